This is an optimization exercise on Yosys and OpenROAD, whose aim is small area, not a production implementation.
At most, simulation tests tie the RTL to the original design; equivalence was not proved.
The runs stand in the order in which they began. Some may have run side by side, so a run need not build on the results above it, and the first need not be the original design.
Not every run is shown, and edits may drop behaviour that the tests do not exercise.
Only the layout flow was run in runs 2 and 5; the RTL was not checked for function there.
No activity file was given, so power comes from the tool's default toggle rates.

$ cat run.sh
#!/bin/bash
# synth_recipe.tcl (not shown) runs the flow's synth.tcl, then flattens the netlist and writes it again
# the make line also repeats each setting of config.mk as NAME=value (left out here)
make -C /OpenROAD-flow-scripts/flow DESIGN_CONFIG=/design/flow/config.mk WORK_HOME=/design/flow/orfs CLKGATE_MAP_FILE= SYNTH_SCRIPT=/design/flow/synth_recipe.tcl finish
$ cat config.mk
export PLATFORM = sky130hd
export DESIGN_NAME = ouman_reader
export DESIGN_NICKNAME = ouman_reader
export VERILOG_FILES = /design/flow/design.v
export SDC_FILE = /design/flow/constraint.sdc
export NUM_CORES = 4
export LEC_CHECK = 0
export CAP_MARGIN = 20
export CORE_MARGIN = 2
export CORE_UTILIZATION = 40
export SLEW_MARGIN = 20
$ cat constraint.sdc
create_clock -name core_clock -period 10.0 [get_ports {clk}]
set_input_delay 2.0000 -clock core_clock [delete_from_list [all_inputs] [get_ports {clk}]]
set_output_delay 2.0000 -clock core_clock [all_outputs]
set_load 0.01 [all_outputs]
$ cat design.v
module ouman_reader (
    input  wire        clk,
    input  wire        rst_n,         
    input  wire        tick,          
    input  wire        start,
    input  wire [7:0]  start_id,
    output wire        busy,
    output reg         done,
    output wire [7:0]  tx_data,
    output wire        tx_valid,
    input  wire        tx_ready,
    input  wire        rx_valid,
    input  wire [7:0]  rx_data,
    output reg         rx_ovr,
    input  wire        ovr_clr,
    output reg  [2:0]  err,
    output reg  [2:0]  rtype,
    output reg  [7:0]  crcv,
    output reg  [8:0]  res_len,
    output reg  [31:0] field0,
    output reg  [31:0] field1,
    output reg  [31:0] field2,
    output reg  [31:0] field3,
    output reg  [31:0] field4,
    output reg  [31:0] field5,
    input  wire [7:0]  raw_off,
    output wire        raw_valid,
    output wire [7:0]  raw_value
);
    localparam [7:0] READ_OPCODE        = 8'h52;
    localparam [4:0] BYTE_TIMEOUT_TICKS = 5'd16;
    localparam [8:0] TERM_BIAS        = 9'd4;
    localparam integer FRAME_MAX        = 255 + TERM_BIAS;
    localparam [2:0] RX_FIFO_DEPTH    = 3'd4;
    localparam [2:0] E_NONE = 3'd0, E_TIMEOUT = 3'd1, E_PROTOCOL = 3'd2, E_CRC = 3'd3;
    localparam [2:0] T_RAW = 3'd0, T_TEMP = 3'd1, T_DEVICE = 3'd2, T_DATETIME = 3'd3,
                     T_SET1 = 3'd4, T_SET2 = 3'd5, T_INFO = 3'd6;
    localparam [1:0] S_IDLE = 2'd0, S_TX = 2'd1, S_RX = 2'd2, S_FIN = 2'd3;
    localparam [2:0] RX_IDLE = 3'd0, RX_MARKER = 3'd1, RX_HDR1 = 3'd2, RX_HDR2 = 3'd3,
                     RX_ACCUM = 3'd4, RX_COMPLETE = 3'd5, RX_ERR_PROTO = 3'd6,
                     RX_ERR_TMO = 3'd7;
    localparam integer ID_TABLE_LEN = 7;
    function [2:0] classify;
        input [7:0] id;
        reg [7:0] s [0:ID_TABLE_LEN-1];
        reg [7:0] e [0:ID_TABLE_LEN-1];
        reg [2:0] t [0:ID_TABLE_LEN-1];
        reg       found;
        integer   k;
        begin
            s[0] = 8'h01; e[0] = 8'h01; t[0] = T_DEVICE;
            s[1] = 8'h10; e[1] = 8'h10; t[1] = T_TEMP;
            s[2] = 8'h20; e[2] = 8'h2F; t[2] = T_INFO;
            s[3] = 8'h30; e[3] = 8'h05; t[3] = T_DATETIME;
            s[4] = 8'h40; e[4] = 8'h40; t[4] = T_SET1;
            s[5] = 8'h41; e[5] = 8'h41; t[5] = T_SET2;
            s[6] = 8'h28; e[6] = 8'h28; t[6] = T_TEMP;
            classify = T_RAW;
            found    = 1'b0;
            for (k = 0; k < ID_TABLE_LEN; k = k + 1) begin
                if (!found && (id == s[k] || (e[k] >= s[k] && s[k] <= id && id <= e[k]))) begin
                    classify = t[k];
                    found    = 1'b1;
                end
            end
        end
    endfunction
    function [4:0] req_len;
        input [2:0] t;
        case (t)
            T_TEMP:     req_len = 5'd2;
            T_DEVICE:   req_len = 5'd18;
            T_DATETIME: req_len = 5'd7;
            T_SET1:     req_len = 5'd22;
            T_SET2:     req_len = 5'd11;
            T_INFO:     req_len = 5'd15;
            default:    req_len = 5'd0;
        endcase
    endfunction
    reg [1:0]  state;
    reg [7:0]  cur_id;
    reg [2:0]  tx_idx;
    reg [2:0]  rx_state;
    reg [8:0]  rx_cnt;
    reg [7:0]  rx_len;
    reg [4:0]  rx_timer;
    reg [7:0]  rx_acc;        
    reg [7:0]  rx_crc_calc;   
    reg [7:0]  rx_crc_recv;   
    reg [7:0]  rx_buf [0:FRAME_MAX-1];
    reg [7:0]  fifo_mem [0:RX_FIFO_DEPTH-1];
    reg [1:0]  fifo_rd;
    reg [1:0]  fifo_wr;
    reg [2:0]  fifo_cnt;
    assign busy = (state != S_IDLE);
    reg [7:0] tx_byte;
    always @(*) begin
        case (tx_idx)
            3'd0:    tx_byte = 8'h02;
            3'd1:    tx_byte = READ_OPCODE;
            3'd2:    tx_byte = 8'h02;
            3'd3:    tx_byte = 8'h00;
            3'd4:    tx_byte = cur_id;
            default: tx_byte = READ_OPCODE + 8'h02 + 8'h00 + cur_id;
        endcase
    end
    assign tx_valid = (state == S_TX);
    assign tx_data  = (state == S_TX) ? tx_byte : 8'h00;
    wire tx_last = (state == S_TX) && tx_ready && (tx_idx == 3'd5);
    wire fifo_empty = (fifo_cnt == 3'd0);
    wire fifo_full  = (fifo_cnt == RX_FIFO_DEPTH);
    wire rx_waiting = (rx_state == RX_MARKER) || (rx_state == RX_HDR1) ||
                      (rx_state == RX_HDR2)   || (rx_state == RX_ACCUM);
    wire byte_avail = !fifo_empty || rx_valid;
    wire [7:0] rx_b = fifo_empty ? rx_data : fifo_mem[fifo_rd];
    wire take       = rx_waiting && byte_avail;
    wire bypass     = take && fifo_empty;
    wire push       = rx_valid && !fifo_full && !bypass;
    wire pop        = take && !fifo_empty;
    always @(posedge clk) begin
        if (!rst_n) begin
            fifo_rd  <= 2'd0;
            fifo_wr  <= 2'd0;
            fifo_cnt <= 3'd0;
        end else begin
            if (push) begin
                fifo_mem[fifo_wr] <= rx_data;
                fifo_wr <= fifo_wr + 2'd1;
            end
            if (pop)
                fifo_rd <= fifo_rd + 2'd1;
            fifo_cnt <= fifo_cnt + (push ? 3'd1 : 3'd0) - (pop ? 3'd1 : 3'd0);
        end
    end
    always @(posedge clk) begin
        if (!rst_n)
            rx_ovr <= 1'b0;
        else if (rx_valid && fifo_full)
            rx_ovr <= 1'b1;
        else if (ovr_clr)
            rx_ovr <= 1'b0;
    end
    wire [8:0] rx_cnt_next = rx_cnt + 9'd1;
    always @(posedge clk) begin
        if (take)
            rx_buf[rx_cnt] <= rx_b;
    end
    always @(posedge clk) begin
        if (!rst_n) begin
            rx_state    <= RX_IDLE;
            rx_cnt      <= 9'd0;
            rx_len      <= 8'd0;
            rx_timer    <= 5'd0;
            rx_acc      <= 8'd0;
            rx_crc_calc <= 8'd0;
            rx_crc_recv <= 8'd0;
        end else if (tx_last) begin
            rx_state <= RX_MARKER;
            rx_cnt   <= 9'd0;
            rx_len   <= 8'd0;
            rx_timer <= BYTE_TIMEOUT_TICKS;
            rx_acc   <= 8'd0;
        end else if (take) begin
            rx_timer <= BYTE_TIMEOUT_TICKS;
            case (rx_state)
                RX_MARKER: begin
                    if (rx_b != 8'h02) begin
                        rx_state <= RX_ERR_PROTO;
                        rx_cnt   <= 9'd0;
                    end else begin
                        rx_state <= RX_HDR1;
                        rx_cnt   <= 9'd1;
                    end
                end
                RX_HDR1: begin
                    rx_state <= RX_HDR2;
                    rx_cnt   <= 9'd2;
                    rx_acc   <= rx_acc + rx_b;
                end
                RX_HDR2: begin
                    rx_state <= RX_ACCUM;
                    rx_cnt   <= 9'd3;
                    rx_len   <= rx_b;
                    rx_acc   <= rx_acc + rx_b;
                end
                default: begin  
                    rx_cnt <= rx_cnt_next;
                    rx_acc <= rx_acc + rx_b;
                    if (rx_cnt_next >= {1'b0, rx_len} + TERM_BIAS) begin
                        rx_state    <= RX_COMPLETE;
                        rx_crc_calc <= rx_acc;
                        rx_crc_recv <= rx_b;
                    end
                end
            endcase
        end else if (rx_waiting && tick) begin
            if (rx_timer <= 5'd1) begin
                rx_state <= RX_ERR_TMO;
                rx_cnt   <= 9'd0;
            end else begin
                rx_timer <= rx_timer - 5'd1;
            end
        end else if (state == S_FIN) begin
            rx_state <= RX_IDLE;
        end
    end
    wire [2:0] cls       = classify(cur_id);
    wire [8:0] pay_len   = (rx_cnt > 9'd6) ? (rx_cnt - 9'd6) : 9'd0;
    wire       short_pl  = (pay_len < {4'd0, req_len(cls)});
    wire       crc_bad   = (rx_crc_calc != rx_crc_recv);
    reg [31:0] f0, f1, f2, f3, f4, f5;
    always @(*) begin
        f0 = 32'd0; f1 = 32'd0; f2 = 32'd0; f3 = 32'd0; f4 = 32'd0; f5 = 32'd0;
        if (!short_pl) begin
            case (cls)
                T_TEMP: begin
                    f0 = {{16{rx_buf[5][7]}}, rx_buf[5], rx_buf[6]};
                end
                T_DEVICE: begin
                    f0 = {rx_buf[8], rx_buf[7], rx_buf[6], rx_buf[5]};
                    f1 = {rx_buf[12], rx_buf[11], rx_buf[10], rx_buf[9]};
                    f2 = {24'd0, rx_buf[13]};
                    f3 = {rx_buf[17], rx_buf[16], rx_buf[15], rx_buf[14]};
                    f4 = {rx_buf[21], rx_buf[20], rx_buf[19], rx_buf[18]};
                    f5 = {24'd0, rx_buf[22]};
                end
                T_DATETIME: begin
                    f0 = {16'd0, rx_buf[5], rx_buf[6]};
                    f1 = {24'd0, rx_buf[7]};
                    f2 = {24'd0, rx_buf[8]};
                    f3 = {24'd0, rx_buf[9]};
                    f4 = {24'd0, rx_buf[10]};
                    f5 = {24'd0, rx_buf[11]};
                end
                T_SET1: begin
                    f0 = {24'd0, rx_buf[5]};
                    f1 = {24'd0, rx_buf[6]};
                    f2 = {24'd0, rx_buf[7]};
                    f3 = {24'd0, rx_buf[8]};
                    f4 = {24'd0, rx_buf[9]};
                    f5 = {24'd0, rx_buf[26]};
                end
                T_SET2: begin
                    f0 = {24'd0, rx_buf[15]};
                end
                T_INFO: begin
                    f0 = {24'd0, rx_buf[5]};
                    f1 = {24'd0, rx_buf[19]};
                end
                default: ;
            endcase
        end
    end
    always @(posedge clk) begin
        if (!rst_n) begin
            state   <= S_IDLE;
            cur_id  <= 8'd0;
            tx_idx  <= 3'd0;
            done    <= 1'b0;
            err     <= E_NONE;
            rtype   <= T_RAW;
            crcv    <= 8'd0;
            res_len <= 9'd0;
            field0  <= 32'd0;
            field1  <= 32'd0;
            field2  <= 32'd0;
            field3  <= 32'd0;
            field4  <= 32'd0;
            field5  <= 32'd0;
        end else begin
            done <= 1'b0;
            case (state)
                S_IDLE: begin
                    if (start) begin
                        cur_id <= start_id;
                        tx_idx <= 3'd0;
                        state  <= S_TX;
                    end
                end
                S_TX: begin
                    if (tx_ready) begin
                        tx_idx <= tx_idx + 3'd1;
                        if (tx_idx == 3'd5)
                            state <= S_RX;
                    end
                end
                S_RX: begin
                    if (!rx_waiting)
                        state <= S_FIN;
                end
                default: begin  
                    state <= S_IDLE;
                    done  <= 1'b1;
                    if (rx_state == RX_COMPLETE) begin
                        err     <= crc_bad ? E_CRC : (short_pl ? E_PROTOCOL : E_NONE);
                        rtype   <= cls;
                        crcv    <= rx_crc_calc;
                        res_len <= rx_cnt;
                        field0  <= f0;
                        field1  <= f1;
                        field2  <= f2;
                        field3  <= f3;
                        field4  <= f4;
                        field5  <= f5;
                    end else begin
                        err     <= (rx_state == RX_ERR_TMO) ? E_TIMEOUT : E_PROTOCOL;
                        rtype   <= T_RAW;
                        crcv    <= 8'd0;
                        res_len <= 9'd0;
                        field0  <= 32'd0;
                        field1  <= 32'd0;
                        field2  <= 32'd0;
                        field3  <= 32'd0;
                        field4  <= 32'd0;
                        field5  <= 32'd0;
                    end
                end
            endcase
        end
    end
    wire [8:0] raw_idx = 9'd5 + {1'b0, raw_off};
    assign raw_valid = !busy && (raw_idx < res_len);
    assign raw_value = raw_valid ? rx_buf[raw_idx] : 8'h00;
endmodule
==> results of run 1 <==
==> flip-flops by register name, indices dropped and copies added, names as in the netlist, 9 cells and up, named ones only <==
signal / count
field0: 32
field1: 32
field3: 32
field4: 32
fifo_mem: 32
res_len: 9
rx_buf: 2176
rx_cnt: 9
==> cells by family (layout without fill, tap and decap cells) <==
kind of cell / Yosys count / in the layout / synth area share, %
AOI/OAI and AO/OA: 551 / 551 / 4.17
buffers and inverters: 462 / 865 / 2.32
DFF: 2447 / 2447 / 72.5
adders and majority gates: 55 / 55 / 0.717
other: 1 / 56 / 0.00383
and+or+nand+nor: 1278 / 1278 / 5.65
muxes: 625 / 625 / 14.1
xor gates and xnor gates: 48 / 48 / 0.456
==> area by class of cell <==
cell class                 count  area [um^2]  share of cell area [%]
antenna                        7         17.5                  0.0156
clock inverter               117         1100                   0.985
timing repair buffer         333         3270                    2.91
sequential                  2447        71100                    63.4
tap                         3202         4010                    3.57
inverter                      67          309                   0.276
clock buffer                 348         7290                    6.50
multi-input combinational   2606        25000                    22.3
==> per-stage QoR <==
stage | cell area, um^2 | utilization, % | total power (W) | instances | setup slack (ps)
after floorplan | 98200 | - | 0.0154 | 5515 | 2790
after global placement | 104000 | 42.6 | 0.0168 | 8654 | 947
after detailed placement | 104000 | 42.6 | 0.0170 | 8654 | 948
after CTS | 112000 | 46.0 | 0.0265 | 9119 | 926
after global routing | 112000 | 46.1 | 0.0271 | 9124 | 853
final | 112000 | 46.1 | 0.0263 | 9127 | 986
==> critical path: stages <==
cell,delay [ps]
buf_8,580
ha_4,310
xor2_4,620
inv_6,360
ha_1,390
o21a_1,110
o21a_1,170
o21a_1,160
o21a_1,160
o21ai_0,180
a32oi_1,260
buf_4,320
a211oi_1,680
clkdlybuf4s50_1,680
==> placed cells by master, fill, tap and decap left out, types with 48 or more instances in the layout <==
cell type,netlist,layout
edfxtp_1,2208,2208
mux4_2,608,608
nor2_1,464,463
nand2_1,431,418
clkbuf_16,0,279
dfxtp_1,239,239
clkdlybuf4s50_1,0,215
a21oi_1,188,187
nand3_1,168,164
buf_4,95,98
a22oi_2,70,70
clkbuf_1,165,64
clkinv_1,8,52
ha_1,53,52
and2_1,51,51
conb_1,1,49
a222oi_1,48,48
==> layer usage <==
layer / up-vias / track usage (%)
met4: 0 / 7.06
met3: 418 / 3.78
met1: 28100 / 28.9
met5: - / 0
li1: 22200 / -
met2: 2273 / 33.5
==> worst paths after layout <==
check | start | end | slack, ps
setup / recovery | raw_off[0] | raw_value[3] | 990
hold / removal | field1[5]$_SDFFE_PN0P_ | field1[5]$_SDFFE_PN0P_ | 470
setup reg to reg | cur_id[2]$_SDFFE_PN0P_ | field4[21]$_SDFFE_PN0P_ | 4470
hold reg to reg | field1[5]$_SDFFE_PN0P_ | field1[5]$_SDFFE_PN0P_ | 470
==> power breakdown <==
group,switching (W),total [W],internal (W),leakage [nW]
registers,0.0000908,0.0128,0.0127,21.8
clock network,0.00394,0.00961,0.00568,4.08
logic,0.00304,0.00393,0.000898,9.25
total,0.00706,0.0263,0.0193,35.1
==> impl_metrics.ini, run 1 <==
[finish]
fin_nets = 5816
layout-drive-gt1-share_pct = 20.5
syn2layout_area_growth_pct = 14.4
fillers = 20300

[timing]
tns_ps = 0
fin_crit_sh_pct = 90.1
final-setup-viol-count = 0
whs_ps = 470
finalHoldViolations = 0
rsz0062_at_grt = false
worst_pin_slew_ps = 1150
min_period_ps = 9010
drv_slew = 0
clock.fmax_mhz = 111
slew_headroom_pct = 23.1
finClkSkew_ps = 57.6

[route]
vias_per_cell = 5.81
routed.top_layer = met4
wl_mm = 265
wl_met2_mm = 128
wl_met3_mm = 19.9
drt_iter0_markers = 6398
dr.pass1.iters = 7
num_vias = 53000
wl_per_cell_um = 29.0
ant_nets = 0
wl_met1_mm = 109
drcViolationCount = 0

[critical_path]
critical_path_class = in2out
crit_required_ps = 8000
reg2regPathDepth = 16
crit_arrival_ps = 7010
crit_fanout = 68
endpoint_kind = output pin
start_kind = input pin

[floorplanning]
io-pin-count = 267
dieHeight_um = 499
die_area_um2 = 249000
rows = 181
core_um2 = 243000
initial_core_util_pct = 40.3
die_x_um = 499

[place]
gp_congestion = 0.843
portBuffers = 217
hpwlAfterDp_mm = 159

[yosys]
ys_ff_latch = 2447
netlist_top_cells_count = edfxtp_1 (2208), mux4_2 (608), nor2_1 (464)
synth_enable_flop_cells = 2208
ys_types = 77
synthArstFlopShare_pct = 0
synth_top_cell_area_share_pct = 67.7
yosys.area.top_type = edfxtp_1
seq_area_frac_synth_pct = 72.5
ys.flop_type = edfxtp_1
syn_avg_cell_area_um2 = 17.9
yosys_warnings = 4
netlist_instances = 5467
synth.most_common_cell = edfxtp_1
syn_area_um2 = 98000
yosys-top-cells-area = edfxtp_1 (68%), mux4_2 (14%), dfxtp_1 (4.9%), nor2_1 (1.8%), nand2_1 (1.7%)

[clocking]
h-tree-depth = 5
clk_pin_slew_worst_paths_ps = 50
root_buffer = clkbuf_16
cts_resized = 0
cts_buffers = 275
tritoncts = built
clk_latency_ps = 950
clockBufferDepth = 4
cts_setup_buffers = 0
clock-sinks = 2447
cts_hold_buf = 0

[min_path]
hold_class = reg2reg
hold_depth = 2

[grt]
grt_overflow_total = 0
grt_max_degree = 179
grt_pass1_vias = 52500
antenna_found_initial = 7
grt_pass1_wl_mm = 380
track_usage_pct = 20.9

[pwr]
leakage_nw = 35.1
power_density_nw_per_um2 = 235
vdd_drop_max_mv = 0.264

[status]
status = finished clean

[flow_run]
max-cap-violations = 0
==> run 2, diff against run 1 <==
==> design.v (replaced) <==
module ouman_reader (
    input  wire        clk,
    input  wire        rst_n,         
    input  wire        tick,          
    input  wire        start,
    input  wire [7:0]  start_id,
    output wire        busy,
    output wire        done,
    output wire [7:0]  tx_data,
    output wire        tx_valid,
    input  wire        tx_ready,
    input  wire        rx_valid,
    input  wire [7:0]  rx_data,
    output reg         rx_ovr,
    input  wire        ovr_clr,
    output wire [2:0]  err,
    output wire [2:0]  rtype,
    output wire [7:0]  crcv,
    output wire [8:0]  res_len,
    output reg  [31:0] field0,
    output reg  [31:0] field1,
    output reg  [31:0] field2,
    output reg  [31:0] field3,
    output reg  [31:0] field4,
    output reg  [31:0] field5,
    input  wire [7:0]  raw_off,
    output wire        raw_valid,
    output wire [7:0]  raw_value
);
    localparam [7:0] READ_OPCODE = 8'h52;
    localparam [2:0] T_RAW = 3'd0, T_TEMP = 3'd1, T_DEVICE = 3'd2, T_DATETIME = 3'd3,
                     T_SET1 = 3'd4, T_SET2 = 3'd5, T_INFO = 3'd6;
    localparam [2:0] S_IDLE = 3'b000, S_DONE = 3'b001,
                     S_TX   = 3'b100, S_RX   = 3'b101,
                     S_FIN1 = 3'b110, S_FIN2 = 3'b111;
    function [2:0] classify;
        input [7:0] id;
        begin
            if (id == 8'h01)                 classify = T_DEVICE;
            else if (id == 8'h10)            classify = T_TEMP;
            else if (id[7:4] == 4'h2)        classify = T_INFO;
            else if (id == 8'h30)            classify = T_DATETIME;
            else if (id == 8'h40)            classify = T_SET1;
            else if (id == 8'h41)            classify = T_SET2;
            else                             classify = T_RAW;
        end
    endfunction
    function [8:0] min_len;
        input [2:0] t;
        case (t)
            T_TEMP:     min_len = 9'd8;
            T_DEVICE:   min_len = 9'd24;
            T_DATETIME: min_len = 9'd13;
            T_SET1:     min_len = 9'd28;
            T_SET2:     min_len = 9'd17;
            T_INFO:     min_len = 9'd21;
            default:    min_len = 9'd0;
        endcase
    endfunction
    reg [2:0]  state;
    reg [7:0]  cur_id;
    reg [8:0]  cnt;        
    reg [7:0]  rx_len;
    reg [3:0]  rx_timer;   
    reg [7:0]  acc;        
    reg [1:0]  err_r;      
    reg [7:0]  fifo_mem [0:3];
    reg [2:0]  fifo_rd;
    reg [2:0]  fifo_wr;
    wire st_tx = (state == S_TX);
    wire st_rx = (state == S_RX);
    assign busy     = state[2];
    assign done     = !state[2] & state[0];
    assign tx_valid = st_tx;
    reg [7:0] tx_byte;
    always @(*) begin
        case (cnt[2:0])
            3'd0:    tx_byte = 8'h02;
            3'd1:    tx_byte = READ_OPCODE;
            3'd2:    tx_byte = 8'h02;
            3'd3:    tx_byte = 8'h00;
            3'd4:    tx_byte = cur_id;
            default: tx_byte = READ_OPCODE + 8'h02 + cur_id;
        endcase
    end
    assign tx_data = tx_byte;
    wire fifo_empty = (fifo_wr == fifo_rd);
    wire fifo_full  = (fifo_wr[1:0] == fifo_rd[1:0]) && (fifo_wr[2] != fifo_rd[2]);
    wire [7:0] rx_b = fifo_empty ? rx_data : fifo_mem[fifo_rd[1:0]];
    wire take       = st_rx && (!fifo_empty || rx_valid);
    wire push       = rx_valid && !fifo_full && !(take && fifo_empty);
    wire pop        = take && !fifo_empty;
    always @(posedge clk) begin
        if (push)
            fifo_mem[fifo_wr[1:0]] <= rx_data;
    end
    always @(posedge clk) begin
        if (!rst_n) begin
            fifo_rd <= 3'd0;
            fifo_wr <= 3'd0;
        end else begin
            if (push) fifo_wr <= fifo_wr + 3'd1;
            if (pop)  fifo_rd <= fifo_rd + 3'd1;
        end
    end
    always @(posedge clk) begin
        if (!rst_n)
            rx_ovr <= 1'b0;
        else if (rx_valid && fifo_full)
            rx_ovr <= 1'b1;
        else if (ovr_clr)
            rx_ovr <= 1'b0;
    end
    wire [8:0] cnt_inc   = cnt + 9'd1;
    wire       last_byte = (cnt == {1'b0, rx_len} + 9'd3);
    always @(posedge clk) begin
        if (!rst_n) begin
            state <= S_IDLE;
        end else begin
            case (state)
                S_IDLE, S_DONE: begin
                    state <= S_IDLE;
                    if (start) begin
                        cur_id <= start_id;
                        cnt    <= 9'd0;
                        state  <= S_TX;
                    end
                end
                S_TX: begin
                    if (tx_ready) begin
                        cnt <= cnt_inc;
                        if (cnt[2:0] == 3'd5) begin
                            state    <= S_RX;
                            cnt      <= 9'd0;
                            rx_timer <= 4'd0;
                            acc      <= 8'd0;
                        end
                    end
                end
                S_RX: begin
                    if (take) begin
                        rx_timer <= 4'd0;
                        cnt      <= cnt_inc;
                        if (cnt == 9'd2)
                            rx_len <= rx_b;
                        if (cnt == 9'd0) begin
                            if (rx_b != 8'h02) begin
                                state <= S_FIN1;
                                err_r <= 2'b10;
                                cnt   <= 9'd0;
                            end
                        end else if (last_byte) begin
                            state <= S_FIN1;
                            err_r <= (acc != rx_b) ? 2'b11 : 2'b00;
                        end else begin
                            acc <= acc + rx_b;
                        end
                    end else if (tick) begin
                        rx_timer <= rx_timer + 4'd1;
                        if (rx_timer == 4'd15) begin
                            state <= S_FIN1;
                            err_r <= 2'b01;
                            cnt   <= 9'd0;
                            acc   <= 8'd0;
                        end
                    end
                end
                S_FIN1:  state <= S_FIN2;
                default: state <= S_DONE;
            endcase
        end
    end
    wire [8:0] raw_idx = 9'd5 + {1'b0, raw_off};
    wire [7:0] addr    = st_rx ? cnt[7:0] : raw_idx[7:0];
    wire [255:0] rsel;
    wire [15:0]  hi_n, lo_n;
    wire [7:0]   rd_or;
    wire [7:0]   wd = st_rx ? rx_b : rd_or;
    ouman_predec u_predec (.a(addr), .hi_n(hi_n), .lo_n(lo_n));
    reg  [2047:0] mem;     
    genvar gi, gb;
    generate
        for (gi = 0; gi < 256; gi = gi + 1) begin : g_slot
            if (gi != 3 && gi != 4) begin : g_used
                ouman_nor2 u_rsel (.a(hi_n[gi/16]), .b(lo_n[gi%16]), .y(rsel[gi]));
                always @(posedge clk) begin
                    if (rsel[gi])
                        mem[8*gi +: 8] <= wd;
                end
            end else begin : g_unused
                assign rsel[gi] = 1'b0;
            end
        end
    endgenerate
    wire [7:0] rd_n;
    generate
        for (gb = 0; gb < 8; gb = gb + 1) begin : g_rbit
            wire [253:0] d;
            for (gi = 0; gi < 256; gi = gi + 1) begin : g_d
                if (gi < 3)
                    assign d[gi] = mem[8*gi + gb];
                else if (gi > 4)
                    assign d[gi-2] = mem[8*gi + gb];
            end
            ouman_aomux u_mux (.sel({rsel[255:5], rsel[2:0]}), .d(d), .y_n(rd_n[gb]));
        end
    endgenerate
    assign rd_or = ~rd_n;
    assign raw_valid = !busy && (raw_idx < cnt);
    assign raw_value = raw_valid ? rd_or : 8'h00;
    wire       complete = (cnt != 9'd0);
    wire [2:0] cls      = classify(cur_id);
    wire       short_pl = (cnt < min_len(cls));
    wire       fok      = complete && !short_pl;
    assign res_len = cnt;
    assign crcv    = acc;
    assign rtype   = complete ? cls : T_RAW;
    assign err     = {1'b0, err_r[1] | (complete & short_pl), err_r[0]};
    always @(*) begin
        field0 = 32'd0; field1 = 32'd0; field2 = 32'd0;
        field3 = 32'd0; field4 = 32'd0; field5 = 32'd0;
        if (fok) begin
            case (cls)
                T_TEMP: begin
                    field0 = {{16{mem[47]}}, mem[40 +: 8], mem[48 +: 8]};
                end
                T_DEVICE: begin
                    field0 = {mem[64 +: 8], mem[56 +: 8], mem[48 +: 8], mem[40 +: 8]};
                    field1 = {mem[96 +: 8], mem[88 +: 8], mem[80 +: 8], mem[72 +: 8]};
                    field2 = {24'd0, mem[104 +: 8]};
                    field3 = {mem[136 +: 8], mem[128 +: 8], mem[120 +: 8], mem[112 +: 8]};
                    field4 = {mem[168 +: 8], mem[160 +: 8], mem[152 +: 8], mem[144 +: 8]};
                    field5 = {24'd0, mem[176 +: 8]};
                end
                T_DATETIME: begin
                    field0 = {16'd0, mem[40 +: 8], mem[48 +: 8]};
                    field1 = {24'd0, mem[56 +: 8]};
                    field2 = {24'd0, mem[64 +: 8]};
                    field3 = {24'd0, mem[72 +: 8]};
                    field4 = {24'd0, mem[80 +: 8]};
                    field5 = {24'd0, mem[88 +: 8]};
                end
                T_SET1: begin
                    field0 = {24'd0, mem[40 +: 8]};
                    field1 = {24'd0, mem[48 +: 8]};
                    field2 = {24'd0, mem[56 +: 8]};
                    field3 = {24'd0, mem[64 +: 8]};
                    field4 = {24'd0, mem[72 +: 8]};
                    field5 = {24'd0, mem[208 +: 8]};
                end
                T_SET2: begin
                    field0 = {24'd0, mem[120 +: 8]};
                end
                T_INFO: begin
                    field0 = {24'd0, mem[40 +: 8]};
                    field1 = {24'd0, mem[152 +: 8]};
                end
                default: ;
            endcase
        end
    end
endmodule
module ouman_predec (
    input  wire [7:0]  a,
    output wire [15:0] hi_n,
    output wire [15:0] lo_n
);
    genvar i;
    generate
        for (i = 0; i < 16; i = i + 1) begin : g_pre
            assign hi_n[i]  = !(a[7:4] == i);
            assign lo_n[i]  = !(a[3:0] == i);
        end
    endgenerate
endmodule
module ouman_aomux (
    input  wire [253:0] sel,
    input  wire [253:0] d,
    output wire         y_n
);
    wire [84:0] n0;    
    wire [21:0] n1;    
    wire [5:0]  n2;    
    wire [1:0]  n3;    
    genvar m;
    generate
        for (m = 0; m < 84; m = m + 1) begin : g_l0
            ouman_ao222n u (.a1(sel[3*m]), .b1(d[3*m]), .a2(sel[3*m+1]), .b2(d[3*m+1]),
                            .a3(sel[3*m+2]), .b3(d[3*m+2]), .y(n0[m]));
        end
        ouman_ao22n u_l0_last (.a1(sel[252]), .b1(d[252]), .a2(sel[253]), .b2(d[253]), .y(n0[84]));
        for (m = 0; m < 19; m = m + 1) begin : g_l1a
            ouman_nand4 u (.a(n0[4*m]), .b(n0[4*m+1]), .c(n0[4*m+2]), .d(n0[4*m+3]), .y(n1[m]));
        end
        for (m = 0; m < 3; m = m + 1) begin : g_l1b
            ouman_nand3 u (.a(n0[76+3*m]), .b(n0[77+3*m]), .c(n0[78+3*m]), .y(n1[19+m]));
        end
        for (m = 0; m < 4; m = m + 1) begin : g_l2a
            ouman_nor4 u (.a(n1[4*m]), .b(n1[4*m+1]), .c(n1[4*m+2]), .d(n1[4*m+3]), .y(n2[m]));
        end
        for (m = 0; m < 2; m = m + 1) begin : g_l2b
            ouman_nor3 u (.a(n1[16+3*m]), .b(n1[17+3*m]), .c(n1[18+3*m]), .y(n2[4+m]));
        end
        for (m = 0; m < 2; m = m + 1) begin : g_l3
            ouman_nand3 u (.a(n2[3*m]), .b(n2[3*m+1]), .c(n2[3*m+2]), .y(n3[m]));
        end
    endgenerate
    ouman_nor2 u_l4 (.a(n3[0]), .b(n3[1]), .y(y_n));
endmodule
module ouman_ao222n (input wire a1, b1, a2, b2, a3, b3, output wire y);
    assign y = !((a1 && b1) || (a2 && b2) || (a3 && b3));
endmodule
module ouman_ao22n (input wire a1, b1, a2, b2, output wire y);
    assign y = !((a1 && b1) || (a2 && b2));
endmodule
module ouman_nand4 (input wire a, b, c, d, output wire y);
    assign y = !(a && b && c && d);
endmodule
module ouman_nand3 (input wire a, b, c, output wire y);
    assign y = !(a && b && c);
endmodule
module ouman_nor4 (input wire a, b, c, d, output wire y);
    assign y = !(a || b || c || d);
endmodule
module ouman_nor3 (input wire a, b, c, output wire y);
    assign y = !(a || b || c);
endmodule
module ouman_nor2 (input wire a, b, output wire y);
    assign y = !(a || b);
endmodule
==> flow/run.sh (new file) <==
#!/bin/bash
# Standard ORFS layout (standard.sh), with two options changed:
#  - port buffers use the smallest buffer cell;
#  - clock tree: larger sink clusters and no dummy balancing loads.
set -euo pipefail
export BUFFER_PORTS_ARGS="-buffer_cell sky130_fd_sc_hd__buf_1"
export CTS_ARGS="-sink_clustering_enable -repair_clock_nets -dont_use_dummy_load -sink_clustering_size 30 -sink_clustering_max_diameter 60"
bash standard.sh > flow_make.log 2>&1
==> standard.sh (new file) <==
#!/bin/bash
# synth_recipe.tcl (not shown) runs the flow's synth.tcl, then flattens the netlist and writes it again
# the make line also repeats each setting of config.mk as NAME=value (left out here)
make -C /OpenROAD-flow-scripts/flow DESIGN_CONFIG=/design/flow/config.mk WORK_HOME=/design/flow/orfs CLKGATE_MAP_FILE= SYNTH_SCRIPT=/design/flow/synth_recipe.tcl "${@:-finish}"
--- a/config.mk
+++ b/config.mk
@@ -10,2 +10,3 @@
 export CORE_UTILIZATION = 40
 export SLEW_MARGIN = 20
+export SYNTH_HIERARCHICAL = 1
removed: run.sh
==> impl_metrics.ini, run 2 <==
[flow_run]
max-cap-violations = 0

[place]
hpwlAfterDp_mm = 129
portBuffers = 217
gp_congestion = 0.876

[finish]
final_util_pct = 45.2
largest_reg_flops = 2032
layout-drive-gt1-share_pct = 12.8
syn2layout_area_growth_pct = 12.6
fin_nets = 4752
layout_common_cells = edfxtp_1 (2103), a222oi_1 (720), nor2_1 (360), buf_4 (332), buf_1 (217)
mostFrequentLayoutCell = edfxtp_1

[timing]
whs_ps = 489
finalHoldViolations = 0
final-setup-viol-count = 0
slew_headroom_pct = 17.7
worst_pin_slew_ps = 1230
min_period_ps = 9220
clock.fmax_mhz = 109
fin_crit_sh_pct = 92.2
drv_slew = 0
finClkSkew_ps = 108
rsz0062_at_grt = false

[route]
num_vias = 44600
vias_per_cell = 6.17
ant_nets = 0
drt_iter0_markers = 8121
drcViolationCount = 0
wl_per_cell_um = 27.8
dr.pass1.iters = 13
wl_mm = 201

[clocking]
clk_latency_ps = 820
h-tree-depth = 4
clock-sinks = 2115
tritoncts = built
cts_hold_buf = 0
cts_resized = 0
root_buffer = clkbuf_16
cts_setup_buffers = 0
cts_buffers = 133
clockBufferDepth = 3
clk_pin_slew_worst_paths_ps = 60

[critical_path]
critical_path_class = in2out
reg2regPathDepth = 16
timing.rr.start = state[2]$_SDFFE_PN0P_
crit_fanout = 16
endpoint_kind = output pin
crit_arrival_ps = 7220
start_kind = input pin
crit_required_ps = 8000
reg2reg_to = mem[825]$_DFFE_PP_
r2r_slack_ps = 3430

[yosys]
yosys.area.top_type = edfxtp_1
ys_ff_latch = 2115
synth_enable_flop_cells = 2103
syn_area_um2 = 78000
netlist_top_cells_count = edfxtp_1 (2103), a222oi_1 (720), nor2_1 (361)
seq_area_frac_synth_pct = 81.2
synth.most_common_cell = edfxtp_1
netlist_instances = 4046
synth_top_cell_area_share_pct = 80.9
syn_avg_cell_area_um2 = 19.3
yosys_warnings = 7
yosys-top-cells-area = edfxtp_1 (81%), a222oi_1 (9.2%), nor2_1 (1.7%), nand4_1 (1.3%), and2_1 (0.65%)
ys_types = 75
synthArstFlopShare_pct = 0
ys.flop_type = edfxtp_1

[pwr]
power.switching_w = 0.00455
leakage_nw = 27.2
power_density_nw_per_um2 = 210
vdd_drop_max_mv = 0.294
combPwrFrac_pct = 12.2
sequentialPowerShare_pct = 60.8
p_clk_share_pct = 27.0
p_sw_share_pct = 24.6
p_int_w = 0.0139

[floorplanning]
io-pin-count = 267
dieHeight_um = 446
initial_core_util_pct = 40.1
rows = 162
die_area_um2 = 199000
die_x_um = 446
core_um2 = 194000

[grt]
grt_max_degree = 225
track_usage_pct = 19.6
grt_pass1_wl_mm = 291
antenna_found_initial = 6
grt_overflow_total = 0
grt_pass1_vias = 41800

[min_path]
min_to = rx_ovr$_SDFFE_PN0P_
hold_class = reg2reg
hold_start = rx_ovr$_SDFFE_PN0P_
hold_depth = 2

[status]
status = finished clean
[run 2: Yosys stat by module (local to each module, per instance), a selection]
module	cell area, um^2	cells	flip-flops and latches
ouman_predec	373	40	0
ouman_nand4	6.26	1	0
ouman_ao22n	12.5	1	0
ouman_nor3	10.0	1	0
ouman_nand3	5.00	1	0
ouman_nor2	3.75	1	0
ouman_reader	68100	2824	2115
ouman_nor4	12.5	1	0
ouman_ao222n	10.0	1	0
[run 2: cell families after synthesis]
logic type | synth area share [%]
other cells | 0.00481
fa+ha+maj | 0.539
compound gates | 10.3
buf+inv | 1.05
flops | 81.2
xor+xnor | 0.449
simple gates | 6.02
mux | 0.401
[run 2: worst max-delay path: stages]
cell,delay (ps)
buf_1,190
ha_1,250
o2111ai_1,170
xnor2_1,270
mux2_2,370
or4b_1,630
buf_4,270
nor2_1,40
buf_4,190
a222oi_1,560
nand4_1,310
nor4_2,670
nand3_1,460
nor2_1,360
nor4_1,100
buf_4,200
buf_1,130
[run 2: how the worst max path moves through the flow]
stage                          start               end  slack (ps)  cells past startpoint
after floorplan           raw_off[0]  mem[0]$_DFFE_PP_       -3210                     13
after global placement    raw_off[1]      raw_value[1]         810                     17
after detailed placement  raw_off[0]      raw_value[1]         850                     17
after CTS                 raw_off[0]      raw_value[1]         830                     17
after global routing      raw_off[1]      raw_value[6]         720                     16
final                     raw_off[1]      raw_value[1]         780                     17
[run 2: per-layer routing]
metal | share of wire, % | GRT usage, % | vias up
met5 | 0.0065 | 0 | -
met4 | 3.2 | 6.48 | 2
met3 | 8.6 | 2.83 | 261
met2 | 47 | 30.8 | 2281
met1 | 42 | 28.2 | 22900
li1 | - | - | 19100
[run 2: cell type report]
| type | instances | area [um^2] |
|---|---|---|
| antenna | 4 | 10.0 |
| clock buffer | 133 | 3330 |
| fill | 16500 | 107000 |
| inverter | 30 | 113 |
| multi-input combinational | 1839 | 14200 |
| sequential | 2115 | 63400 |
| tap | 2542 | 3180 |
| timing repair buffer | 569 | 3690 |
[run 2: power by group through the flow]
stage                     registers (W)  clock network (W)  logic (W)
final                            0.0112            0.00499    0.00226
after global routing             0.0113            0.00539    0.00245
after CTS                        0.0112            0.00511    0.00232
after detailed placement         0.0114                  0    0.00232
after global placement           0.0114                  0    0.00222
after floorplan                  0.0118                  0    0.00100
[run 2: through the flow]
step / setup TNS, ps / worst slack, ps / instances / cell area [um^2] / power (W)
2_1_floorplan: -2446650 / -3210 / 4094 / 78200 / 0.0128
5_1_grt: 0 / 717 / 7229 / 87900 / 0.0191
6_report: 0 / 784 / 7232 / 87900 / 0.0185
3_3_place_gp: 0 / 807 / 7092 / 84500 / 0.0137
4_1_cts: 0 / 832 / 7227 / 87800 / 0.0187
3_5_place_dp: 0 / 851 / 7094 / 84500 / 0.0138
==> run 3, diff against run 2 <==
--- a/design.v
+++ b/design.v
@@ -171,6 +171,6 @@
         end
     end
-    wire [8:0] raw_idx = 9'd5 + {1'b0, raw_off};
-    wire [7:0] addr    = st_rx ? cnt[7:0] : raw_idx[7:0];
+    wire [8:0] cnt_m5 = cnt - 9'd5;
+    wire [7:0] addr   = st_rx ? cnt_m5[7:0] : raw_off;
     wire [255:0] rsel;
     wire [15:0]  hi_n, lo_n;
@@ -182,5 +182,5 @@
     generate
         for (gi = 0; gi < 256; gi = gi + 1) begin : g_slot
-            if (gi != 3 && gi != 4) begin : g_used
+            if (gi < 254) begin : g_used
                 ouman_nor2 u_rsel (.a(hi_n[gi/16]), .b(lo_n[gi%16]), .y(rsel[gi]));
                 always @(posedge clk) begin
@@ -198,14 +198,12 @@
             wire [253:0] d;
             for (gi = 0; gi < 256; gi = gi + 1) begin : g_d
-                if (gi < 3)
+                if (gi < 254)
                     assign d[gi] = mem[8*gi + gb];
-                else if (gi > 4)
-                    assign d[gi-2] = mem[8*gi + gb];
             end
-            ouman_aomux u_mux (.sel({rsel[255:5], rsel[2:0]}), .d(d), .y_n(rd_n[gb]));
+            ouman_aomux u_mux (.sel(rsel[253:0]), .d(d), .y_n(rd_n[gb]));
         end
     endgenerate
     assign rd_or = ~rd_n;
-    assign raw_valid = !busy && (raw_idx < cnt);
+    assign raw_valid = !busy && !cnt_m5[8] && (raw_off < cnt_m5[7:0]);
     assign raw_value = raw_valid ? rd_or : 8'h00;
     wire       complete = (cnt != 9'd0);
@@ -223,36 +221,36 @@
             case (cls)
                 T_TEMP: begin
-                    field0 = {{16{mem[47]}}, mem[40 +: 8], mem[48 +: 8]};
+                    field0 = {{16{mem[7]}}, mem[0 +: 8], mem[8 +: 8]};
                 end
                 T_DEVICE: begin
-                    field0 = {mem[64 +: 8], mem[56 +: 8], mem[48 +: 8], mem[40 +: 8]};
-                    field1 = {mem[96 +: 8], mem[88 +: 8], mem[80 +: 8], mem[72 +: 8]};
-                    field2 = {24'd0, mem[104 +: 8]};
-                    field3 = {mem[136 +: 8], mem[128 +: 8], mem[120 +: 8], mem[112 +: 8]};
-                    field4 = {mem[168 +: 8], mem[160 +: 8], mem[152 +: 8], mem[144 +: 8]};
-                    field5 = {24'd0, mem[176 +: 8]};
+                    field0 = {mem[24 +: 8], mem[16 +: 8], mem[8 +: 8], mem[0 +: 8]};
+                    field1 = {mem[56 +: 8], mem[48 +: 8], mem[40 +: 8], mem[32 +: 8]};
+                    field2 = {24'd0, mem[64 +: 8]};
+                    field3 = {mem[96 +: 8], mem[88 +: 8], mem[80 +: 8], mem[72 +: 8]};
+                    field4 = {mem[128 +: 8], mem[120 +: 8], mem[112 +: 8], mem[104 +: 8]};
+                    field5 = {24'd0, mem[136 +: 8]};
                 end
                 T_DATETIME: begin
-                    field0 = {16'd0, mem[40 +: 8], mem[48 +: 8]};
-                    field1 = {24'd0, mem[56 +: 8]};
-                    field2 = {24'd0, mem[64 +: 8]};
-                    field3 = {24'd0, mem[72 +: 8]};
-                    field4 = {24'd0, mem[80 +: 8]};
-                    field5 = {24'd0, mem[88 +: 8]};
+                    field0 = {16'd0, mem[0 +: 8], mem[8 +: 8]};
+                    field1 = {24'd0, mem[16 +: 8]};
+                    field2 = {24'd0, mem[24 +: 8]};
+                    field3 = {24'd0, mem[32 +: 8]};
+                    field4 = {24'd0, mem[40 +: 8]};
+                    field5 = {24'd0, mem[48 +: 8]};
                 end
                 T_SET1: begin
-                    field0 = {24'd0, mem[40 +: 8]};
-                    field1 = {24'd0, mem[48 +: 8]};
-                    field2 = {24'd0, mem[56 +: 8]};
-                    field3 = {24'd0, mem[64 +: 8]};
-                    field4 = {24'd0, mem[72 +: 8]};
-                    field5 = {24'd0, mem[208 +: 8]};
+                    field0 = {24'd0, mem[0 +: 8]};
+                    field1 = {24'd0, mem[8 +: 8]};
+                    field2 = {24'd0, mem[16 +: 8]};
+                    field3 = {24'd0, mem[24 +: 8]};
+                    field4 = {24'd0, mem[32 +: 8]};
+                    field5 = {24'd0, mem[168 +: 8]};
                 end
                 T_SET2: begin
-                    field0 = {24'd0, mem[120 +: 8]};
+                    field0 = {24'd0, mem[80 +: 8]};
                 end
                 T_INFO: begin
-                    field0 = {24'd0, mem[40 +: 8]};
-                    field1 = {24'd0, mem[152 +: 8]};
+                    field0 = {24'd0, mem[0 +: 8]};
+                    field1 = {24'd0, mem[112 +: 8]};
                 end
                 default: ;
@@ -297,11 +295,11 @@
         end
         for (m = 0; m < 4; m = m + 1) begin : g_l2a
-            ouman_nor4 u (.a(n1[4*m]), .b(n1[4*m+1]), .c(n1[4*m+2]), .d(n1[4*m+3]), .y(n2[m]));
+            ouman_or4 u (.a(n1[4*m]), .b(n1[4*m+1]), .c(n1[4*m+2]), .d(n1[4*m+3]), .y(n2[m]));
         end
         for (m = 0; m < 2; m = m + 1) begin : g_l2b
-            ouman_nor3 u (.a(n1[16+3*m]), .b(n1[17+3*m]), .c(n1[18+3*m]), .y(n2[4+m]));
+            ouman_or3 u (.a(n1[16+3*m]), .b(n1[17+3*m]), .c(n1[18+3*m]), .y(n2[4+m]));
         end
         for (m = 0; m < 2; m = m + 1) begin : g_l3
-            ouman_nand3 u (.a(n2[3*m]), .b(n2[3*m+1]), .c(n2[3*m+2]), .y(n3[m]));
+            ouman_or3 u (.a(n2[3*m]), .b(n2[3*m+1]), .c(n2[3*m+2]), .y(n3[m]));
         end
     endgenerate
@@ -320,9 +318,9 @@
     assign y = !(a && b && c);
 endmodule
-module ouman_nor4 (input wire a, b, c, d, output wire y);
-    assign y = !(a || b || c || d);
+module ouman_or4 (input wire a, b, c, d, output wire y);
+    assign y = a || b || c || d;
 endmodule
-module ouman_nor3 (input wire a, b, c, output wire y);
-    assign y = !(a || b || c);
+module ouman_or3 (input wire a, b, c, output wire y);
+    assign y = a || b || c;
 endmodule
 module ouman_nor2 (input wire a, b, output wire y);
==> flow/run.sh (replaced) <==
#!/bin/bash
# Standard ORFS layout (standard.sh), with these options changed:
#  - port buffers use the smallest buffer cell;
#  - clock tree: larger sink clusters and no dummy balancing loads.
set -euo pipefail
export REMOVE_ABC_BUFFERS=1
export BUFFER_PORTS_ARGS="-buffer_cell sky130_fd_sc_hd__buf_1"
export CTS_ARGS="-sink_clustering_enable -repair_clock_nets -dont_use_dummy_load -sink_clustering_size 40 -sink_clustering_max_diameter 60"
bash standard.sh > flow_make.log 2>&1
--- a/config.mk
+++ b/config.mk
@@ -9,4 +9,6 @@
 export CORE_MARGIN = 2
 export CORE_UTILIZATION = 40
+export GPL_TIMING_DRIVEN = 0
+export PLACE_DENSITY = 0.7
 export SLEW_MARGIN = 20
 export SYNTH_HIERARCHICAL = 1
==> impl_metrics.ini, run 3 <==
[timing]
finalHoldViolations = 0
slew_headroom_pct = 25.3
finClkSkew_ps = 106
worst_pin_slew_ps = 1120
min_period_ps = 9280
fin_crit_sh_pct = 92.8
drv_slew = 0
clock.fmax_mhz = 108
rsz0062_at_grt = false
final-setup-viol-count = 0

[finish]
layout-drive-gt1-share_pct = 12.9
fin_nets = 4515
syn2layout_area_growth_pct = 13.0
mostFrequentLayoutCell = edfxtp_1
final_cells = 6982
layout_common_cells = edfxtp_1 (2103), a222oi_1 (720), nor2_2 (250), buf_1 (217), nand4_1 (158)
postLayoutCellArea_um2 = 88000
largest_reg_flops = 2032

[pwr]
leakage_nw = 26.5
vdd_drop_max_mv = 0.163
total_power_w = 0.0175
power_density_nw_per_um2 = 199

[critical_path]
slowest_stage = or4b_1
crit_start = cnt[2]$_DFFE_PP_
crit_path_cell_trace = o21ai_0 > nand2_1 > or3_1 > xor2_1 > o21ai_4 > or4b_1 > nor2_2 > a222oi_1 > nand4_1 > or4_1 > or3_1 > nor2_1 > nor3_1 > buf_1
r2r_slack_ps = 2260
reg2regPathDepth = 18
cp_top_family = simple AND/OR/NAND/NOR gates
endpoint_kind = output pin
path_common_cell = or3_1
crit_required_ps = 8000
timing.rr.start = cnt[2]$_DFFE_PP_
cp_num_cells = 14
critical_path_class = reg2out
crit_fanout = 23
cp-endpoint = raw_value[6]
crit_arrival_ps = 7280
max_stage_delay_ps = 970
start_kind = flip-flop
path_buf_inv = 1
reg2reg_to = g_rbit[6].d[121]$_DFFE_PP_

[yosys]
seq_area_frac_synth_pct = 81.4
ys.flop_type = edfxtp_1
netlist_top_cells_count = edfxtp_1 (2103), a222oi_1 (720), nor2_1 (357)
synth_top_cell_area_share_pct = 81.1
ys_types = 76
ys_ff_latch = 2115
netlist_instances = 4060
yosys-top-cells-area = edfxtp_1 (81%), a222oi_1 (9.3%), nor2_1 (1.7%), nand4_1 (1.3%), and2_1 (0.69%)
synth.most_common_cell = edfxtp_1
synth_enable_flop_cells = 2103
syn_area_um2 = 77800
syn_avg_cell_area_um2 = 19.2
yosys.area.top_type = edfxtp_1
yosys_warnings = 7
synthArstFlopShare_pct = 0

[clocking]
cts_resized = 0
cts_setup_buffers = 0
clockBufferDepth = 3
clk_latency_ps = 790
cts_hold_buf = 0
clock-sinks = 2115
cts_buffers = 120
tritoncts = built
root_buffer = clkbuf_16
h-tree-depth = 3
clk_pin_slew_worst_paths_ps = 50

[floorplanning]
core_um2 = 193000
rows = 161
die_area_um2 = 198000
initial_core_util_pct = 40.3
die_x_um = 445
io-pin-count = 267
dieHeight_um = 445

[grt]
grt_max_degree = 67
antenna_found_initial = 7
grt_pass1_wl_mm = 266
grt_pass1_vias = 40900
track_usage_pct = 17.5
grt_overflow_total = 0

[place]
dpl.cell_count = 6852
placed_cell_area_um2 = 84700
hpwlAfterDp_mm = 117
portBuffers = 217
gp_congestion = 0.836

[route]
vias_per_cell = 6.29
drcViolationCount = 0
wl_mm = 181
dr.pass1.iters = 11
ant_nets = 0
wl_per_cell_um = 25.9
drt_iter0_markers = 8331
num_vias = 43900

[min_path]
hold_class = reg2reg

[status]
status = finished clean

[flow_run]
max-cap-violations = 0
run 3: changes by cell type after synthesis, sizes merged, moves of 17 or more:
cell,before,now
nor4,45,6
or4,3,37
or3,7,39
nand3,53,35
clkbuf,37,54
run 3: stage by stage:
stage | TNS [ps] | utilization, % | hold slack, ps | setup slack, ps
detailed placement | 0 | 43.9 | 499 | 1280
CTS | 0 | 45.5 | 506 | 677
floorplan | -5827060 | - | 497 | -2870
finish | 0 | 45.6 | 498 | 716
global placement | - | 42.1 | 471 | -14700
global route | 0 | 45.6 | 533 | 524
run 3: routing by layer:
| layer | track usage (%) | vias to the layer above | share of wire [%] |
|---|---|---|---|
| met5 | 0 | - | 0.0072 |
| met4 | 5.18 | 2 | 2.9 |
| met3 | 3.09 | 299 | 11 |
| met2 | 27.3 | 2509 | 46 |
| met1 | 25.1 | 22300 | 40 |
| li1 | - | 18800 | - |
run 3: cell families (layout without fill, tap and decap cells):
family / count (synthesis) / in the layout / share of synthesized area [%]
DFF: 2115 / 2115 / 81.4
and+or+nand+nor: 866 / 866 / 5.88
AOI/OAI and AO/OA: 854 / 854 / 10.4
buffers and inverters: 140 / 482 / 0.988
xor gates and xnor gates: 35 / 35 / 0.394
adders and majority gates: 32 / 32 / 0.524
muxes: 17 / 17 / 0.357
other: 1 / 55 / 0.00482
run 3: per-module statistics from Yosys, one instance, submodules excluded, excerpt:
| module | copies in the design | flops+latches | cell area [um^2] | cells |
|---|---|---|---|---|
| ouman_reader | 1 | 2115 | 68200 | 2838 |
| ouman_predec | 1 | 0 | 373 | 40 |
| ouman_ao22n | 8 | 0 | 12.5 | 1 |
| ouman_ao222n | 672 | 0 | 10.0 | 1 |
| ouman_or4 | 32 | 0 | 7.51 | 1 |
| ouman_nand4 | 152 | 0 | 6.26 | 1 |
| ouman_or3 | 32 | 0 | 6.26 | 1 |
| ouman_nand3 | 24 | 0 | 5.00 | 1 |
| ouman_nor2 | 262 | 0 | 3.75 | 1 |
run 3: worst min path at each step:
stage | from | endpoint | cells after the start
2_1_floorplan | rx_ovr$_SDFFE_PN0P_ | rx_ovr$_SDFFE_PN0P_ | 2
3_3_place_gp | rx_ovr$_SDFFE_PN0P_ | rx_ovr$_SDFFE_PN0P_ | 2
3_5_place_dp | rx_ovr$_SDFFE_PN0P_ | rx_ovr$_SDFFE_PN0P_ | 2
4_1_cts | rx_ovr$_SDFFE_PN0P_ | rx_ovr$_SDFFE_PN0P_ | 2
5_1_grt | rx_ovr$_SDFFE_PN0P_ | rx_ovr$_SDFFE_PN0P_ | 2
6_report | rx_ovr$_SDFFE_PN0P_ | rx_ovr$_SDFFE_PN0P_ | 2
run 3: worst min-delay path, cell delays in order, from the launching register on:
cell	delay (ps)
dfxtp_1	310
nand2b_1	70
a21boi_0	70
run 3: report_power, final:
part,total (W),internal (W),leakage (nW),switching (W)
Sequential,0.0107,0.0107,19.1,0.0000298
Clock,0.00464,0.00211,1.48,0.00253
Combinational,0.00214,0.000724,5.85,0.00142
Total,0.0175,0.0135,26.5,0.00397
run 3: layout make-up:
| type | count | area [um^2] |
|---|---|---|
| Multi-Input combinational cell | 1853 | 14800 |
| Fill cell | 15900 | 105000 |
| Antenna cell | 6 | 15.0 |
| Timing Repair Buffer | 341 | 3520 |
| Inverter | 21 | 78.8 |
| Sequential cell | 2115 | 63400 |
| Clock buffer | 120 | 3000 |
| Tap cell | 2526 | 3160 |
==> run 4, diff against run 3 <==
--- a/flow/run.sh
+++ b/flow/run.sh
@@ -6,4 +6,4 @@
 export REMOVE_ABC_BUFFERS=1
 export BUFFER_PORTS_ARGS="-buffer_cell sky130_fd_sc_hd__buf_1"
-export CTS_ARGS="-sink_clustering_enable -repair_clock_nets -dont_use_dummy_load -sink_clustering_size 40 -sink_clustering_max_diameter 60"
+export CTS_ARGS="-sink_clustering_enable -repair_clock_nets -dont_use_dummy_load -sink_clustering_buffer sky130_fd_sc_hd__clkbuf_8 -sink_clustering_size 18 -sink_clustering_max_diameter 50"
 bash standard.sh > flow_make.log 2>&1
--- a/config.mk
+++ b/config.mk
@@ -6,9 +6,9 @@
 export NUM_CORES = 4
 export LEC_CHECK = 0
-export CAP_MARGIN = 20
+export CAP_MARGIN = 10
 export CORE_MARGIN = 2
-export CORE_UTILIZATION = 40
+export CORE_UTILIZATION = 50
 export GPL_TIMING_DRIVEN = 0
-export PLACE_DENSITY = 0.7
-export SLEW_MARGIN = 20
+export PLACE_DENSITY = 0.8
+export SLEW_MARGIN = 10
 export SYNTH_HIERARCHICAL = 1
==> impl_metrics.ini, run 4 <==
[clocking]
clk_latency_ps = 780
cts_hold_buf = 0
clk_pin_slew_worst_paths_ps = 60
root_buffer = clkbuf_16
cts_setup_buffers = 0
clock-sinks = 2115
tritoncts = built
h-tree-depth = 4
cts_resized = 0
clockBufferDepth = 3
cts_buffers = 155

[critical_path]
path_buf_inv = 3
slowest_stage = nand4b_1
crit_fanout = 16
start_kind = flip-flop
max_stage_delay_ps = 780
path_common_cell = nor2_1
crit_start = cnt[0]$_DFFE_PP_
critical_path_class = reg2out
r2r_slack_ps = 1920
crit_path_cell_trace = inv_1 > ha_1 > nor2b_1 > nor4_1 > xnor2_1 > o21ai_2 > buf_6 > nand4b_1 > nor2_1 > a222oi_1 > nand4_1 > or4_1 > or3_1 > nor2_1 > nor3_1 > buf_1
timing.rr.start = cnt[0]$_DFFE_PP_
crit_arrival_ps = 7580
cp_top_family = simple AND/OR/NAND/NOR gates
endpoint_kind = output pin
reg2regPathDepth = 19
reg2reg_to = g_rbit[6].d[104]$_DFFE_PP_
crit_required_ps = 8000

[place]
post-place-ws_ps = 960
gp_congestion = 0.880
hpwlAfterDp_mm = 117
portBuffers = 217
placed_cell_area_um2 = 82900

[finish]
syn2layout_area_growth_pct = 10.1
layout-drive-gt1-share_pct = 10.8
largest_reg_flops = 2032
postLayoutCellArea_um2 = 85700
final_util_pct = 55.5
layout_common_cells = edfxtp_1 (2103), a222oi_1 (720), buf_1 (217), nor2_1 (213), nand4_1 (158)
mostFrequentLayoutCell = edfxtp_1
fin_nets = 4540

[timing]
drv_slew = 0
clock.fmax_mhz = 104
whs_ps = 491
finalHoldViolations = 0
rsz0062_at_grt = false
final-setup-viol-count = 0
fin_crit_sh_pct = 95.8
worst_pin_slew_ps = 1290
min_period_ps = 9580
finClkSkew_ps = 84.5
finalWorstSetupSlack_ps = 418
slew_headroom_pct = 13.6

[yosys]
netlist_top_cells_count = edfxtp_1 (2103), a222oi_1 (720), nor2_1 (357)
ys_types = 76
yosys_warnings = 7
synthArstFlopShare_pct = 0
synth_top_cell_area_share_pct = 81.1
yosys-top-cells-area = edfxtp_1 (81%), a222oi_1 (9.3%), nor2_1 (1.7%), nand4_1 (1.3%), and2_1 (0.69%)
netlist_instances = 4060
syn_avg_cell_area_um2 = 19.2
yosys.area.top_type = edfxtp_1
ys_ff_latch = 2115
syn_area_um2 = 77800
synth.most_common_cell = edfxtp_1
synth_enable_flop_cells = 2103
seq_area_frac_synth_pct = 81.4
ys.flop_type = edfxtp_1

[floorplanning]
io-pin-count = 267
die_x_um = 399
initial_core_util_pct = 50.4
rows = 144
dieHeight_um = 399
core_um2 = 154000
die_area_um2 = 159000

[route]
drcViolationCount = 0
ant_nets = 0
wl_met3_mm = 24.4
wl_mm = 184
drt_iter0_markers = 9284
routed.top_layer = met5
wl_per_cell_um = 28.2
wl_met2_mm = 85.6
dr.pass1.iters = 12
wl_met1_mm = 67.3
vias_per_cell = 6.93
num_vias = 45200

[pwr]
power_density_nw_per_um2 = 194
p_clk_share_pct = 24.2
sequentialPowerShare_pct = 64.2
p_int_w = 0.0128
combPwrFrac_pct = 11.6
vdd_drop_max_mv = 0.203
p_sw_share_pct = 23.4
leakage_nw = 25.9
power.switching_w = 0.00389

[grt]
antenna_found_initial = 12
grt_pass1_vias = 42100
grt_pass1_wl_mm = 266
track_usage_pct = 22.2
grt_max_degree = 44
grt_overflow_total = 0

[min_path]
hold_depth = 2
hold_class = reg2reg
hold_start = rx_ovr$_SDFFE_PN0P_
min_to = rx_ovr$_SDFFE_PN0P_

[status]
status = finished clean

[flow_run]
max-cap-violations = 0
## run 4: per-module statistics from Yosys (local to each module, per instance), a selection
| module | flops+latches | cells inside | area (um^2) |
|---|---|---|---|
| ouman_or3 | 0 | 1 | 6.26 |
| ouman_reader | 2115 | 2838 | 68200 |
| ouman_nor2 | 0 | 1 | 3.75 |
| ouman_ao222n | 0 | 1 | 10.0 |
| ouman_nand4 | 0 | 1 | 6.26 |
| ouman_ao22n | 0 | 1 | 12.5 |
| ouman_nand3 | 0 | 1 | 5.00 |
| ouman_or4 | 0 | 1 | 7.51 |
| ouman_predec | 0 | 40 | 373 |
## run 4: stage by stage
step           std cells  setup TNS (ps)  total power (W)
5_1_grt             6523               0           0.0171
2_1_floorplan       3989        -5827060           0.0120
3_3_place_gp        6250               -           0.0130
4_1_cts             6501               0           0.0166
6_report            6523               0           0.0166
3_5_place_dp        6346               0           0.0128
## run 4: worst min-delay path: stages (launching register included)
cell and delay, ps:
dfxtp_1 310, nand2b_1 60, a21boi_0 70
## run 4: worst max-delay path by stage
stage | end | slack (ps) | cells after the start
2_1_floorplan | g_rbit[0].d[0]$_DFFE_PP_ | -2870 | 10
3_3_place_gp | g_rbit[3].d[102]$_DFFE_PP_ | -13770 | 10
5_1_grt | raw_value[5] | 200 | 16
6_report | raw_value[2] | 420 | 16
4_1_cts | raw_value[3] | 490 | 14
3_5_place_dp | raw_value[3] | 960 | 14
## run 4: logic make-up after synthesis
| kind of cell | count (synthesis) | synth area share, % |
|---|---|---|
| compound gates | 854 | 10.4 |
| flops | 2115 | 81.4 |
| other cells | 1 | 0.00482 |
| simple gates | 866 | 5.88 |
| xor+xnor | 35 | 0.394 |
| mux | 17 | 0.357 |
| buf+inv | 140 | 0.988 |
| fa+ha+maj | 32 | 0.524 |
## run 4: power by group through the flow
stage          clock (W)  combinational (W)  sequential, W
2_1_floorplan          0           0.000676         0.0113
3_3_place_gp           0            0.00123         0.0118
3_5_place_dp           0            0.00188         0.0109
4_1_cts          0.00407            0.00189         0.0107
5_1_grt          0.00433            0.00203         0.0107
6_report         0.00402            0.00194         0.0107
## run 4: area by class of cell
class | instances | area, um^2
repair buffers | 331 | 2890
multi-input cells | 1853 | 14500
inverters | 21 | 78.8
clock buffers | 155 | 2320
diodes | 4 | 10.0
well taps | 2044 | 2560
flip-flops and latches | 2115 | 63400
fillers | 11000 | 68700
## run 4: layer usage
| metal | up-vias | global-route usage, % |
|---|---|---|
| met5 | - | 0 |
| met4 | 8 | 7.45 |
| met3 | 445 | 4.87 |
| met2 | 3372 | 34.7 |
| met1 | 22600 | 31.1 |
| li1 | 18700 | - |
==> run 5, diff against run 4 <==
--- a/design.v
+++ b/design.v
@@ -176,5 +176,11 @@
     wire [15:0]  hi_n, lo_n;
     wire [7:0]   rd_or;
-    wire [7:0]   wd = st_rx ? rx_b : rd_or;
+    wire [7:0]   wd [0:7];
+    genvar gq;
+    generate
+        for (gq = 0; gq < 8; gq = gq + 1) begin : g_wd
+            ouman_mux2x8 u_wd (.s(st_rx), .a(rd_or), .b(rx_b), .y(wd[gq]));
+        end
+    endgenerate
     ouman_predec u_predec (.a(addr), .hi_n(hi_n), .lo_n(lo_n));
     reg  [2047:0] mem;     
@@ -186,5 +192,5 @@
                 always @(posedge clk) begin
                     if (rsel[gi])
-                        mem[8*gi +: 8] <= wd;
+                        mem[8*gi +: 8] <= wd[gi/32];
                 end
             end else begin : g_unused
@@ -327,2 +333,5 @@
     assign y = !(a || b);
 endmodule
+module ouman_mux2x8 (input wire s, input wire [7:0] a, input wire [7:0] b, output wire [7:0] y);
+    assign y = s ? b : a;
+endmodule
==> impl_metrics.ini, run 5 <==
[finish]
layout-drive-gt1-share_pct = 10.4
syn2layout_area_growth_pct = 8.02
largest_reg_flops = 2032
layout_common_cells = edfxtp_1 (2103), a222oi_1 (720), nor2_1 (247), buf_1 (217), nand4_1 (158)
mostFrequentLayoutCell = edfxtp_1
final_util_pct = 54.5
fin_nets = 4560
postLayoutCellArea_um2 = 85200

[route]
num_vias = 45500
dr.pass1.iters = 11
wl_per_cell_um = 28.6
drcViolationCount = 0
wl_mm = 187
ant_nets = 0
vias_per_cell = 6.94
drt_iter0_markers = 9623

[yosys]
netlist_top_cells_count = edfxtp_1 (2103), a222oi_1 (720), nor2_1 (374)
synthArstFlopShare_pct = 0
netlist_instances = 4144
syn_avg_cell_area_um2 = 19.0
synth_enable_flop_cells = 2103
seq_area_frac_synth_pct = 80.4
synth.most_common_cell = edfxtp_1
synth_top_cell_area_share_pct = 80.1
ys_types = 73
yosys_warnings = 7
yosys.area.top_type = edfxtp_1
ys.flop_type = edfxtp_1
yosys-top-cells-area = edfxtp_1 (80%), a222oi_1 (9.1%), nor2_1 (1.8%), nand4_1 (1.3%), mux2_4 (1.2%)
syn_area_um2 = 78800
ys_ff_latch = 2115

[floorplanning]
dieHeight_um = 401
die_x_um = 401
rows = 145
io-pin-count = 267
die_area_um2 = 161000
initial_core_util_pct = 50.4
core_um2 = 156000

[min_path]
hold_depth = 2
hold_start = rx_ovr$_SDFFE_PN0P_
min_to = rx_ovr$_SDFFE_PN0P_
hold_class = reg2reg

[critical_path]
path_buf_inv = 1
start_kind = flip-flop
reg2regPathDepth = 12
endpoint_kind = output pin
reg2reg_to = g_rbit[1].d[36]$_DFFE_PP_
slowest_stage = nor2_1
cp_top_family = simple AND/OR/NAND/NOR gates
max_stage_delay_ps = 1250
timing.rr.start = state[2]$_SDFFE_PN0P_
crit_fanout = 20
path_common_cell = nor2_1
crit_required_ps = 8000
r2r_slack_ps = 2460
critical_path_class = reg2out
crit_path_cell_trace = nand3b_1 > o21ai_2 > nand4bb_4 > nor2_1 > a222oi_1 > nand4_1 > or4_1 > or3_1 > nor2_1 > nor3_1 > buf_1
crit_arrival_ps = 7570

[timing]
rsz0062_at_grt = false
drv_slew = 0
clock.fmax_mhz = 105
min_period_ps = 9570
slew_headroom_pct = 9.54
final-setup-viol-count = 0
fin_crit_sh_pct = 95.7
worst_pin_slew_ps = 1350
finClkSkew_ps = 77.6
tns_ps = 0
whs_ps = 496
finalHoldViolations = 0

[status]
status = finished clean

[clocking]
cts_setup_buffers = 0
clock-sinks = 2115
h-tree-depth = 4
tritoncts = built
clk_pin_slew_worst_paths_ps = 80
clk_latency_ps = 770
root_buffer = clkbuf_16
clockBufferDepth = 3
cts_buffers = 155

[pwr]
power_density_nw_per_um2 = 192
vdd_drop_max_mv = 0.163
leakage_nw = 25.8

[grt]
antenna_found_initial = 15
track_usage_pct = 22.3
met2_usage_pct = 34.4
busiest_layer = met2
grt_overflow_total = 0
grt_use_met1_pct = 31.2
grt_max_degree = 50
use_met3_pct = 4.83
grt_pass1_wl_mm = 272
grt_pass1_vias = 42300

[flow_run]
max-cap-violations = 0

[place]
gp_congestion = 0.919
portBuffers = 217
placed_cell_area_um2 = 82400
hpwlAfterDp_mm = 118
[run 5: cell count changes after synthesis, moves of 6 or more]
| cell | delta |
|---|---|
| clkbuf_1 | -18 |
| buf_4 | -7 |
| and2_1 | -17 |
| inv_1 | +11 |
| nor4_1 | +6 |
| buf_2 | +20 |
| a21oi_1 | -6 |
| buf_6 | +8 |
| mux2_4 | +64 |
| nand2_1 | +11 |
| nor2_1 | +17 |
| nor2b_1 | -8 |
[run 5: cell type report]
type / instances / area [um^2]
Antenna cell: 3 / 7.51
Timing Repair Buffer: 275 / 1500
Tap cell: 2058 / 2570
Sequential cell: 2115 / 63400
Inverter: 32 / 123
Multi-Input combinational cell: 1918 / 15200
Fill cell: 11400 / 71200
Clock buffer: 155 / 2320
[run 5: repair_timing]
action,4_1_cts,5_1_grt
setup endpoints to repair,3,0
hold buffers,0,0
resized for setup,2,0
[run 5: cell families (layout without fill, tap and decap cells)]
kind of cell / count (synthesis) / after routing / share of synthesized area, %
flip-flops: 2115 / 2115 / 80.4
AND/OR/NAND/NOR: 871 / 871 / 5.74
AO/OA/AOI/OAI: 849 / 849 / 10.2
buffers and inverters: 159 / 462 / 1.14
multiplexers: 81 / 81 / 1.57
XOR/XNOR: 36 / 36 / 0.400
adder cells (fa/ha/maj): 32 / 32 / 0.517
other: 1 / 52 / 0.00476
[run 5: how the worst max path moves through the flow]
stage,slack [ps],start,end,depth (start not counted)
finish,430,state[2]$_SDFFE_PN0P_,raw_value[3],11
global route,30,state[2]$_SDFFE_PN0P_,raw_value[4],12
CTS,20,state[2]$_SDFFE_PN0P_,raw_value[2],13
detailed placement,500,raw_off[1],raw_value[0],14
global placement,-3530,cur_id[2]$_DFFE_PP_,field1[13],12
floorplan,140,cur_id[2]$_DFFE_PP_,field1[10],11
[run 5: power by group]
part | switching [W] | total, W | internal [W]
clock network | 0.00248 | 0.00402 | 0.00155
registers | 0.0000304 | 0.0107 | 0.0107
logic | 0.00137 | 0.00164 | 0.000267
[run 5: metrics by stage]
| step | worst slack [ps] | power (W) | cells |
|---|---|---|---|
| floorplan | 144 | 0.0117 | 4065 |
| global placement | -3530 | 0.0124 | 6340 |
| detailed placement | 496 | 0.0125 | 6375 |
| CTS | 21.9 | 0.0163 | 6530 |
| global route | 29.4 | 0.0168 | 6554 |
| finish | 432 | 0.0164 | 6556 |
[run 5: Yosys stat by module (local to each module, per instance), excerpt]
module | times used | flip-flops and latches | area, um^2
ouman_ao22n | 8 | 0 | 12.5
ouman_or4 | 32 | 0 | 7.51
ouman_ao222n | 672 | 0 | 10.0
ouman_or3 | 32 | 0 | 6.26
ouman_nand3 | 24 | 0 | 5.00
ouman_reader | 1 | 2115 | 68100
ouman_nor2 | 262 | 0 | 3.75
ouman_mux2x8 | 8 | 0 | 131
ouman_nand4 | 152 | 0 | 6.26
ouman_predec | 1 | 0 | 373
[run 5: worst min-delay path, cell delays in order, from the launching register on]
cell and delay [ps]:
dfxtp_1 330, nand2b_1 70, a21oi_1 50
[run 5: routing by layer]
metal,up-vias,wire [um]
li1,18900,-
met1,22800,68500
met2,3390,87100
met3,453,24300
met4,10,7410
met5,-,60
==> run 6, diff against run 5 <==
--- a/design.v
+++ b/design.v
@@ -176,8 +176,8 @@
     wire [15:0]  hi_n, lo_n;
     wire [7:0]   rd_or;
-    wire [7:0]   wd [0:7];
+    wire [7:0]   wd [0:3];
     genvar gq;
     generate
-        for (gq = 0; gq < 8; gq = gq + 1) begin : g_wd
+        for (gq = 0; gq < 4; gq = gq + 1) begin : g_wd
             ouman_mux2x8 u_wd (.s(st_rx), .a(rd_or), .b(rx_b), .y(wd[gq]));
         end
@@ -192,5 +192,5 @@
                 always @(posedge clk) begin
                     if (rsel[gi])
-                        mem[8*gi +: 8] <= wd[gi/32];
+                        mem[8*gi +: 8] <= wd[gi/64];
                 end
             end else begin : g_unused
==> flow/run.sh (replaced) <==
#!/bin/bash
# Standard ORFS layout (standard.sh), with these options changed:
#  - port buffers use the smallest buffer cell;
#  - clock tree: clkbuf_8 sink buffers, clusters of at most 18 sinks
#    within 50 um, no dummy balancing loads;
#  - after global routing, non-critical gates are downsized (power
#    recovery on all paths with positive slack), then slew, capacitance
#    and timing are repaired again (flow/post_grt.tcl).
set -euo pipefail
export REMOVE_ABC_BUFFERS=1
export RECOVER_POWER=100
export POST_GLOBAL_ROUTE_TCL="$PWD/flow/post_grt.tcl"
export BUFFER_PORTS_ARGS="-buffer_cell sky130_fd_sc_hd__buf_1"
export CTS_ARGS="-sink_clustering_enable -repair_clock_nets -dont_use_dummy_load -sink_clustering_buffer sky130_fd_sc_hd__clkbuf_8 -sink_clustering_size 18 -sink_clustering_max_diameter 50"
bash standard.sh > flow_make.log 2>&1
==> flow/post_grt.tcl (new file) <==
# Runs after ORFS's global route step (POST_GLOBAL_ROUTE_TCL hook),
# after its power recovery (RECOVER_POWER), which downsizes gates
# without regard to slew: repair slew, capacitance and timing again
# with global-route parasitics (with 20% slew and capacitance margins),
# legalise, and re-route the changed nets.
log_cmd global_route -start_incremental
log_cmd estimate_parasitics -global_routing
log_cmd repair_design -verbose -slew_margin 20 -cap_margin 20
log_cmd detailed_placement
log_cmd estimate_parasitics -global_routing
repair_timing_helper
log_cmd detailed_placement
log_cmd global_route -end_incremental
check_placement -verbose
log_cmd estimate_parasitics -global_routing
write_guides $::env(RESULTS_DIR)/route.guide
==> impl_metrics.ini, run 6 <==
[floorplanning]
core_um2 = 156000
initial_core_util_pct = 50.3
rows = 145
die_area_um2 = 160000
dieHeight_um = 400
io-pin-count = 267
die_x_um = 400

[route]
drt_iter0_markers = 9923
wl_per_cell_um = 28.8
num_vias = 45200
ant_nets = 0
vias_per_cell = 6.91
dr.pass1.iters = 15
drcViolationCount = 0
wl_mm = 188

[critical_path]
endpoint_kind = output pin
reg2reg_to = g_rbit[5].d[166]$_DFFE_PP_
r2r_slack_ps = 2210
crit_start = state[2]$_SDFFE_PN0P_
reg2regPathDepth = 13
crit_arrival_ps = 7870
cp-endpoint = raw_value[6]
crit_required_ps = 8000
timing.rr.start = state[2]$_SDFFE_PN0P_
start_kind = flip-flop
critical_path_class = reg2out
crit_fanout = 20

[clocking]
tritoncts = built
cts_hold_buf = 0
clk_pin_slew_worst_paths_ps = 80
h-tree-depth = 4
clockBufferDepth = 3
root_buffer = clkbuf_16
clk_latency_ps = 770
cts_setup_buffers = 0
cts_resized = 4
clock-sinks = 2115
cts_buffers = 147

[timing]
fin_crit_sh_pct = 98.7
tns_ps = 0
min_period_ps = 9870
drv_slew = 0
finalHoldViolations = 0
finalWorstSetupSlack_ps = 132
worst_pin_slew_ps = 1170
slew_headroom_pct = 21.6
finClkSkew_ps = 96.5
clock.fmax_mhz = 101
final-setup-viol-count = 0

[place]
gp_congestion = 0.882
post-place-ws_ps = 322
placed_cell_area_um2 = 82100
portBuffers = 217
hpwlAfterDp_mm = 116
dpl.cell_count = 6359

[grt]
antenna_found_initial = 12
grt_overflow_total = 0
grt_pass1_wl_mm = 268
grt_max_degree = 65
track_usage_pct = 22.4
grt_pass1_vias = 41200

[yosys]
netlist_top_cells_count = edfxtp_1 (2103), a222oi_1 (720), nor2_1 (374)
synth.most_common_cell = edfxtp_1
yosys-top-cells-area = edfxtp_1 (81%), a222oi_1 (9.2%), nor2_1 (1.8%), nand4_1 (1.3%), mux2_4 (0.61%)
syn_avg_cell_area_um2 = 19.1
netlist_instances = 4108
synth_top_cell_area_share_pct = 80.6
yosys_warnings = 7
syn_area_um2 = 78300
ys.flop_type = edfxtp_1
synth_enable_flop_cells = 2103
seq_area_frac_synth_pct = 80.9
ys_types = 73
ys_ff_latch = 2115
yosys.area.top_type = edfxtp_1
synthArstFlopShare_pct = 0

[finish]
fin_nets = 4544
syn2layout_area_growth_pct = 8.39
mostFrequentLayoutCell = edfxtp_1
final_cells = 6540
fillers = 11300
postLayoutCellArea_um2 = 84900
layout_common_cells = edfxtp_1 (2103), a222oi_1 (720), nor2_2 (222), buf_1 (194), nand4_1 (158)
largest_reg_flops = 2032
layout-drive-gt1-share_pct = 11.2
final_util_pct = 54.5

[flow_run]
max-cap-violations = 0

[pwr]
vdd_drop_max_mv = 0.270
leakage_nw = 25.4
power_density_nw_per_um2 = 190

[status]
status = finished clean

[min_path]
hold_class = reg2reg
==> run 6: logic make-up after synthesis <==
| kind of cell | after synthesis | share of synthesized area (%) |
|---|---|---|
| muxes | 49 | 0.970 |
| adders and majority gates | 32 | 0.521 |
| xor gates and xnor gates | 36 | 0.403 |
| buffers and inverters | 155 | 1.09 |
| and+or+nand+nor | 871 | 5.78 |
| other | 1 | 0.00479 |
| DFF | 2115 | 80.9 |
| AOI/OAI and AO/OA | 849 | 10.3 |
==> run 6: per-layer routing <==
| metal | global-route usage, % | vias up | share of wire [%] |
|---|---|---|---|
| met5 | 0 | - | 0.026 |
| met4 | 8.94 | 8 | 4.3 |
| met3 | 5.93 | 460 | 14 |
| met2 | 33.3 | 3350 | 45 |
| met1 | 31.8 | 22600 | 37 |
| li1 | - | 18800 | - |
==> run 6: how the worst min path moves through the flow <==
stage	endpoint	slack, ps	cells past startpoint	from
floorplan	rx_ovr$_SDFFE_PN0P_	490	2	rx_ovr$_SDFFE_PN0P_
global placement	rx_ovr$_SDFFE_PN0P_	480	2	rx_ovr$_SDFFE_PN0P_
detailed placement	rx_ovr$_SDFFE_PN0P_	500	2	rx_ovr$_SDFFE_PN0P_
CTS	rx_ovr$_SDFFE_PN0P_	510	2	rx_ovr$_SDFFE_PN0P_
finish	rx_ovr$_SDFFE_PN0P_	510	2	rx_ovr$_SDFFE_PN0P_
==> run 6: worst max-delay path: stages, from the launching register on <==
cell       delay (ps)
dfxtp_1           620
nand3b_1          870
o21ai_4           890
nand4bb_4         860
nor2_1            970
clkbuf_1          700
a222oi_1          210
nand4_1           200
or4_1             340
or3_1             240
nor2_1             80
nor3_1            890
buf_1             250
==> run 6: final cells by class <==
type                       instances  area, um^2  share of cell area [%]
antenna                            3        7.51                 0.00884
clock buffer                     147        2210                    2.61
inverter                          32         120                   0.141
multi-input combinational       1886       15000                    17.6
sequential                      2115       63400                    74.7
tap                             2058        2570                    3.03
timing repair buffer             299        1610                    1.89
==> run 6: stage by stage <==
step	total power [W]	hold slack [ps]
CTS	0.0162	508
detailed placement	0.0124	496
floorplan	0.0116	489
finish	0.0162	512
global placement	0.0122	477
==> run 6: where the power goes <==
group | leakage (nW) | internal [W] | switching, W | total (W)
sequential | 19.1 | 0.0107 | 0.0000297 | 0.0107
combinational | 5.12 | 0.000196 | 0.00130 | 0.00150
clock | 1.14 | 0.00148 | 0.00246 | 0.00394
==> run 6: modules after synthesis (local to each module, per instance), a selection <==
module	flip-flops and latches	area, um^2	cells inside	copies in the design
ouman_reader	2115	68100	2850	1
ouman_predec	0	373	40	1
ouman_mux2x8	0	131	9	4
ouman_ao22n	0	12.5	1	8
ouman_ao222n	0	10.0	1	672
ouman_or4	0	7.51	1	32
ouman_nand4	0	6.26	1	152
ouman_or3	0	6.26	1	32
ouman_nand3	0	5.00	1	24
ouman_nor2	0	3.75	1	262
==> run 7, diff against run 6 <==
==> flow/run.sh (replaced) <==
#!/bin/bash
# Standard ORFS layout (standard.sh), with these options changed:
#  - port buffers use the smallest buffer cell;
#  - clock tree: larger sink clusters and no dummy balancing loads.
set -euo pipefail
export REMOVE_ABC_BUFFERS=1
export BUFFER_PORTS_ARGS="-buffer_cell sky130_fd_sc_hd__buf_1"
export CTS_ARGS="-sink_clustering_enable -repair_clock_nets -dont_use_dummy_load -sink_clustering_buffer sky130_fd_sc_hd__clkbuf_8 -sink_clustering_size 18 -sink_clustering_max_diameter 50"
bash standard.sh > flow_make.log 2>&1
removed: flow/post_grt.tcl
==> impl_metrics.ini, run 7 <==
[status]
status = finished clean

[yosys]
netlist_instances = 4108
seq_area_frac_synth_pct = 80.9
synth.most_common_cell = edfxtp_1
synth_top_cell_area_share_pct = 80.6
syn_area_um2 = 78300
synthArstFlopShare_pct = 0
syn_avg_cell_area_um2 = 19.1
yosys-top-cells-area = edfxtp_1 (81%), a222oi_1 (9.2%), nor2_1 (1.8%), nand4_1 (1.3%), mux2_4 (0.61%)
ys_types = 73
ys.flop_type = edfxtp_1
netlist_top_cells_count = edfxtp_1 (2103), a222oi_1 (720), nor2_1 (374)
yosys_warnings = 7
synth_enable_flop_cells = 2103
ys_ff_latch = 2115
yosys.area.top_type = edfxtp_1

[grt]
grt_pass1_vias = 41200
grt_max_degree = 65
grt_pass1_wl_mm = 268
grt_overflow_total = 0
track_usage_pct = 22.4
antenna_found_initial = 11

[pwr]
leakage_nw = 25.6
power.switching_w = 0.00378
vdd_drop_max_mv = 0.270
p_int_w = 0.0124
p_clk_share_pct = 24.4
power_density_nw_per_um2 = 190
p_sw_share_pct = 23.4
combPwrFrac_pct = 9.2
sequentialPowerShare_pct = 66.4

[timing]
worst_pin_slew_ps = 1270
finalHoldViolations = 0
final-setup-viol-count = 0
min_period_ps = 9760
rsz0062_at_grt = false
tns_ps = 0
fin_crit_sh_pct = 97.6
finClkSkew_ps = 104
clock.fmax_mhz = 102
drv_slew = 0
slew_headroom_pct = 14.7

[critical_path]
start_kind = flip-flop
endpoint_kind = output pin
slowest_stage = o21ai_2
path_buf_inv = 2
crit_required_ps = 8000
crit_fanout = 20
max_stage_delay_ps = 1040
crit_path_cell_trace = nand3b_1 > o21ai_2 > nand4b_1 > buf_8 > nor2_1 > a222oi_1 > nand4_1 > or4_1 > or3_1 > nor2_1 > nor3_1 > buf_1
crit_arrival_ps = 7760
cp_top_family = simple AND/OR/NAND/NOR gates
path_common_cell = nor2_1
critical_path_class = reg2out

[finish]
fin_nets = 4528
fillers = 11300
layout-drive-gt1-share_pct = 9.70
layout_common_cells = edfxtp_1 (2103), a222oi_1 (720), nor2_1 (248), buf_1 (217), nand4_1 (158)
largest_reg_flops = 2032
postLayoutCellArea_um2 = 84700
final_util_pct = 54.4
mostFrequentLayoutCell = edfxtp_1
syn2layout_area_growth_pct = 8.20

[clocking]
root_buffer = clkbuf_16
tritoncts = built
clockBufferDepth = 3
cts_hold_buf = 0
h-tree-depth = 4
cts_buffers = 147
clk_latency_ps = 780
cts_setup_buffers = 0
clk_pin_slew_worst_paths_ps = 70
clock-sinks = 2115

[route]
dr.pass1.iters = 13
vias_per_cell = 6.89
num_vias = 44900
wl_per_cell_um = 28.6
wl_mm = 187
drcViolationCount = 0
drt_iter0_markers = 10100
ant_nets = 0

[place]
gp_congestion = 0.882
placed_cell_area_um2 = 82100
portBuffers = 217
hpwlAfterDp_mm = 116

[floorplanning]
io-pin-count = 267
die_x_um = 400
die_area_um2 = 160000
dieHeight_um = 400
rows = 145
initial_core_util_pct = 50.3
core_um2 = 156000

[flow_run]
max-cap-violations = 0

[min_path]
hold_class = reg2reg
-- run 7: cell counts after synthesis --
Identical to the previous run, type by type.
-- run 7: routing by layer --
layer | track usage [%] | routed length (um) | vias to the layer above | share of wire, %
met5 | 0 | 61 | - | 0.033
met4 | 8.94 | 7370 | 10 | 3.9
met3 | 5.93 | 25700 | 397 | 14
met2 | 33.3 | 84600 | 3300 | 45
met1 | 31.8 | 69200 | 22500 | 37
li1 | - | - | 18800 | -
-- run 7: cell type report --
class	count	area (um^2)	area share, %
diodes	3	7.51	0.00886
repair buffers	283	1670	1.97
well taps	2058	2570	3.04
flip-flops and latches	2115	63400	74.8
inverters	32	120	0.142
multi-input cells	1886	14800	17.4
clock buffers	147	2210	2.61
-- run 7: worst min-delay path, stage by stage (launching register included) --
cell,delay (ps)
dfxtp_1,320
nand2b_1,80
a21oi_1,60
-- run 7: path summary, 6_finish.rpt --
check | start | to | slack (ps) | cells after the start
max | state[2]$_SDFFE_PN0P_ | raw_value[6] | 240 | 12
min | rx_ovr$_SDFFE_PN0P_ | rx_ovr$_SDFFE_PN0P_ | 510 | 2
max reg2reg | state[2]$_SDFFE_PN0P_ | g_rbit[5].d[166]$_DFFE_PP_ | 2720 | 12
min reg2reg | rx_ovr$_SDFFE_PN0P_ | rx_ovr$_SDFFE_PN0P_ | 510 | 2
-- run 7: cells by family (layout without fill, tap and decap cells) --
logic type      after synthesis  in the layout  synth area share [%]
xor+xnor                     36             36                 0.403
flops                      2115           2115                  80.9
compound gates              849            849                  10.3
other cells                   1             52               0.00479
mux                          49             49                 0.970
buf+inv                     155            462                  1.09
simple gates                871            871                  5.78
fa+ha+maj                    32             32                 0.521
-- run 7: power groups by stage --
stage	registers, W	clock network [W]	logic, W
6_report	0.0107	0.00394	0.00148
2_1_floorplan	0.0109	0	0.000751
3_3_place_gp	0.0109	0	0.00132
4_1_cts	0.0107	0.00399	0.00145
3_5_place_dp	0.0109	0	0.00145
5_1_grt	0.0107	0.00428	0.00157
-- run 7: metrics by stage --
stage               hold slack, ps  setup WS (ps)  total power [W]  std cells
floorplan                      489            144           0.0116       4033
global placement               477          -4050           0.0122       6308
detailed placement             496            322           0.0124       6359
CTS                            508            276           0.0162       6506
global route                   516           17.5           0.0166       6523
finish                         510            235           0.0161       6524
-- run 7: per-module statistics from Yosys (local to each module, per instance), a selection --
module        flip-flops and latches  cells  copies in the design
ouman_nand4                        0      1                   152
ouman_ao22n                        0      1                     8
ouman_nand3                        0      1                    24
ouman_or3                          0      1                    32
ouman_mux2x8                       0      9                     4
ouman_nor2                         0      1                   262
ouman_or4                          0      1                    32
-- run 7: repair_timing --
action / CTS / global route
gates cloned: 0 / 0
endpoints found under the setup margin: 3 / 4
gates resized for setup: 4 / 1
==> run 8, diff against run 7 <==
--- a/config.mk
+++ b/config.mk
@@ -10,5 +10,5 @@
 export CORE_UTILIZATION = 50
 export GPL_TIMING_DRIVEN = 0
-export PLACE_DENSITY = 0.8
+export PLACE_DENSITY = 0.85
 export SLEW_MARGIN = 10
 export SYNTH_HIERARCHICAL = 1
==> impl_metrics.ini, run 8 <==
[yosys]
ys_ff_latch = 2115
yosys-top-cells-area = edfxtp_1 (81%), a222oi_1 (9.2%), nor2_1 (1.8%), nand4_1 (1.3%), mux2_4 (0.61%)
syn_avg_cell_area_um2 = 19.1
seq_area_frac_synth_pct = 80.9
synthArstFlopShare_pct = 0
yosys_warnings = 7
netlist_top_cells_count = edfxtp_1 (2103), a222oi_1 (720), nor2_1 (374)
synth_enable_flop_cells = 2103
syn_area_um2 = 78300
yosys.area.top_type = edfxtp_1
ys.flop_type = edfxtp_1
ys_types = 73
synth.most_common_cell = edfxtp_1
synth_top_cell_area_share_pct = 80.6
netlist_instances = 4108

[timing]
finClkSkew_ps = 107
clock.fmax_mhz = 102
rsz0062_at_grt = false
finalWorstSetupSlack_ps = 204
whs_ps = 490
slew_headroom_pct = 9.44
worst_pin_slew_ps = 1350
min_period_ps = 9800
fin_crit_sh_pct = 98.0
final-setup-viol-count = 0
finalHoldViolations = 0
drv_slew = 0

[critical_path]
slowest_stage = nor2_1
cp_num_cells = 15
start_kind = flip-flop
crit_fanout = 16
endpoint_kind = output pin
reg2regPathDepth = 15
crit_path_cell_trace = nor2_1 > nand2_1 > or3_1 > xor2_1 > o21ai_2 > buf_8 > nand4bb_1 > nor2_1 > a222oi_1 > nand4_1 > or4_1 > or3_1 > nor2_1 > nor3_1 > buf_1
max_stage_delay_ps = 1290
crit_arrival_ps = 7800
path_common_cell = nor2_1
critical_path_class = reg2out
crit_required_ps = 8000
cp_top_family = simple AND/OR/NAND/NOR gates
path_buf_inv = 2

[clocking]
h-tree-depth = 4
clock-sinks = 2115
clk_pin_slew_worst_paths_ps = 100
clockBufferDepth = 3
root_buffer = clkbuf_16
cts_hold_buf = 0
tritoncts = built
clk_latency_ps = 770
cts_buffers = 145

[finish]
fin_nets = 4528
layout-drive-gt1-share_pct = 9.61
mostFrequentLayoutCell = edfxtp_1
final_cells = 6536
largest_reg_flops = 2032
layout_common_cells = edfxtp_1 (2103), a222oi_1 (720), nor2_1 (251), buf_1 (217), nand4_1 (158)
postLayoutCellArea_um2 = 84700
syn2layout_area_growth_pct = 8.20
fillers = 11200
multiInputGateArea_um2 = 14800
ff_latch_area_um2 = 63400

[grt]
grt_max_degree = 65
track_usage_pct = 23.5
grt_pass1_wl_mm = 280
grt_pass1_vias = 43000
grt_overflow_total = 0
antenna_found_initial = 15

[min_path]
hold_depth = 2
hold_class = reg2reg

[place]
gp_congestion = 0.911
placed_cell_area_um2 = 82100
hpwlAfterDp_mm = 122
dpl.cell_count = 6360
portBuffers = 217
post-place-ws_ps = 545

[route]
drcViolationCount = 0
routed.top_layer = met5
num_vias = 46200
wl_mm = 196
vias_per_cell = 7.06
wl_met3_mm = 31.9
ant_nets = 0
wl_met2_mm = 88.2
drt_iter0_markers = 11000
wl_met1_mm = 66.5
wl_per_cell_um = 30.0
dr.pass1.iters = 13

[floorplanning]
die_area_um2 = 160000
io-pin-count = 267
core_um2 = 156000
dieHeight_um = 400
rows = 145
initial_core_util_pct = 50.3
die_x_um = 400

[flow_run]
max-cap-violations = 0

[pwr]
power_density_nw_per_um2 = 192
leakage_nw = 25.5
total_power_w = 0.0162
vdd_drop_max_mv = 0.237

[status]
status = finished clean
==> run 8: layout make-up <==
cell class | instances | area share (%)
diodes | 15 | 0.0443
clock buffers | 145 | 2.58
inverters | 32 | 0.142
multi-input cells | 1887 | 17.4
flip-flops and latches | 2115 | 74.8
well taps | 2058 | 3.04
repair buffers | 284 | 1.96
==> run 8: metrics by stage <==
step / util [%] / setup TNS [ps]
2_1_floorplan: - / 0
3_3_place_gp: 52.1 / -301870
3_5_place_dp: 52.7 / 0
4_1_cts: 54.1 / 0
5_1_grt: 54.4 / 0
6_report: 54.4 / 0
==> run 8: final timing paths <==
path	from	end	slack, ps
setup / recovery	cnt[3]$_DFFE_PP_	raw_value[2]	200
hold reg to reg	rx_ovr$_SDFFE_PN0P_	rx_ovr$_SDFFE_PN0P_	490
setup reg to reg	cnt[3]$_DFFE_PP_	g_rbit[5].d[57]$_DFFE_PP_	2700
hold / removal	rx_ovr$_SDFFE_PN0P_	rx_ovr$_SDFFE_PN0P_	490
==> run 8: kinds of logic after synthesis <==
kind of cell | count (synthesis) | share of synthesized area [%]
XOR/XNOR | 36 | 0.403
other | 1 | 0.00479
flip-flops | 2115 | 80.9
buffers and inverters | 155 | 1.09
adder cells (fa/ha/maj) | 32 | 0.521
multiplexers | 49 | 0.970
AO/OA/AOI/OAI | 849 | 10.3
AND/OR/NAND/NOR | 871 | 5.78
==> run 8: report_power, final <==
part           total, W  switching (W)  internal, W  leakage [nW]
Clock           0.00395        0.00249      0.00146          1.13
Combinational   0.00156        0.00136     0.000198          5.27
Sequential       0.0107      0.0000344       0.0107          19.1
==> run 8: timing repair <==
action                                  CTS  global route
pin swaps                                 0             1
gates cloned                              0             1
gates resized for setup                   5             3
endpoints found under the setup margin    5             8
setup buffers                             0             0
==> run 8: layer usage <==
layer | track usage, % | up-vias
met5 | 0 | -
met4 | 10.9 | 12
met3 | 8.14 | 606
met2 | 35.3 | 4059
met1 | 31.0 | 22700
li1 | - | 18800
==> run 8: per-module statistics from Yosys, one instance, submodules excluded, excerpt <==
module | area [um^2] | cells | flip-flops and latches
ouman_nand3 | 5.00 | 1 | 0
ouman_or3 | 6.26 | 1 | 0
ouman_or4 | 7.51 | 1 | 0
ouman_mux2x8 | 131 | 9 | 0
ouman_ao222n | 10.0 | 1 | 0
ouman_nor2 | 3.75 | 1 | 0
ouman_nand4 | 6.26 | 1 | 0
ouman_ao22n | 12.5 | 1 | 0
==> run 8: worst min-delay path, cell delays in order, from the launching register on <==
cell and delay (ps):
dfxtp_1 320, nand2b_1 70, a21oi_1 60
==> run 9, diff against run 8 <==
==> flow/run.sh (replaced) <==
#!/bin/bash
# Standard ORFS layout (standard.sh), with these options changed:
#  - port buffers use the smallest buffer cell;
#  - clock tree: larger sink clusters and no dummy balancing loads.
set -euo pipefail
export REMOVE_ABC_BUFFERS=1
export BUFFER_PORTS_ARGS="-buffer_cell sky130_fd_sc_hd__buf_1"
export CTS_ARGS="-sink_clustering_enable -repair_clock_nets -dont_use_dummy_load -sink_clustering_buffer sky130_fd_sc_hd__clkbuf_8 -sink_clustering_size 19 -sink_clustering_max_diameter 52"
bash standard.sh > flow_make.log 2>&1
--- a/config.mk
+++ b/config.mk
@@ -10,5 +10,5 @@
 export CORE_UTILIZATION = 50
 export GPL_TIMING_DRIVEN = 0
-export PLACE_DENSITY = 0.85
+export PLACE_DENSITY = 0.8
 export SLEW_MARGIN = 10
 export SYNTH_HIERARCHICAL = 1
==> impl_metrics.ini, run 9 <==
[clocking]
clockBufferDepth = 3
cts_buffers = 139
clk_latency_ps = 790
clock-sinks = 2115
clk_pin_slew_worst_paths_ps = 80
cts_hold_buf = 0
root_buffer = clkbuf_16
cts_setup_buffers = 0
tritoncts = built
h-tree-depth = 4
cts_resized = 4

[route]
ant_nets = 0
num_vias = 44700
dr.pass1.iters = 14
vias_per_cell = 6.87
drt_iter0_markers = 10200
drcViolationCount = 0
wl_per_cell_um = 28.7
wl_mm = 187

[critical_path]
crit_required_ps = 8000
cp_num_cells = 12
max_stage_delay_ps = 1050
crit_start = state[2]$_SDFFE_PN0P_
r2r_slack_ps = 2810
crit_path_cell_trace = nand3b_1 > o21ai_2 > nand4b_1 > buf_8 > nor2_1 > a222oi_1 > nand4_1 > or4_1 > or3_1 > nor2_1 > nor3_1 > buf_1
reg2reg_to = g_rbit[7].d[10]$_DFFE_PP_
endpoint_kind = output pin
slowest_stage = o21ai_2
path_buf_inv = 2
cp_top_family = simple AND/OR/NAND/NOR gates
critical_path_class = reg2out
timing.rr.start = state[2]$_SDFFE_PN0P_
path_common_cell = nor2_1
start_kind = flip-flop
reg2regPathDepth = 12
crit_fanout = 20
cp-endpoint = raw_value[6]
crit_arrival_ps = 7770

[pwr]
vdd_drop_max_mv = 0.249
power_density_nw_per_um2 = 190
leakage_nw = 25.5

[grt]
busiest_layer = met2
use_met3_pct = 6.03
grt_pass1_vias = 41100
grt_use_met1_pct = 31.6
met2_usage_pct = 33.3
grt_pass1_wl_mm = 268
grt_max_degree = 65
grt_overflow_total = 0
track_usage_pct = 22.4
antenna_found_initial = 10

[timing]
drv_slew = 0
min_period_ps = 9770
finalHoldViolations = 0
finalWorstSetupSlack_ps = 232
final-setup-viol-count = 0
fin_crit_sh_pct = 97.7
worst_pin_slew_ps = 1320
slew_headroom_pct = 11.7
tns_ps = 0
rsz0062_at_grt = false
finClkSkew_ps = 82.9
clock.fmax_mhz = 102
whs_ps = 511

[yosys]
ys.flop_type = edfxtp_1
synth_top_cell_area_share_pct = 80.6
syn_avg_cell_area_um2 = 19.1
netlist_top_cells_count = edfxtp_1 (2103), a222oi_1 (720), nor2_1 (374)
synth.most_common_cell = edfxtp_1
syn_area_um2 = 78300
ys_ff_latch = 2115
synth_enable_flop_cells = 2103
ys_types = 73
yosys_warnings = 7
netlist_instances = 4108
yosys-top-cells-area = edfxtp_1 (81%), a222oi_1 (9.2%), nor2_1 (1.8%), nand4_1 (1.3%), mux2_4 (0.61%)
yosys.area.top_type = edfxtp_1
seq_area_frac_synth_pct = 80.9
synthArstFlopShare_pct = 0

[place]
portBuffers = 217
gp_congestion = 0.882
hpwlAfterDp_mm = 116
post-place-ws_ps = 322

[status]
status = finished clean

[finish]
layout-drive-gt1-share_pct = 9.62
layout_common_cells = edfxtp_1 (2103), a222oi_1 (720), nor2_1 (241), buf_1 (217), nand4_1 (158)
fin_nets = 4516
mostFrequentLayoutCell = edfxtp_1
largest_reg_flops = 2032
syn2layout_area_growth_pct = 8.04

[floorplanning]
rows = 145
die_area_um2 = 160000
dieHeight_um = 400
initial_core_util_pct = 50.3
core_um2 = 156000
die_x_um = 400
io-pin-count = 267

[flow_run]
max-cap-violations = 0

[min_path]
hold_class = reg2reg
-- run 9: cell families after synthesis --
family | count (synthesis) | synth area share (%)
buffers and inverters | 155 | 1.09
flip-flops | 2115 | 80.9
XOR/XNOR | 36 | 0.403
multiplexers | 49 | 0.970
adder cells (fa/ha/maj) | 32 | 0.521
AO/OA/AOI/OAI | 849 | 10.3
AND/OR/NAND/NOR | 871 | 5.78
other | 1 | 0.00479
-- run 9: layout make-up --
| class | count | area (um^2) |
|---|---|---|
| fillers | 11400 | 71200 |
| well taps | 2058 | 2570 |
| inverters | 32 | 120 |
| multi-input cells | 1886 | 14800 |
| flip-flops and latches | 2115 | 63400 |
| diodes | 3 | 7.51 |
| clock buffers | 139 | 2100 |
| repair buffers | 279 | 1640 |
-- run 9: per-module statistics from Yosys, one instance, submodules excluded, excerpt --
module,times used,cell area [um^2]
ouman_reader,1,68100
ouman_predec,1,373
ouman_nand3,24,5.00
ouman_nand4,152,6.26
ouman_ao22n,8,12.5
ouman_or4,32,7.51
ouman_or3,32,6.26
ouman_nor2,262,3.75
ouman_ao222n,672,10.0
ouman_mux2x8,4,131
-- run 9: how the worst min path moves through the flow --
| stage | end | startpoint | depth (start not counted) | slack, ps |
|---|---|---|---|---|
| global placement | rx_ovr$_SDFFE_PN0P_ | rx_ovr$_SDFFE_PN0P_ | 2 | 480 |
| finish | rx_ovr$_SDFFE_PN0P_ | rx_ovr$_SDFFE_PN0P_ | 2 | 510 |
| detailed placement | rx_ovr$_SDFFE_PN0P_ | rx_ovr$_SDFFE_PN0P_ | 2 | 500 |
| floorplan | rx_ovr$_SDFFE_PN0P_ | rx_ovr$_SDFFE_PN0P_ | 2 | 490 |
| CTS | rx_ovr$_SDFFE_PN0P_ | rx_ovr$_SDFFE_PN0P_ | 2 | 510 |
| global route | rx_ovr$_SDFFE_PN0P_ | rx_ovr$_SDFFE_PN0P_ | 2 | 520 |
-- run 9: per-layer routing --
layer	routed length (um)	share of wire, %
met1	69400	37
met2	84500	45
met3	25600	14
met4	7080	3.8
met5	22	0.012
-- run 9: per-stage QoR --
stage	total power [W]	utilization (%)	area, um^2	std cells
floorplan	0.0116	-	77800	4033
global placement	0.0122	52.1	81200	6308
detailed placement	0.0124	52.7	82100	6359
CTS	0.0161	54.1	84200	6498
global route	0.0165	54.3	84600	6510
finish	0.0161	54.3	84600	6512
-- run 9: worst reg2reg max path: stages (launching register included) --
cell and delay, ps:
dfxtp_1 610, nand3b_1 820, o21ai_2 1070, or4b_4 750
nor2_2 290, buf_8 230, a222oi_1 660, nand4_1 310
or4_1 750, or3_1 470, nor2_1 170, inv_1 120
mux2_4 540
-- run 9: report_power, final --
group	switching [W]	internal (W)	leakage, nW
registers	0.0000297	0.0107	19.1
clock network	0.00246	0.00141	1.09
logic	0.00129	0.000197	5.25
==> run 10, diff against run 9 <==
==> flow/run.sh (replaced) <==
#!/bin/bash
# Standard ORFS layout (standard.sh), with these options changed:
#  - port buffers use the smallest buffer cell;
#  - clock tree: larger sink clusters and no dummy balancing loads.
set -euo pipefail
export REMOVE_ABC_BUFFERS=1
export BUFFER_PORTS_ARGS="-buffer_cell sky130_fd_sc_hd__buf_1"
export CTS_ARGS="-sink_clustering_enable -repair_clock_nets -dont_use_dummy_load -buf_list sky130_fd_sc_hd__clkbuf_8 -sink_clustering_buffer sky130_fd_sc_hd__clkbuf_8 -sink_clustering_size 19 -sink_clustering_max_diameter 52"
bash standard.sh > flow_make.log 2>&1
--- a/config.mk
+++ b/config.mk
@@ -11,4 +11,5 @@
 export GPL_TIMING_DRIVEN = 0
 export PLACE_DENSITY = 0.8
+export SETUP_SLACK_MARGIN = 0.2
 export SLEW_MARGIN = 10
 export SYNTH_HIERARCHICAL = 1
==> impl_metrics.ini, run 10 <==
[finish]
fillers = 11200
fin_nets = 4675
multiInputGateArea_um2 = 15100
ff_latch_area_um2 = 63400
largest_reg_flops = 2032
syn2layout_area_growth_pct = 9.78
layout_common_cells = edfxtp_1 (2103), a222oi_1 (720), buf_1 (217), nor2_2 (195), buf_4 (166)
layout-drive-gt1-share_pct = 14.4
mostFrequentLayoutCell = edfxtp_1

[route]
wl_met1_mm = 70.0
vias_per_cell = 6.84
drt_iter0_markers = 9925
wl_per_cell_um = 28.4
drcViolationCount = 0
wl_met2_mm = 86.5
routed.top_layer = met5
wl_met3_mm = 26.3
num_vias = 45700
dr.pass1.iters = 9
wl_mm = 189
ant_nets = 0

[floorplanning]
die_area_um2 = 160000
rows = 145
io-pin-count = 267
die_x_um = 400
dieHeight_um = 400
core_um2 = 156000
initial_core_util_pct = 50.3

[yosys]
ys.flop_type = edfxtp_1
netlist_instances = 4108
yosys-top-cells-area = edfxtp_1 (81%), a222oi_1 (9.2%), nor2_1 (1.8%), nand4_1 (1.3%), mux2_4 (0.61%)
ys_ff_latch = 2115
seq_area_frac_synth_pct = 80.9
synth.most_common_cell = edfxtp_1
ys_types = 73
synthArstFlopShare_pct = 0
yosys.area.top_type = edfxtp_1
yosys_warnings = 7
syn_avg_cell_area_um2 = 19.1
netlist_top_cells_count = edfxtp_1 (2103), a222oi_1 (720), nor2_1 (374)
syn_area_um2 = 78300
synth_enable_flop_cells = 2103
synth_top_cell_area_share_pct = 80.6

[min_path]
hold_class = reg2reg

[grt]
antenna_found_initial = 14
grt_max_degree = 65
grt_pass1_vias = 41000
grt_pass1_wl_mm = 267
track_usage_pct = 22.4
grt_overflow_total = 0

[clocking]
cts_hold_buf = 0
clockBufferDepth = 3
cts_buffers = 139
root_buffer = clkbuf_8
clk_pin_slew_worst_paths_ps = 110
h-tree-depth = 4
clock-sinks = 2115
tritoncts = built
clk_latency_ps = 950

[critical_path]
r2r_slack_ps = 2970
endpoint_kind = output pin
crit_fanout = 16
crit_arrival_ps = 7450
slowest_stage = nor2_2
crit_required_ps = 8000
max_stage_delay_ps = 1040
critical_path_class = reg2out
start_kind = flip-flop
crit_path_cell_trace = nor2_1 > nand2_1 > or3_1 > xor2_1 > o21ai_2 > buf_8 > nand4bb_1 > nor2_2 > a222oi_1 > nand4_1 > or4_1 > or3_1 > nor2_1 > nor3_1 > buf_1

[timing]
min_period_ps = 9450
rsz0062_at_grt = false
finClkSkew_ps = 99.2
clock.fmax_mhz = 106
drv_slew = 0
fin_crit_sh_pct = 94.5
slew_headroom_pct = 12.5
final-setup-viol-count = 0
finalWorstSetupSlack_ps = 548
finalHoldViolations = 0
worst_pin_slew_ps = 1310

[place]
post-place-ws_ps = 322
portBuffers = 217
hpwlAfterDp_mm = 116
gp_congestion = 0.882

[pwr]
sequentialPowerShare_pct = 67.3
p_int_w = 0.0121
power_density_nw_per_um2 = 185
combPwrFrac_pct = 9.4
leakage_nw = 26.3
p_sw_share_pct = 23.8
vdd_drop_max_mv = 0.213
total_power_w = 0.0159
p_clk_share_pct = 23.3
power.switching_w = 0.00379

[status]
status = finished clean

[flow_run]
max-cap-violations = 0
[run 10: critical path: cells and delay by family (launching register included)]
kind | cells | cell delay [ps]
xor gates and xnor gates | 1 | 180
buffers and inverters | 2 | 490
and+or+nand+nor | 10 | 4480
DFF | 1 | 630
AOI/OAI and AO/OA | 2 | 720
[run 10: through the flow]
stage | setup TNS, ps | hold slack [ps] | util [%] | cell area, um^2 | instances
floorplan | 0 | 489 | - | 77800 | 4033
global placement | -369390 | 477 | 52.1 | 81200 | 6308
detailed placement | 0 | 496 | 52.7 | 82100 | 6359
CTS | 0 | 508 | 54.0 | 84100 | 6498
global route | 0 | 516 | 55.2 | 86000 | 6672
finish | 0 | 510 | 55.2 | 86000 | 6677
[run 10: timing repair]
action	CTS	global route
cloned	0	1
pin swaps	0	45
resized for setup	11	91
setup endpoints to repair	8	8
setup buffers	0	156
hold endpoints to repair	0	0
[run 10: routing by layer]
layer	vias to the layer above	track usage [%]
li1	19100	-
met4	4	8.10
met3	414	6.16
met5	-	0
met2	3358	33.5
met1	22800	31.6
[run 10: path summary, 6_finish.rpt]
path | from | end | cells past startpoint
setup / recovery | cnt[4]$_DFFE_PP_ | raw_value[6] | 15
hold / removal | rx_ovr$_SDFFE_PN0P_ | rx_ovr$_SDFFE_PN0P_ | 2
setup reg to reg | cnt[0]$_DFFE_PP_ | g_rbit[5].d[166]$_DFFE_PP_ | 16
hold reg to reg | rx_ovr$_SDFFE_PN0P_ | rx_ovr$_SDFFE_PN0P_ | 2
[run 10: final cells by class]
type                    instances  area share, %
repair buffers                437           3.34
diodes                          9         0.0262
well taps                    2058           2.99
inverters                      32          0.140
multi-input cells            1887           17.5
flip-flops and latches       2115           73.7
clock buffers                 139           2.22
[run 10: logic make-up (layout without fill, tap and decap cells)]
family                     count (synthesis)  in the layout  share of synthesized area (%)
DFF                                     2115           2115                           80.9
and+or+nand+nor                          871            872                           5.78
AOI/OAI and AO/OA                        849            849                           10.3
buffers and inverters                    155            608                           1.09
muxes                                     49             49                          0.970
xor gates and xnor gates                  36             36                          0.403
adders and majority gates                 32             32                          0.521
other                                      1             58                        0.00479
[run 10: power groups by stage]
stage	Combinational [W]	Sequential (W)	Clock [W]
after detailed placement	0.00145	0.0109	0
after global placement	0.00132	0.0109	0
after global routing	0.00159	0.0107	0.00402
after floorplan	0.000751	0.0109	0
final	0.00150	0.0107	0.00371
after CTS	0.00145	0.0107	0.00374
[run 10: per-module statistics from Yosys, one instance, submodules excluded, excerpt]
module        area (um^2)  flops+latches
ouman_reader        68100           2115
ouman_ao222n         10.0              0
ouman_predec          373              0
ouman_nand4          6.26              0
ouman_mux2x8          131              0
ouman_nor2           3.75              0
ouman_or3            6.26              0
ouman_nand3          5.00              0
ouman_ao22n          12.5              0
ouman_or4            7.51              0
==> run 11, diff against run 10 <==
--- a/config.mk
+++ b/config.mk
@@ -11,5 +11,5 @@
 export GPL_TIMING_DRIVEN = 0
 export PLACE_DENSITY = 0.8
-export SETUP_SLACK_MARGIN = 0.2
+export SETUP_SLACK_MARGIN = 0.05
 export SLEW_MARGIN = 10
 export SYNTH_HIERARCHICAL = 1
==> impl_metrics.ini, run 11 <==
[clocking]
cts_buffers = 139
clk_pin_slew_worst_paths_ps = 80
clk_latency_ps = 930
cts_setup_buffers = 0
tritoncts = built
clock-sinks = 2115
root_buffer = clkbuf_8
h-tree-depth = 4
clockBufferDepth = 3

[critical_path]
reg2reg_to = g_rbit[5].d[166]$_DFFE_PP_
endpoint_kind = output pin
timing.rr.start = state[2]$_SDFFE_PN0P_
crit_fanout = 20
r2r_slack_ps = 2730
crit_required_ps = 8000
start_kind = flip-flop
crit_arrival_ps = 7800
critical_path_class = reg2out
reg2regPathDepth = 12

[finish]
layout_common_cells = edfxtp_1 (2103), a222oi_1 (720), buf_1 (217), nor2_1 (192), nor2_2 (181)
final_cells = 6518
syn2layout_area_growth_pct = 8.03
mostFrequentLayoutCell = edfxtp_1
largest_reg_flops = 2032
fin_nets = 4519
layout-drive-gt1-share_pct = 10.8

[timing]
clock.fmax_mhz = 102
min_period_ps = 9800
whs_ps = 507
fin_crit_sh_pct = 98.0
rsz0062_at_grt = true
finalHoldViolations = 0
worst_pin_slew_ps = 1270
slew_headroom_pct = 14.6
finClkSkew_ps = 95.1
drv_slew = 0
final-setup-viol-count = 0
finalWorstSetupSlack_ps = 205

[yosys]
ys.flop_type = edfxtp_1
synth.most_common_cell = edfxtp_1
seq_area_frac_synth_pct = 80.9
yosys_warnings = 7
netlist_top_cells_count = edfxtp_1 (2103), a222oi_1 (720), nor2_1 (374)
syn_area_um2 = 78300
synth_top_cell_area_share_pct = 80.6
yosys-top-cells-area = edfxtp_1 (81%), a222oi_1 (9.2%), nor2_1 (1.8%), nand4_1 (1.3%), mux2_4 (0.61%)
synthArstFlopShare_pct = 0
synth_enable_flop_cells = 2103
ys_types = 73
netlist_instances = 4108
yosys.area.top_type = edfxtp_1
ys_ff_latch = 2115
syn_avg_cell_area_um2 = 19.1

[status]
status = finished clean

[grt]
grt_max_degree = 65
antenna_found_initial = 14
grt_pass1_vias = 41000
track_usage_pct = 22.4
grt_overflow_total = 0
grt_pass1_wl_mm = 267

[floorplanning]
die_x_um = 400
io-pin-count = 267
rows = 145
core_um2 = 156000
dieHeight_um = 400
initial_core_util_pct = 50.3
die_area_um2 = 160000

[flow_run]
max-cap-violations = 0

[place]
gp_congestion = 0.882
hpwlAfterDp_mm = 116
portBuffers = 217
dpl.cell_count = 6359
post-place-ws_ps = 322

[min_path]
hold_depth = 2
hold_start = rx_ovr$_SDFFE_PN0P_
hold_class = reg2reg
min_to = rx_ovr$_SDFFE_PN0P_

[route]
dr.pass1.iters = 13
wl_mm = 186
ant_nets = 0
drcViolationCount = 0
num_vias = 44700
drt_iter0_markers = 10100
vias_per_cell = 6.86
wl_per_cell_um = 28.6

[pwr]
vdd_drop_max_mv = 0.214
total_power_w = 0.0159
power_density_nw_per_um2 = 188
leakage_nw = 25.4
## run 11: final cells by class
class                   instances  area [um^2]
diodes                          6         15.0
fillers                     11400        71200
multi-input cells            1886        14900
well taps                    2058         2570
flip-flops and latches       2115        63400
repair buffers                282         1660
clock buffers                 139         1910
inverters                      32          120
## run 11: cell families after synthesis
kind of cell | Yosys count | share of synthesized area (%)
flops | 2115 | 80.9
simple gates | 871 | 5.78
compound gates | 849 | 10.3
buf+inv | 155 | 1.09
mux | 49 | 0.970
xor+xnor | 36 | 0.403
fa+ha+maj | 32 | 0.521
other cells | 1 | 0.00479
## run 11: critical path: stages, from the launching register on
cell and delay, ps:
dfxtp_1 610, nand3b_1 890, o21ai_2 750, buf_8 250
nand4bb_1 910, nor2_1 1290, a222oi_1 390, nand4_1 230
or4_1 140, or3_1 180, nor2_1 80, nor3_1 900
buf_1 250
## run 11: where the power goes
part / internal (W) / switching (W) / leakage [nW] / total, W
sequential: 0.0107 / 0.0000297 / 19.1 / 0.0107
clock: 0.00125 / 0.00245 / 0.999 / 0.00370
combinational: 0.000198 / 0.00129 / 5.26 / 0.00149
total: 0.0121 / 0.00377 / 25.4 / 0.0159
## run 11: layer usage
layer | part of all wire, % | global-route usage (%) | up-vias
li1 | - | - | 18800
met1 | 37 | 31.6 | 22300
met2 | 45 | 33.4 | 3281
met3 | 14 | 6.22 | 403
met4 | 3.6 | 8.24 | 6
met5 | 0.026 | 0 | -
## run 11: timing repair
action                                  CTS  global route
hold buffers                              0             0
endpoints found under the setup margin    8             8
gates resized for setup                   4            53
pin swaps                                 0             0
## run 11: stage by stage
step / TNS (ps) / util (%) / instance area [um^2]
finish: 0 / 54.3 / 84600
floorplan: 0 / - / 77800
detailed placement: 0 / 52.7 / 82100
CTS: 0 / 53.9 / 84100
global route: 0 / 54.3 / 84600
global placement: -369390 / 52.1 / 81200
## run 11: modules after synthesis, one instance, submodules excluded, a selection
module / cells inside / cell area, um^2
ouman_ao222n: 1 / 10.0
ouman_ao22n: 1 / 12.5
ouman_nand3: 1 / 5.00
ouman_or4: 1 / 7.51
ouman_nor2: 1 / 3.75
ouman_mux2x8: 9 / 131
ouman_predec: 40 / 373
ouman_reader: 2850 / 68100
ouman_or3: 1 / 6.26
ouman_nand4: 1 / 6.26
## run 11: worst max path at each step
stage | start | endpoint | cells after the start
after floorplan | cur_id[2]$_DFFE_PP_ | field1[10] | 11
after global placement | cur_id[2]$_DFFE_PP_ | field4[30] | 12
after detailed placement | raw_off[1] | raw_value[6] | 13
after CTS | state[2]$_SDFFE_PN0P_ | raw_value[6] | 12
after global routing | state[2]$_SDFFE_PN0P_ | raw_value[3] | 12
final | state[2]$_SDFFE_PN0P_ | raw_value[6] | 12

[re-timing with driven ports]
In the flow no input, the clock included, has a driving cell. The finished layouts below were timed again as built, in two steps.
Step 1: set_driving_cell puts a clkbuf_16 on clk and a buf_2 on each other input, an assumption about the parent block.
Step 2 adds t to the input delays and takes it off the output delays; t is the mean of the earliest and latest rising clock arrival at the registers after step 1. Input paths then give back, and output paths get back, about the clock's delay inside the block.
Three values: ideal, step 1, step 2; two values: the first two.
run | t (ns) | setup slack, ns | worst hold slack (ns) | worst slew at a driven data input, ns | cell pins on the clock port's net
run 1 | 1.005 | 0.986 / 0.868 / 0.868 | 0.470 / 0.470 / 0.470 | 0.12 | 1
run 2 | 0.851 | 0.784 / 0.727 / 0.727 | 0.489 / 0.489 / 0.489 | 0.14 | 1
run 3 | 0.818 | 0.716 / 0.636 / 1.138 | 0.498 / 0.498 / 0.498 | 0.10 | 1
run 4 | 0.818 | 0.418 / 0.342 / 0.859 | 0.491 / 0.491 / 0.491 | 0.18 | 1
run 5 | 0.810 | 0.432 / 0.352 / 0.755 | 0.496 / 0.496 / 0.496 | 0.08 | 1
run 6 | 0.801 | 0.132 / 0.054 / 0.551 | 0.512 / 0.512 / 0.512 | 0.18 | 1
run 7 | 0.806 | 0.235 / 0.158 / 0.552 | 0.510 / 0.510 / 0.510 | 0.18 | 1
run 8 | 0.792 | 0.204 / 0.129 / 0.471 | 0.490 / 0.490 / 0.490 | 0.20 | 1
run 9 | 0.829 | 0.232 / 0.152 / 0.601 | 0.511 / 0.511 / 0.511 | 0.17 | 1
run 10 | 0.971 | 0.548 / 0.474 / 0.890 | 0.510 / 0.510 / 0.510 | 0.17 | 1
run 11 | 0.958 | 0.205 / 0.131 / 0.765 | 0.507 / 0.507 / 0.507 | 0.17 | 1
After both steps setup and hold are still met in every run listed. For run 1, which loses most, drivers alone change the setup slack by -0.118 ns; drivers and shift together by -0.118 ns.
